What follows belongs to an exercise in optimizing a design on an open flow for a short achievable clock period and few clock cycles; a production flow would make more cautious choices.
Only simulation tests tie the RTL to the original design; equivalence was not proved.
The runs stand in the order in which they began. Some may have run side by side, so a run need not build on the results above it, and the first need not be the original design.
The series may have gaps, and a smaller design here may also do less where the tests do not look.
No driver is modelled on the clock port, so clocking that relies on it looks cheaper here than on a real chip.

==> design/flow/design.v <==
module bech32_engine (
    input  wire        clk,
    input  wire        rst_n,
    input  wire        cmd_valid,
    output wire        cmd_ready,
    input  wire [31:0] cmd_word,
    output wire        rsp_valid,
    input  wire        rsp_ready,
    output wire [3:0]  rsp_code,
    output wire [31:0] rsp_data
);
    localparam PAY_DEPTH = 256;
    localparam PAY_AW    = 8;
    localparam C_OK = 4'd0, C_END = 4'd1, C_ILLEGAL = 4'd2, C_VALUE = 4'd3,
               C_PADDING = 4'd4, C_CHECKSUM = 4'd5, C_RP_FAILED = 4'd6,
               C_PAY_FULL = 4'd7, C_PAY_ADDR = 4'd8, C_TF_SHORT = 4'd9,
               C_TF_STATE = 4'd10;
    localparam OP_NOP = 8'h00, OP_SRST = 8'h01, OP_RD_REG = 8'h02, OP_CLR_ERR = 8'h03,
               OP_RP_CFG = 8'h10, OP_RP_PUSH = 8'h11, OP_RP_FLUSH = 8'h12,
               OP_CS_INIT = 8'h20, OP_CS_HRP_HI = 8'h21, OP_CS_HRP_SEP = 8'h22,
               OP_CS_HRP_LO = 8'h23, OP_CS_SYM = 8'h24, OP_CS_GEN = 8'h25,
               OP_CS_VERIFY = 8'h26, OP_PAY_CLR = 8'h30, OP_PAY_PUSH = 8'h31,
               OP_PAY_RD = 8'h32, OP_TF_START = 8'h38, OP_TF_NEXT = 8'h39;
    localparam S_IDLE  = 4'd0,   
               S_EXEC  = 4'd1,   
               S_RPLP  = 4'd2,   
               S_GEN   = 4'd3,   
               S_TS    = 4'd4,   
               S_HDR1  = 4'd5,   
               S_HDR2  = 4'd6,   
               S_VAL   = 4'd7,   
               S_REC   = 4'd8,   
               S_RSP   = 4'd9;   
    localparam [29:0] GEN0 = 30'h3b6a57b2, GEN1 = 30'h26508e6d, GEN2 = 30'h1ea119fa,
                      GEN3 = 30'h3d4233dd, GEN4 = 30'h2a1462b3;
    function [29:0] poly_step;
        input [29:0] c;
        input [4:0]  v;
        reg   [4:0]  b;
        reg   [29:0] n;
        begin
            b = c[29:25];
            n = {c[24:0], v};
            if (b[0]) n = n ^ GEN0;
            if (b[1]) n = n ^ GEN1;
            if (b[2]) n = n ^ GEN2;
            if (b[3]) n = n ^ GEN3;
            if (b[4]) n = n ^ GEN4;
            poly_step = n;
        end
    endfunction
    reg  [3:0]  state;
    reg  [31:0] cmd;
    reg  [3:0]  r_code;
    reg  [31:0] r_data;
    reg  [3:0]  rp_from, rp_to;
    reg         rp_pad;
    reg  [14:0] rp_acc;
    reg  [3:0]  rp_bits;
    reg         rp_fail;
    reg  [3:0]  lp_n;        
    reg  [14:0] lp_out;      
    reg  [29:0] cs_chk, cs_cks;
    reg         cs_cks_valid;
    reg  [29:0] gen_t;
    reg  [2:0]  gen_i;
    reg  [4:0]  pay [0:PAY_DEPTH-1];
    reg  [12:0] pay_wptr;
    reg  [1:0]  tf_phase, tf_stop;
    reg  [12:0] tf_pos, tf_end, tf_vstart;
    reg  [34:0] tf_ts;
    reg  [15:0] tf_cnt;
    reg         rec_valid, rec_xovf;
    reg  [4:0]  rec_tag;
    reg  [9:0]  rec_len, rec_nbytes;
    reg  [2:0]  rec_class;
    reg  [1:0]  rec_fstat;
    reg  [63:0] tf_xval;
    reg  [12:0] wk_addr;     
    reg  [9:0]  wk_cnt;      
    reg  [4:0]  wk_tag, wk_hi, wk_last;
    reg  [9:0]  wk_len;
    reg  [63:0] wk_x;
    reg         wk_xovf;
    reg  [34:0] ts_acc;
    reg  [15:0] err_flags;
    reg         ef_valid;
    reg  [3:0]  ef_code;
    reg  [7:0]  ef_op;
    wire [7:0]  op      = cmd[31:24];
    wire [7:0]  zero    = cmd[23:16];
    wire [15:0] operand = cmd[15:0];
    reg  [4:0]  opw;         
    reg         op_known;
    always @(*) begin
        op_known = 1'b1;
        case (op)
            OP_NOP, OP_SRST, OP_CLR_ERR, OP_RP_FLUSH, OP_CS_INIT, OP_CS_HRP_SEP,
            OP_CS_GEN, OP_CS_VERIFY, OP_PAY_CLR, OP_TF_NEXT: opw = 5'd0;
            OP_RD_REG, OP_CS_SYM, OP_PAY_PUSH:                opw = 5'd5;
            OP_RP_CFG:                                        opw = 5'd7;
            OP_RP_PUSH, OP_CS_HRP_HI, OP_CS_HRP_LO:           opw = 5'd8;
            OP_PAY_RD:                                        opw = 5'd12;
            OP_TF_START:                                      opw = 5'd13;
            default: begin opw = 5'd0; op_known = 1'b0; end
        endcase
    end
    wire [15:0] over_mask = 16'hffff << opw;
    wire        illegal   = !op_known || (zero != 8'd0) || ((operand & over_mask) != 16'd0);
    reg  [12:0] rd_addr;
    wire [4:0]  rd_data = pay[rd_addr[PAY_AW-1:0]];
    reg  [31:0] reg_val;
    always @(*) begin
        case (operand[4:0])
            5'd0:  reg_val = 32'h42433330;
            5'd1:  reg_val = {10'd0, cs_cks_valid, tf_stop, tf_phase, rp_fail, err_flags};
            5'd2:  reg_val = {ef_valid, 19'd0, ef_op, ef_code};
            5'd3:  reg_val = {2'd0, cs_chk};
            5'd4:  reg_val = {cs_cks_valid, 1'b0, cs_cks};
            5'd5:  reg_val = {25'd0, rp_pad, rp_tm1[2:0], rp_fm1[2:0]};
            5'd6:  reg_val = {12'd0, rp_bits, 1'b0, rp_acc};
            5'd7:  reg_val = {19'd0, pay_wptr};
            5'd8:  reg_val = {19'd0, tf_pos};
            5'd9:  reg_val = {19'd0, tf_end};
            5'd10: reg_val = {rec_valid, rec_xovf, rec_nbytes, rec_fstat, rec_class, rec_tag, rec_len};
            5'd11: reg_val = {19'd0, tf_vstart};
            5'd12: reg_val = tf_ts[31:0];
            5'd13: reg_val = {29'd0, tf_ts[34:32]};
            5'd14: reg_val = tf_xval[31:0];
            5'd15: reg_val = tf_xval[63:32];
            5'd16: reg_val = {16'd0, tf_cnt};
            default: reg_val = 32'd0;
        endcase
    end
    wire [3:0]  rp_fm1    = rp_from - 4'd1;
    wire [3:0]  rp_tm1    = rp_to - 4'd1;
    wire [3:0]  rp_w      = rp_from + rp_to - 4'd1;              
    wire [14:0] rp_wmask  = ~(15'h7fff << rp_w);
    wire [22:0] rp_shift  = {8'd0, rp_acc} << rp_from;
    wire [14:0] rp_newacc = (rp_shift[14:0] | {7'd0, operand[7:0]}) & rp_wmask;
    wire [8:0]  rp_vlimit = 9'd1 << rp_from;
    wire [7:0]  rp_tomask = ~(8'hff << rp_to);
    wire [3:0]  lp_bits_n = rp_bits - rp_to;
    wire [14:0] lp_grp    = (rp_acc >> lp_bits_n) & {7'd0, rp_tomask};
    wire [3:0]  fl_sh     = rp_to - rp_bits;
    wire [22:0] fl_shift  = {8'd0, rp_acc} << fl_sh;
    wire [7:0]  fl_g      = fl_shift[7:0] & rp_tomask;
    wire [12:0] tf_rem    = tf_end - tf_pos;
    wire [9:0]  hdr_len   = {wk_hi, rd_data};
    wire [12:0] vs        = tf_pos + 13'd3;
    wire [12:0] len5      = {3'd0, wk_len} * 13'd5;
    wire [2:0]  pad_bits  = len5[2:0];
    wire [9:0]  nbytes    = len5[12:3];
    wire [4:0]  pad_mask  = ~(5'h1f << pad_bits);
    wire        pad_bad   = (pad_bits >= 3'd5) || ((wk_last & pad_mask) != 5'd0);
    assign cmd_ready = (state == S_IDLE);
    assign rsp_valid = (state == S_RSP);
    assign rsp_code  = r_code;
    assign rsp_data  = r_data;
    always @(*) begin
        case (state)
            S_EXEC:  rd_addr = (op == OP_PAY_RD) ? {1'b0, operand[11:0]} : tf_pos;
            default: rd_addr = wk_addr;
        endcase
    end
    task reset_all;
        begin
            rp_from <= 4'd8; rp_to <= 4'd5; rp_pad <= 1'b1;
            rp_acc <= 15'd0; rp_bits <= 4'd0; rp_fail <= 1'b0;
            cs_chk <= 30'd1; cs_cks <= 30'd0; cs_cks_valid <= 1'b0;
            pay_wptr <= 13'd0;
            tf_clear;
            err_flags <= 16'd0; ef_valid <= 1'b0; ef_code <= 4'd0; ef_op <= 8'd0;
        end
    endtask
    task tf_clear;
        begin
            tf_phase <= 2'd0; tf_stop <= 2'd0; tf_pos <= 13'd0; tf_end <= 13'd0;
            tf_ts <= 35'd0; tf_cnt <= 16'd0;
            rec_clear;
        end
    endtask
    task rec_clear;
        begin
            rec_valid <= 1'b0; rec_tag <= 5'd0; rec_len <= 10'd0; rec_class <= 3'd0;
            rec_fstat <= 2'd0; rec_nbytes <= 10'd0; rec_xovf <= 1'b0;
            tf_vstart <= 13'd0; tf_xval <= 64'd0;
        end
    endtask
    task respond;
        input [3:0]  code;
        input [31:0] data;
        begin
            r_code <= code;
            r_data <= data;
            state  <= S_RSP;
        end
    endtask
    task raise;
        input [3:0] code;
        begin
            err_flags[code] <= 1'b1;
            if (!ef_valid) begin
                ef_valid <= 1'b1;
                ef_code  <= code;
                ef_op    <= op;
            end
            respond(code, 32'd0);
        end
    endtask
    always @(posedge clk) begin
        if (!rst_n) begin
            state  <= S_IDLE;
            r_code <= 4'd0;
            r_data <= 32'd0;
            reset_all;
        end else begin
            case (state)
            S_IDLE: begin
                if (cmd_valid) begin
                    cmd   <= cmd_word;
                    state <= S_EXEC;
                end
            end
            S_EXEC: begin
                if (illegal) begin
                    raise(C_ILLEGAL);
                end else begin
                    case (op)
                    OP_NOP: respond(C_OK, 32'd0);
                    OP_SRST: begin
                        reset_all;
                        respond(C_OK, 32'd0);
                    end
                    OP_RD_REG: begin
                        if (operand[4:0] > 5'd16) raise(C_ILLEGAL);
                        else respond(C_OK, reg_val);
                    end
                    OP_CLR_ERR: begin
                        err_flags <= 16'd0; ef_valid <= 1'b0; ef_code <= 4'd0; ef_op <= 8'd0;
                        respond(C_OK, {16'd0, err_flags});
                    end
                    OP_RP_CFG: begin
                        rp_from <= {1'b0, operand[2:0]} + 4'd1;
                        rp_to   <= {1'b0, operand[5:3]} + 4'd1;
                        rp_pad  <= operand[6];
                        rp_acc  <= 15'd0; rp_bits <= 4'd0; rp_fail <= 1'b0;
                        respond(C_OK, 32'd0);
                    end
                    OP_RP_PUSH: begin
                        if (rp_fail) raise(C_RP_FAILED);
                        else if ({1'b0, operand[7:0]} >= rp_vlimit) begin
                            rp_fail <= 1'b1;
                            raise(C_VALUE);
                        end else begin
                            rp_acc  <= rp_newacc;
                            rp_bits <= rp_bits + rp_from;
                            lp_n    <= 4'd0;
                            lp_out  <= 15'd0;
                            state   <= S_RPLP;
                        end
                    end
                    OP_RP_FLUSH: begin
                        if (rp_fail) raise(C_RP_FAILED);
                        else begin
                            rp_acc <= 15'd0; rp_bits <= 4'd0;
                            if (rp_pad) begin
                                if (rp_bits != 4'd0) respond(C_OK, {4'd1, 20'd0, fl_g});
                                else respond(C_OK, 32'd0);
                            end else if (rp_bits >= rp_from || fl_g != 8'd0) begin
                                raise(C_PADDING);
                            end else begin
                                respond(C_OK, 32'd0);
                            end
                        end
                    end
                    OP_CS_INIT: begin
                        cs_chk <= 30'd1; cs_cks <= 30'd0; cs_cks_valid <= 1'b0;
                        respond(C_OK, 32'd1);
                    end
                    OP_CS_HRP_HI, OP_CS_HRP_SEP, OP_CS_HRP_LO, OP_CS_SYM: begin
                        cs_chk <= poly_step(cs_chk, (op == OP_CS_HRP_HI)  ? {2'd0, operand[7:5]} :
                                                    (op == OP_CS_HRP_SEP) ? 5'd0 : operand[4:0]);
                        respond(C_OK, {2'd0, poly_step(cs_chk, (op == OP_CS_HRP_HI)  ? {2'd0, operand[7:5]} :
                                                               (op == OP_CS_HRP_SEP) ? 5'd0 : operand[4:0])});
                    end
                    OP_CS_GEN: begin
                        gen_t <= cs_chk;
                        gen_i <= 3'd0;
                        state <= S_GEN;
                    end
                    OP_CS_VERIFY: begin
                        if (cs_chk == 30'd1) respond(C_OK, 32'd1);
                        else raise(C_CHECKSUM);
                    end
                    OP_PAY_CLR: begin
                        pay_wptr <= 13'd0;
                        tf_clear;
                        respond(C_OK, 32'd0);
                    end
                    OP_PAY_PUSH: begin
                        if (pay_wptr == PAY_DEPTH) raise(C_PAY_FULL);
                        else begin
                            pay[pay_wptr[PAY_AW-1:0]] <= operand[4:0];
                            pay_wptr <= pay_wptr + 13'd1;
                            respond(C_OK, {19'd0, pay_wptr + 13'd1});
                        end
                    end
                    OP_PAY_RD: begin
                        if ({1'b0, operand[11:0]} >= pay_wptr) raise(C_PAY_ADDR);
                        else respond(C_OK, {27'd0, rd_data});
                    end
                    OP_TF_START: begin
                        if (operand[12:0] > pay_wptr) raise(C_PAY_ADDR);
                        else if (operand[12:0] < 13'd7) raise(C_TF_SHORT);
                        else begin
                            wk_addr <= 13'd0;
                            ts_acc  <= 35'd0;
                            state   <= S_TS;
                        end
                    end
                    OP_TF_NEXT: begin
                        if (tf_phase == 2'd0) raise(C_TF_STATE);
                        else if (tf_phase == 2'd2) respond(C_END, {30'd0, tf_stop});
                        else if (tf_rem < 13'd3) begin
                            tf_phase <= 2'd2;
                            tf_stop  <= (tf_rem == 13'd0) ? 2'd1 : 2'd2;
                            respond(C_END, (tf_rem == 13'd0) ? 32'd1 : 32'd2);
                        end else begin
                            wk_tag  <= rd_data;       
                            wk_addr <= tf_pos + 13'd1;
                            state   <= S_HDR1;
                        end
                    end
                    default: raise(C_ILLEGAL);
                    endcase
                end
            end
            S_RPLP: begin
                if (rp_bits >= rp_to) begin
                    rp_bits <= lp_bits_n;
                    lp_out  <= (lp_out << rp_to) | lp_grp;
                    lp_n    <= lp_n + 4'd1;
                end else begin
                    respond(C_OK, {lp_n, 13'd0, lp_out});
                end
            end
            S_GEN: begin
                if (gen_i == 3'd6) begin
                    cs_cks       <= gen_t ^ 30'd1;
                    cs_cks_valid <= 1'b1;
                    respond(C_OK, {2'd0, gen_t ^ 30'd1});
                end else begin
                    gen_t <= poly_step(gen_t, 5'd0);
                    gen_i <= gen_i + 3'd1;
                end
            end
            S_TS: begin
                if (wk_addr == 13'd7) begin
                    tf_ts    <= ts_acc;
                    tf_pos   <= 13'd7;
                    tf_end   <= operand[12:0];
                    tf_cnt   <= 16'd0;
                    tf_phase <= 2'd1;
                    tf_stop  <= 2'd0;
                    rec_clear;
                    respond(C_OK, ts_acc[31:0]);
                end else begin
                    ts_acc  <= {ts_acc[29:0], rd_data};
                    wk_addr <= wk_addr + 13'd1;
                end
            end
            S_HDR1: begin
                wk_hi   <= rd_data;
                wk_addr <= wk_addr + 13'd1;
                state   <= S_HDR2;
            end
            S_HDR2: begin
                if ({3'd0, hdr_len} > tf_rem - 13'd3) begin
                    tf_phase <= 2'd2;
                    tf_stop  <= 2'd3;
                    respond(C_END, 32'd3);
                end else begin
                    wk_len  <= hdr_len;
                    wk_cnt  <= hdr_len;
                    wk_addr <= wk_addr + 13'd1;
                    wk_x    <= 64'd0;
                    wk_xovf <= 1'b0;
                    wk_last <= 5'd0;
                    state   <= S_VAL;
                end
            end
            S_VAL: begin
                if (wk_cnt == 10'd0) begin
                    state <= S_REC;
                end else begin
                    wk_xovf <= wk_xovf | (wk_x[63:59] != 5'd0);
                    wk_x    <= {wk_x[58:0], rd_data};
                    wk_last <= rd_data;
                    wk_addr <= wk_addr + 13'd1;
                    wk_cnt  <= wk_cnt - 10'd1;
                end
            end
            S_REC: begin : rec
                reg [2:0]  cls;
                reg [1:0]  fst;
                reg [9:0]  nb;
                reg [63:0] xv;
                reg        xo;
                case (wk_tag)
                    5'd1:    cls = 3'd1;
                    5'd13:   cls = 3'd2;
                    5'd23:   cls = 3'd3;
                    5'd6:    cls = 3'd4;
                    default: cls = 3'd0;
                endcase
                fst = 2'd0; nb = 10'd0; xv = 64'd0; xo = 1'b0;
                case (cls)
                    3'd1, 3'd3: begin
                        if (pad_bad) begin fst = 2'd2; nb = 10'd0; end
                        else if (nbytes != 10'd32) begin fst = 2'd1; nb = nbytes; end
                        else begin fst = 2'd0; nb = nbytes; end
                    end
                    3'd2: begin
                        if (pad_bad) begin fst = 2'd2; nb = 10'd0; end
                        else begin fst = 2'd0; nb = nbytes; end
                    end
                    3'd4: begin xv = wk_x; xo = wk_xovf; end
                    default: ;
                endcase
                tf_pos     <= vs + {3'd0, wk_len};
                tf_cnt     <= tf_cnt + 16'd1;
                tf_vstart  <= vs;
                rec_valid  <= 1'b1;
                rec_tag    <= wk_tag;
                rec_len    <= wk_len;
                rec_class  <= cls;
                rec_fstat  <= fst;
                rec_nbytes <= nb;
                rec_xovf   <= xo;
                tf_xval    <= xv;
                respond(C_OK, {1'b1, xo, nb, fst, cls, wk_tag, wk_len});
            end
            S_RSP: begin
                if (rsp_ready) state <= S_IDLE;
            end
            default: state <= S_IDLE;
            endcase
        end
    end
endmodule
==> design/flow/config.mk <==
export PLATFORM = sky130hd
export DESIGN_NAME = bech32_engine
export DESIGN_NICKNAME = bech32_engine
export VERILOG_FILES = /design/flow/design.v
export SDC_FILE = /design/flow/constraint.sdc
export NUM_CORES = 4
export LEC_CHECK = 0
export CAP_MARGIN = 20
export CORE_MARGIN = 2
export CORE_UTILIZATION = 25
export PLACE_DENSITY = 0.45
export SLEW_MARGIN = 20
==> design/flow/run.sh <==
#!/bin/bash
# synth_recipe.tcl (not shown) runs the flow's synth.tcl, then flattens the netlist and writes it again
# the make line also repeats each setting of config.mk as NAME=value (left out here)
make -C /OpenROAD-flow-scripts/flow DESIGN_CONFIG=/design/flow/config.mk WORK_HOME=/design/flow/orfs CLKGATE_MAP_FILE= SYNTH_SCRIPT=/design/flow/synth_recipe.tcl finish
==> design/flow/constraint.sdc <==
create_clock -name core_clock -period 12.0 [get_ports {clk}]
set_input_delay 2.4000 -clock core_clock [delete_from_list [all_inputs] [get_ports {clk}]]
set_output_delay 2.4000 -clock core_clock [all_outputs]
set_load 0.01 [all_outputs]
==> results.tsv, run 1 <==
stage	metric	value	unit
run_status	status	complete, no violations	
yosys	Netlist cell types	105	
worst_setup_path	Crit path max-delay family	compound AO/OA/AOI/OAI gates	
worst_setup_path	critical path data arrival time	10.38	ns
timing	RSZ-0062 raised after global routing	false	
drt	DR iter-0 viols	9017	
timing	Fin. Hold Viols	0	
cells_and_area	Nets	7701	
global_route	vias in the first global route	61800	
yosys	Cell Area, Synth	84900	µm²
timing	Post-Route Setup TNS	0	ns
floorplanning	die area	344000	µm²
floorplanning	core box area	339000	µm²
worst_setup_path	CP startpoint	state[0]	
floorplanning	num ports	74	
clocking	clk slew on worst S/H paths	0.06	ns
cells_and_area	Area growth syn-to-layout	15.0	%
clocking	Post-CTS Setup Repair Bufs	0	
timing	final setup fails	0	
floorplanning	Row Count	214	
yosys	ys flop type	edfxtp_1	
yosys	Synthesized Nets	7728	
worst_setup_path	WP buf/inv	3	
worst_setup_path	crit-path max cell delay	0.88	ns
timing	Final Slew Violations	0	
drt	DR vias/cell	5.31	
clocking	# resized after CTS	0	
global_route	first-pass GRT wire length	497000	µm
global_route	grt ovf	0	
timing	normalized max-slew margin	24.7	%
clocking	clock buffer count from CTS	210	
yosys	Post-synth EDFFs	1507	
drt	post-route ant nets	0	
worst_setup_path	flop-to-flop setup slack	2.12	ns
hold_path	worst hold start	cs_cks[28]	
worst_setup_path	Setup CP Type	reg2reg	
global_route	gr usage total	19.9	%
drt	Pre-antenna DRT Iters	7	
floorplanning	die span in x	587	µm
clocking	H-tree lvl count	4	
clocking	hold buffers post-CTS	0	
drt	Post-Route WL	357000	µm
timing	highest clock rate	101	MHz
yosys	YS warnings	1	
worst_setup_path	Setup crit end kind	flip-flop	
worst_setup_path	RR Startpoint	state[0]	
placed_design	Final HPWL DP	237000	µm
yosys	Avg Cell Area, Syn	11.2	µm²
cells_and_area	ratio of cells with drive above 1 in the final layout	8.51	%
worst_setup_path	crit-path most repeated cell	a21oi_1	
placed_design	Routability Congestion	0.946	
yosys	post-synthesis sequential area ratio	61.8	%
clocking	Root Buffer	clkbuf_16	
timing	crit path time final	9.88	ns
clocking	Clock Latency Late Sink	0.93	ns
worst_setup_path	Max Fanout on Critical Path	55	
clocking	maximum buffer depth of the clock tree	4	
worst_setup_path	Critical Path RT	12.50	ns
flow_run	max_cap viols	0	
worst_setup_path	startpoint types	flip-flop	
yosys	post-synthesis instance total	7563	
global_route	antenna violations before repair	20	
timing	crit share post-route	82.4	%
timing	Worst Max-Slew Pin Slew	1.13	ns
yosys	FFs w/ async S/R, synth	0	%
timing	Setup Skew	0.120	ns
drt	DRC	0	
yosys	synthesis-stage register bit count	1867	
floorplanning	initial core utilization	25.1	%
hold_path	worst hold path type	reg2reg	
drt	via count	65000	
clocking	CTS Sinks	1867	
drt	wire per inst	29.2	µm
global_route	largest net degree at the start of global routing	214	
worst_setup_path	ordered list of cells on the worst path	or4b_1 -> a211oi_2 -> or3_4 -> buf_4 -> a221oi_1 -> nor3_1 -> nor3_1 -> a21oi_1 -> o21ai_1 -> nor4b_4 -> inv_1 -> ha_1 -> o21ai_0 -> a21oi_1 -> o21ai_0 -> a21oi_1 -> o311ai_0 -> a21oi_1 -> nor2_1 -> o21a_4 -> buf_4	
worst_setup_path	critical path's slowest cell	or4b_1	
clocking	CTS tree	built	
placed_design	# port buffers	73	
floorplanning	height of the die	587	µm
stage by stage:
| step | hold slack (ns) | std cells | setup slack, ns | utilization, % | area, µm² |
|---|---|---|---|---|---|
| 3_5_place_dp | 0.447 | 11900 | 2.35 | 26.8 | 90900 |
| 3_3_place_gp | 0.443 | 11900 | 2.09 | 26.8 | 90900 |
| 2_1_floorplan | 0.433 | 7563 | 1.63 | - | 84900 |
| 4_1_cts | 0.456 | 12200 | 2.32 | 28.8 | 97600 |
| 6_report | 0.455 | 12200 | 2.12 | 28.8 | 97700 |
| 5_1_grt | 0.472 | 12200 | 1.94 | 28.8 | 97600 |
final cells by class:
type / count / area, µm²
clock inverter: 103 / 968
tap: 4536 / 5680
antenna: 7 / 17.5
fill: 34900 / 241000
multi-input combinational: 5061 / 29900
timing repair buffer: 287 / 2470
sequential: 1867 / 52500
inverter: 109 / 417
clock buffer: 270 / 5700
flip-flops by register name, summed over array words and instances (netlist names), 8 cells and up, named ones only:
| name | flops |
|---|---|
| cmd | 32 |
| cs_chk | 30 |
| cs_cks | 30 |
| ef_op | 8 |
| err_flags | 9 |
| gen_t | 30 |
| lp_out | 15 |
| pay | 1280 |
| pay_wptr | 13 |
| r_data | 32 |
| rec_len | 10 |
| rec_nbytes | 10 |
| rp_acc | 15 |
| tf_cnt | 16 |
| tf_end | 13 |
| tf_pos | 13 |
| tf_ts | 35 |
| tf_vstart | 13 |
| tf_xval | 64 |
| ts_acc | 35 |
| wk_addr | 13 |
| wk_cnt | 10 |
| wk_len | 10 |
| wk_x | 60 |
worst reg2reg max path: stages (launching register included):
cell and delay, ns:
dfxtp_1 0.76, or4b_1 0.89, a211oi_2 0.83, or3_4 0.65, buf_4 0.77, a221oi_1 0.46
nor3_1 0.48, nor3_1 0.11, a21oi_1 0.61, o21ai_1 0.37, nor4b_4 0.62, inv_1 0.20
ha_1 0.34, o21ai_0 0.10, a21oi_1 0.12, o21ai_0 0.18, a21oi_1 0.10, o311ai_0 0.43
a21oi_1 0.16, nor2_1 0.21, o21a_4 0.63, buf_4 0.53
per-layer routing:
metal	wire [µm]	part of all wire, %	GRT usage (%)
met1	151000	42	27.4
met5	13	0.0036	0
met3	31000	8.7	3.75
met4	15200	4.3	7.60
met2	160000	45	31.0
cells in the final DEF, fill, tap and decap left out, types with 85 or more instances in the layout:
master     instances
edfxtp_1        1507
nand2_1         1194
nor2_1           760
a21oi_1          460
dfxtp_1          360
nand3_1          357
a22oi_1          305
clkbuf_16        214
mux2i_1          209
buf_4            201
o21ai_0          198
xnor2_1          126
ha_1             121
a31oi_1          111
inv_1            105
and2_1           102
nor3_1            85
worst paths after layout:
kind,end,cells past startpoint
worst max-delay path,wk_x[11],21
worst min-delay path,cs_cks[28],2
worst max register to register,wk_x[11],21
worst min register to register,cs_cks[28],2
kinds of logic (layout without fill, tap and decap cells):
| kind of cell | after synthesis | after routing | synth area share, % |
|---|---|---|---|
| and+or+nand+nor | 2860 | 2860 | 14.9 |
| DFF | 1867 | 1867 | 61.8 |
| other | 0 | 7 | 0 |
| muxes | 244 | 244 | 3.03 |
| adders and majority gates | 131 | 131 | 1.99 |
| buffers and inverters | 635 | 769 | 3.47 |
| AOI/OAI and AO/OA | 1632 | 1632 | 12.8 |
| xor gates and xnor gates | 194 | 194 | 2.00 |
cell usage after synthesis (all sizes together) (85+ instances only):
cell type	instances	share of area, %
edfxtp	1507	53
nand2	1198	5.3
nor2	783	3.5
a21oi	470	2.8
nand3	361	2.1
dfxtp	360	8.5
clkbuf	316	1.4
a22oi	305	2.7
buf	210	1.6
mux2i	209	2.5
o21ai	208	1.2
xnor2	126	1.3
ha	122	1.8
a31oi	114	0.85
inv	106	0.47
and2	103	0.76
nor3	97	0.59
a211oi	85	0.77
Testbench counts, summed over its fixed seeds: cycles 87,454.
Power of run 1 is not shown: the default activity estimate is doubtful for this run.
==> run 2, diff against run 1 <==
==> design/flow/design.v (replaced) <==
module bech32_engine (
    input  wire        clk,
    input  wire        rst_n,
    input  wire        cmd_valid,
    output wire        cmd_ready,
    input  wire [31:0] cmd_word,
    output wire        rsp_valid,
    input  wire        rsp_ready,
    output wire [3:0]  rsp_code,
    output wire [31:0] rsp_data
);
    localparam C_OK = 4'd0, C_END = 4'd1, C_ILLEGAL = 4'd2, C_VALUE = 4'd3,
               C_PADDING = 4'd4, C_CHECKSUM = 4'd5, C_RP_FAILED = 4'd6,
               C_PAY_FULL = 4'd7, C_PAY_ADDR = 4'd8, C_TF_SHORT = 4'd9,
               C_TF_STATE = 4'd10;
    localparam OP_NOP = 8'h00, OP_SRST = 8'h01, OP_RD_REG = 8'h02, OP_CLR_ERR = 8'h03,
               OP_RP_CFG = 8'h10, OP_RP_PUSH = 8'h11, OP_RP_FLUSH = 8'h12,
               OP_CS_INIT = 8'h20, OP_CS_HRP_HI = 8'h21, OP_CS_HRP_SEP = 8'h22,
               OP_CS_HRP_LO = 8'h23, OP_CS_SYM = 8'h24, OP_CS_GEN = 8'h25,
               OP_CS_VERIFY = 8'h26, OP_PAY_CLR = 8'h30, OP_PAY_PUSH = 8'h31,
               OP_PAY_RD = 8'h32, OP_TF_START = 8'h38, OP_TF_NEXT = 8'h39;
    localparam [29:0] GEN0 = 30'h3b6a57b2, GEN1 = 30'h26508e6d, GEN2 = 30'h1ea119fa,
                      GEN3 = 30'h3d4233dd, GEN4 = 30'h2a1462b3;
    reg         idle_q;      
    reg         rsp_q;       
    reg         exec_q;      
    reg         upd_q;       
    reg  [31:0] cmd;
    reg  [3:0]  r_code;
    reg  [31:0] r_data;
    reg  [2:0]  rp_fm1, rp_tm1;
    reg         rp_pad;
    reg  [14:0] rp_acc;
    reg  [3:0]  rp_bits;
    reg         rp_fail;
    reg  [29:0] cs_chk, cs_cks;
    reg         cs_cks_valid;
    reg  [4:0]  pay [0:255];
    reg  [8:0]  pay_wptr;
    reg  [1:0]  tf_phase, tf_stop;
    reg  [8:0]  tf_pos, tf_end, tf_vstart;
    reg  [34:0] tf_ts;
    reg  [7:0]  tf_cnt;
    reg         rec_valid, rec_xovf;
    reg  [4:0]  rec_tag;
    reg  [9:0]  rec_len, rec_nbytes;
    reg  [2:0]  rec_class;
    reg  [1:0]  rec_fstat;
    reg  [63:0] tf_xval;
    reg  [15:0] err_flags;
    reg         ef_valid;
    reg  [3:0]  ef_code;
    reg  [7:0]  ef_op;
    localparam W_IDLE = 3'd0, W_READ = 3'd1, W_HDR = 3'd2, W_LAST = 3'd3, W_SCAN = 3'd4;
    reg  [2:0]  wk_st;
    reg         wk_done;
    reg  [7:0]  wa0, wa1, wa2, wa3;
    reg  [8:0]  wk_pos, wk_rem;
    reg  [4:0]  wc0, wc1, wc2;
    reg  [9:0]  wk_cnt;
    reg  [63:0] wk_x;
    reg         wk_xo;
    reg         nx_end;
    reg  [1:0]  nx_stop;
    reg  [4:0]  nx_tag;
    reg  [9:0]  nx_len, nx_nb;
    reg  [2:0]  nx_cls;
    reg  [1:0]  nx_fst;
    reg  [8:0]  nx_vs, nx_pos, nx_rem;
    wire [3:0]  rp_from = {1'b0, rp_fm1} + 4'd1;
    wire [3:0]  rp_to   = {1'b0, rp_tm1} + 4'd1;
    wire [3:0]  rp_s    = rp_bits + rp_from;                       
    wire [3:0]  rp_n    = rp_s / rp_to;
    wire [3:0]  rp_r    = rp_s % rp_to;
    wire [14:0] rp_wmask = ~(15'h7fff << (rp_from + rp_to - 4'd1));
    wire [22:0] rp_accsh = {8'd0, rp_acc} << rp_from;
    wire [14:0] rp_acc_s = rp_accsh[14:0] & rp_wmask;
    wire [14:0] rp_jmask = ~(15'h7fff << (rp_s - rp_r));
    wire [14:0] rp_part  = (rp_acc_s >> rp_r) & rp_jmask;
    wire [7:0]  rp_vhi   = 8'hff << rp_from;                        
    wire [7:0]  rp_tomask = ~(8'hff << rp_to);
    wire [22:0] fl_shift = {8'd0, rp_acc} << (rp_to - rp_bits);
    wire [7:0]  fl_g     = fl_shift[7:0] & rp_tomask;
    wire        fl_ok    = rp_pad || !((rp_bits >= rp_from) || (fl_g != 8'd0));
    wire [31:0] fl_data  = (rp_pad && rp_bits != 4'd0) ? {4'd1, 20'd0, fl_g} : 32'd0;
    wire [4:0]  cs_b = cs_chk[29:25];
    wire [29:0] cs_g = ({30{cs_b[0]}} & GEN0) ^ ({30{cs_b[1]}} & GEN1) ^ ({30{cs_b[2]}} & GEN2) ^
                       ({30{cs_b[3]}} & GEN3) ^ ({30{cs_b[4]}} & GEN4);
    wire [29:0] cs_hi = {cs_chk[24:0], 5'd0} ^ cs_g;               
    reg  [29:0] gt;                                                
    always @(*) begin
        gt[0] = ^(cs_chk & 30'h1c1efb1a);
        gt[1] = ^(cs_chk & 30'h3a2d7235);
        gt[2] = ^(cs_chk & 30'h344ae06a);
        gt[3] = ^(cs_chk & 30'h368bbfce);
        gt[4] = ^(cs_chk & 30'h2f077f9d);
        gt[5] = ^(cs_chk & 30'h1892fcb7);
        gt[6] = ^(cs_chk & 30'h3325f96e);
        gt[7] = ^(cs_chk & 30'h265b72dd);
        gt[8] = ^(cs_chk & 30'h16249d2d);
        gt[9] = ^(cs_chk & 30'h2c493e5b);
        gt[10] = ^(cs_chk & 30'h23874dc3);
        gt[11] = ^(cs_chk & 30'h071e9fa6);
        gt[12] = ^(cs_chk & 30'h0c3d3f4d);
        gt[13] = ^(cs_chk & 30'h39edb378);
        gt[14] = ^(cs_chk & 30'h31cbe6f1);
        gt[15] = ^(cs_chk & 30'h118955a2);
        gt[16] = ^(cs_chk & 30'h2112ab64);
        gt[17] = ^(cs_chk & 30'h0235d2e9);
        gt[18] = ^(cs_chk & 30'h15e27470);
        gt[19] = ^(cs_chk & 30'h29c4e8c1);
        gt[20] = ^(cs_chk & 30'h381e42f2);
        gt[21] = ^(cs_chk & 30'h302c05c5);
        gt[22] = ^(cs_chk & 30'h22488bab);
        gt[23] = ^(cs_chk & 30'h3e8fd1a4);
        gt[24] = ^(cs_chk & 30'h3d0f2369);
        gt[25] = ^(cs_chk & 30'h1885c1b7);
        gt[26] = ^(cs_chk & 30'h330b076e);
        gt[27] = ^(cs_chk & 30'h26160afd);
        gt[28] = ^(cs_chk & 30'h16a9506d);
        gt[29] = ^(cs_chk & 30'h2d42a0db);
    end
    wire [29:0] gen_cks = gt ^ 30'd1;
    wire [34:0] ts_now = {pay[0], pay[1], pay[2], pay[3], pay[4], pay[5], pay[6]};
    wire [8:0]  wptr_inc = pay_wptr + 9'd1;
    wire        pay_full = pay_wptr[8];
    wire        tf_ready = (tf_phase == 2'd2) || (tf_phase == 2'd1 && wk_done);
    wire [3:0]  tf_code  = (tf_phase == 2'd2 || nx_end) ? C_END : C_OK;
    wire [31:0] tf_data  = (tf_phase == 2'd2) ? {30'd0, tf_stop} :
                           nx_end ? {30'd0, nx_stop} :
                           {1'b1, (nx_cls == 3'd4) & wk_xo, nx_nb, nx_fst, nx_cls, nx_tag, nx_len};
    wire        ev_ok   [0:1];
    wire [3:0]  ev_code [0:1];
    wire [31:0] ev_data [0:1];
    genvar gi;
    generate
        for (gi = 0; gi < 2; gi = gi + 1) begin : ev
            wire [31:0] w   = (gi == 0) ? cmd_word : cmd;
            wire [7:0]  op  = w[31:24];
            wire        zok = (w[23:16] == 8'd0);
            wire        o0  = zok && (w[15:0] == 16'd0);
            wire        o5  = zok && (w[15:5] == 11'd0);
            wire        o7  = zok && (w[15:7] == 9'd0);
            wire        o8  = zok && (w[15:8] == 8'd0);
            wire        o13 = zok && (w[15:13] == 3'd0);
            reg         ok;
            reg  [3:0]  code;
            reg  [31:0] data;
            always @(*) begin
                ok = 1'b0; code = C_OK; data = 32'd0;
                case (op)
                    OP_NOP:      ok = o0;
                    OP_SRST:     ok = o0;
                    OP_CLR_ERR:  begin ok = o0; data = {16'd0, err_flags}; end
                    OP_RP_CFG:   ok = o7;
                    OP_RP_PUSH:  begin
                        ok   = o8 && !rp_fail && ((w[7:0] & rp_vhi) == 8'd0);
                        data = {rp_n, 13'd0, rp_part | ({7'd0, w[7:0]} >> rp_r)};
                    end
                    OP_RP_FLUSH: begin ok = o0 && !rp_fail && fl_ok; data = fl_data; end
                    OP_CS_INIT:  begin ok = o0; data = 32'd1; end
                    OP_CS_HRP_HI: begin
                        ok = o8;
                        data = {2'd0, cs_hi[29:5], cs_hi[4:0] ^ {2'd0, w[7:5]}};
                    end
                    OP_CS_HRP_SEP: begin ok = o0; data = {2'd0, cs_hi}; end
                    OP_CS_HRP_LO: begin
                        ok = o8;
                        data = {2'd0, cs_hi[29:5], cs_hi[4:0] ^ w[4:0]};
                    end
                    OP_CS_SYM: begin
                        ok = o5;
                        data = {2'd0, cs_hi[29:5], cs_hi[4:0] ^ w[4:0]};
                    end
                    OP_CS_GEN:    begin ok = o0; data = {2'd0, gen_cks}; end
                    OP_CS_VERIFY: begin ok = o0 && (cs_chk == 30'd1); data = 32'd1; end
                    OP_PAY_CLR:   ok = o0;
                    OP_PAY_PUSH:  begin ok = o5 && !pay_full; data = {23'd0, wptr_inc}; end
                    OP_TF_START:  begin
                        ok = o13 && (w[12:0] <= {4'd0, pay_wptr}) && (w[12:0] >= 13'd7);
                        data = ts_now[31:0];
                    end
                    OP_TF_NEXT:   begin ok = o0 && tf_ready; code = tf_code; data = tf_data; end
                    default: ;
                endcase
            end
            assign ev_ok[gi]   = ok;
            assign ev_code[gi] = code;
            assign ev_data[gi] = data;
        end
    endgenerate
    wire [7:0]  c_op      = cmd[31:24];
    wire [15:0] c_opd     = cmd[15:0];
    reg  [4:0]  c_w;
    reg         c_known;
    always @(*) begin
        c_known = 1'b1;
        case (c_op)
            OP_NOP, OP_SRST, OP_CLR_ERR, OP_RP_FLUSH, OP_CS_INIT, OP_CS_HRP_SEP,
            OP_CS_GEN, OP_CS_VERIFY, OP_PAY_CLR, OP_TF_NEXT: c_w = 5'd0;
            OP_RD_REG, OP_CS_SYM, OP_PAY_PUSH:                c_w = 5'd5;
            OP_RP_CFG:                                        c_w = 5'd7;
            OP_RP_PUSH, OP_CS_HRP_HI, OP_CS_HRP_LO:           c_w = 5'd8;
            OP_PAY_RD:                                        c_w = 5'd12;
            OP_TF_START:                                      c_w = 5'd13;
            default: begin c_w = 5'd0; c_known = 1'b0; end
        endcase
    end
    wire c_illegal = !c_known || (cmd[23:16] != 8'd0) || ((c_opd & (16'hffff << c_w)) != 16'd0);
    reg  [31:0] reg_val;
    always @(*) begin
        case (c_opd[4:0])
            5'd0:  reg_val = 32'h42433330;
            5'd1:  reg_val = {10'd0, cs_cks_valid, tf_stop, tf_phase, rp_fail, err_flags};
            5'd2:  reg_val = {ef_valid, 19'd0, ef_op, ef_code};
            5'd3:  reg_val = {2'd0, cs_chk};
            5'd4:  reg_val = {cs_cks_valid, 1'b0, cs_cks};
            5'd5:  reg_val = {25'd0, rp_pad, rp_tm1, rp_fm1};
            5'd6:  reg_val = {12'd0, rp_bits, 1'b0, rp_acc};
            5'd7:  reg_val = {23'd0, pay_wptr};
            5'd8:  reg_val = {23'd0, tf_pos};
            5'd9:  reg_val = {23'd0, tf_end};
            5'd10: reg_val = {rec_valid, rec_xovf, rec_nbytes, rec_fstat, rec_class, rec_tag, rec_len};
            5'd11: reg_val = {23'd0, tf_vstart};
            5'd12: reg_val = tf_ts[31:0];
            5'd13: reg_val = {29'd0, tf_ts[34:32]};
            5'd14: reg_val = tf_xval[31:0];
            5'd15: reg_val = tf_xval[63:32];
            5'd16: reg_val = {24'd0, tf_cnt};
            default: reg_val = 32'd0;
        endcase
    end
    wire [4:0]  c_rd = pay[c_opd[7:0]];
    wire [9:0]  wk_len   = {wc1, wc2};
    wire [8:0]  wk_vs    = wk_pos + 9'd3;
    wire [12:0] wk_len5  = {3'd0, nx_len} * 13'd5;
    wire [2:0]  wk_pb    = wk_len5[2:0];
    wire [4:0]  wk_pmask = ~(5'h1f << wk_pb);
    wire [4:0]  wk_last  = pay[wa3];
    wire        wk_bad   = (wk_pb >= 3'd5) || ((wk_last & wk_pmask) != 5'd0);
    wire [4:0]  wk_scan  = pay[wa3];
    assign cmd_ready = idle_q;
    assign rsp_valid = rsp_q;
    assign rsp_code  = r_code;
    assign rsp_data  = r_data;
    task reset_all;
        begin
            rp_fm1 <= 3'd7; rp_tm1 <= 3'd4; rp_pad <= 1'b1;
            rp_acc <= 15'd0; rp_bits <= 4'd0; rp_fail <= 1'b0;
            cs_chk <= 30'd1; cs_cks <= 30'd0; cs_cks_valid <= 1'b0;
            pay_wptr <= 9'd0;
            tf_clear;
            err_flags <= 16'd0; ef_valid <= 1'b0; ef_code <= 4'd0; ef_op <= 8'd0;
        end
    endtask
    task tf_clear;
        begin
            tf_phase <= 2'd0; tf_stop <= 2'd0; tf_pos <= 9'd0; tf_end <= 9'd0;
            tf_ts <= 35'd0; tf_cnt <= 8'd0;
            rec_clear;
            wk_st <= W_IDLE; wk_done <= 1'b0;
        end
    endtask
    task rec_clear;
        begin
            rec_valid <= 1'b0; rec_tag <= 5'd0; rec_len <= 10'd0; rec_class <= 3'd0;
            rec_fstat <= 2'd0; rec_nbytes <= 10'd0; rec_xovf <= 1'b0;
            tf_vstart <= 9'd0; tf_xval <= 64'd0;
        end
    endtask
    task raise;
        input [3:0] code;
        begin
            err_flags[code] <= 1'b1;
            if (!ef_valid) begin
                ef_valid <= 1'b1;
                ef_code  <= code;
                ef_op    <= c_op;
            end
            r_code <= code;
            r_data <= 32'd0;
            exec_q <= 1'b0;
            rsp_q  <= 1'b1;
        end
    endtask
    task answer;
        input [3:0]  code;
        input [31:0] data;
        begin
            r_code <= code;
            r_data <= data;
            exec_q <= 1'b0;
            rsp_q  <= 1'b1;
            upd_q  <= 1'b1;
        end
    endtask
    always @(posedge clk) begin
        if (!rst_n) begin
            idle_q <= 1'b1;
            rsp_q  <= 1'b0;
            exec_q <= 1'b0;
            upd_q  <= 1'b0;
            r_code <= 4'd0;
            r_data <= 32'd0;
            reset_all;
        end else begin
            case (wk_st)
            W_READ: begin
                wc0   <= pay[wa0];
                wc1   <= pay[wa1];
                wc2   <= pay[wa2];
                wk_st <= W_HDR;
            end
            W_HDR: begin
                nx_tag <= wc0;
                nx_len <= wk_len;
                nx_vs  <= wk_vs;
                nx_pos <= wk_vs + wk_len[8:0];
                nx_rem <= wk_rem - 9'd3 - wk_len[8:0];
                wa3    <= wk_vs[7:0];
                wk_cnt <= wk_len;
                wk_x   <= 64'd0;
                wk_xo  <= 1'b0;
                nx_fst <= 2'd0;
                nx_nb  <= 10'd0;
                case (wc0)
                    5'd1:    nx_cls <= 3'd1;
                    5'd13:   nx_cls <= 3'd2;
                    5'd23:   nx_cls <= 3'd3;
                    5'd6:    nx_cls <= 3'd4;
                    default: nx_cls <= 3'd0;
                endcase
                if (wk_rem < 9'd3) begin
                    nx_end  <= 1'b1;
                    nx_stop <= (wk_rem == 9'd0) ? 2'd1 : 2'd2;
                    wk_st   <= W_IDLE;
                    wk_done <= 1'b1;
                end else if ({3'd0, wk_len} > {4'd0, wk_rem} - 13'd3) begin
                    nx_end  <= 1'b1;
                    nx_stop <= 2'd3;
                    wk_st   <= W_IDLE;
                    wk_done <= 1'b1;
                end else begin
                    nx_end <= 1'b0;
                    if (wc0 == 5'd6) begin
                        if (wk_len == 10'd0) begin
                            wk_st   <= W_IDLE;
                            wk_done <= 1'b1;
                        end else begin
                            wk_st <= W_SCAN;
                        end
                    end else if (wc0 == 5'd1 || wc0 == 5'd13 || wc0 == 5'd23) begin
                        wa3   <= wk_vs[7:0] + wk_len[7:0] - 8'd1;
                        wk_st <= W_LAST;
                    end else begin
                        wk_st   <= W_IDLE;
                        wk_done <= 1'b1;
                    end
                end
            end
            W_LAST: begin
                if (wk_bad) begin
                    nx_fst <= 2'd2;
                    nx_nb  <= 10'd0;
                end else begin
                    nx_nb  <= wk_len5[12:3];
                    nx_fst <= (nx_cls != 3'd2 && wk_len5[12:3] != 10'd32) ? 2'd1 : 2'd0;
                end
                wk_st   <= W_IDLE;
                wk_done <= 1'b1;
            end
            W_SCAN: begin
                wk_xo  <= wk_xo | (wk_x[63:59] != 5'd0);
                wk_x   <= {wk_x[58:0], wk_scan};
                wa3    <= wa3 + 8'd1;
                wk_cnt <= wk_cnt - 10'd1;
                if (wk_cnt == 10'd1) begin
                    wk_st   <= W_IDLE;
                    wk_done <= 1'b1;
                end
            end
            default: ;
            endcase
            if (idle_q) begin
                r_code <= ev_code[0];
                r_data <= ev_data[0];
                if (cmd_valid) begin
                    cmd    <= cmd_word;
                    idle_q <= 1'b0;
                    if (ev_ok[0]) begin
                        rsp_q <= 1'b1;
                        upd_q <= 1'b1;
                    end else begin
                        exec_q <= 1'b1;
                    end
                end
            end
            if (exec_q) begin
                if (ev_ok[1]) begin
                    answer(ev_code[1], ev_data[1]);
                end else if (c_illegal) begin
                    raise(C_ILLEGAL);
                end else begin
                    case (c_op)
                    OP_RD_REG: begin
                        if (c_opd[4:0] > 5'd16) raise(C_ILLEGAL);
                        else answer(C_OK, reg_val);
                    end
                    OP_RP_PUSH: begin
                        if (rp_fail) raise(C_RP_FAILED);
                        else begin
                            rp_fail <= 1'b1;
                            raise(C_VALUE);
                        end
                    end
                    OP_RP_FLUSH: begin
                        if (rp_fail) raise(C_RP_FAILED);
                        else begin
                            rp_acc  <= 15'd0;
                            rp_bits <= 4'd0;
                            raise(C_PADDING);
                        end
                    end
                    OP_CS_VERIFY: raise(C_CHECKSUM);
                    OP_PAY_PUSH:  raise(C_PAY_FULL);
                    OP_PAY_RD: begin
                        if ({1'b0, c_opd[11:0]} >= {4'd0, pay_wptr}) raise(C_PAY_ADDR);
                        else answer(C_OK, {27'd0, c_rd});
                    end
                    OP_TF_START: begin
                        if (c_opd[12:0] > {4'd0, pay_wptr}) raise(C_PAY_ADDR);
                        else raise(C_TF_SHORT);
                    end
                    OP_TF_NEXT: begin
                        if (tf_phase == 2'd0) raise(C_TF_STATE);
                    end
                    default: raise(C_ILLEGAL);
                    endcase
                end
            end
            if (rsp_q && rsp_ready) begin
                rsp_q  <= 1'b0;
                idle_q <= 1'b1;
            end
            if (upd_q) begin
                upd_q <= 1'b0;
                case (c_op)
                OP_SRST: reset_all;
                OP_CLR_ERR: begin
                    err_flags <= 16'd0; ef_valid <= 1'b0; ef_code <= 4'd0; ef_op <= 8'd0;
                end
                OP_RP_CFG: begin
                    rp_fm1 <= c_opd[2:0];
                    rp_tm1 <= c_opd[5:3];
                    rp_pad <= c_opd[6];
                    rp_acc <= 15'd0; rp_bits <= 4'd0; rp_fail <= 1'b0;
                end
                OP_RP_PUSH: begin
                    rp_acc  <= rp_acc_s | {7'd0, c_opd[7:0]};
                    rp_bits <= rp_r;
                end
                OP_RP_FLUSH: begin
                    rp_acc <= 15'd0; rp_bits <= 4'd0;
                end
                OP_CS_INIT: begin
                    cs_chk <= 30'd1; cs_cks <= 30'd0; cs_cks_valid <= 1'b0;
                end
                OP_CS_HRP_HI, OP_CS_HRP_SEP, OP_CS_HRP_LO, OP_CS_SYM:
                    cs_chk <= r_data[29:0];
                OP_CS_GEN: begin
                    cs_cks <= r_data[29:0]; cs_cks_valid <= 1'b1;
                end
                OP_PAY_CLR: begin
                    pay_wptr <= 9'd0;
                    tf_clear;
                end
                OP_PAY_PUSH: begin
                    pay[pay_wptr[7:0]] <= c_opd[4:0];
                    pay_wptr <= wptr_inc;
                end
                OP_TF_START: begin
                    tf_ts    <= ts_now;
                    tf_pos   <= 9'd7;
                    tf_end   <= c_opd[8:0];
                    tf_cnt   <= 8'd0;
                    tf_phase <= 2'd1;
                    tf_stop  <= 2'd0;
                    rec_clear;
                    wk_pos  <= 9'd7;
                    wk_rem  <= c_opd[8:0] - 9'd7;
                    wa0     <= 8'd7;
                    wa1     <= 8'd8;
                    wa2     <= 8'd9;
                    wk_st   <= W_READ;
                    wk_done <= 1'b0;
                end
                OP_TF_NEXT: begin
                    if (tf_phase == 2'd1) begin
                        if (nx_end) begin
                            tf_phase <= 2'd2;
                            tf_stop  <= nx_stop;
                        end else begin
                            tf_pos     <= nx_pos;
                            tf_vstart  <= nx_vs;
                            tf_cnt     <= tf_cnt + 8'd1;
                            rec_valid  <= 1'b1;
                            rec_tag    <= nx_tag;
                            rec_len    <= nx_len;
                            rec_class  <= nx_cls;
                            rec_fstat  <= nx_fst;
                            rec_nbytes <= nx_nb;
                            rec_xovf   <= (nx_cls == 3'd4) & wk_xo;
                            tf_xval    <= (nx_cls == 3'd4) ? wk_x : 64'd0;
                            wk_pos  <= nx_pos;
                            wk_rem  <= nx_rem;
                            wa0     <= nx_pos[7:0];
                            wa1     <= nx_pos[7:0] + 8'd1;
                            wa2     <= nx_pos[7:0] + 8'd2;
                            wk_st   <= W_READ;
                            wk_done <= 1'b0;
                        end
                    end
                end
                default: ;
                endcase
            end
        end
    end
endmodule
==> run 2 against run 1 <==
Die area increased by 49%; critical endpoint is now r_data[3]; register-to-register slack got worse by 0.37 ns; critical path type unchanged; sequential cell count decreased by 10; wire length up 73%; synthesized cell count increased by 21%.
==> results.tsv, run 2 <==
stage	metric	value	unit
run_status	status	complete, no violations	
cells_and_area	Core Util, Final	28.3	%
yosys	commonest cells in the netlist	mux4_2, edfxtp_1, clkbuf_1, nor2_1, nand2_1	
clocking	Post-CTS Setup Repair Bufs	0	
yosys	FFs w/ async S/R, synth	0	%
worst_setup_path	Setup CP Type	reg2reg	
hold_path	worst hold path type	reg2reg	
placed_design	Final HPWL DP	418000	µm
worst_setup_path	FF-to-FF path depth	33	
clocking	H-tree lvl count	4	
global_route	largest net degree at the start of global routing	167	
timing	Final Slew Violations	0	
drt	DR iter-0 viols	15600	
global_route	met3 GRT Util	6.40	%
yosys	Cell Area, Synth	127000	µm²
global_route	first-pass GRT wire length	831000	µm
global_route	vias in the first global route	93300	
floorplanning	height of the die	717	µm
hold_path	hold depth	1	
yosys	dominant cells by area after synthesis	edfxtp_1, mux4_2, dfxtp_1	
worst_setup_path	crit-path most repeated cell	ha_1	
worst_setup_path	Setup crit end kind	flip-flop	
worst_setup_path	critical path's slowest cell	dfxtp_1	
drt	wire per inst	39.0	µm
yosys	top cell type's share of synthesized area	35.5	%
floorplanning	initial core utilization	25.1	%
drt	post-route ant nets	0	
global_route	met2 Track Usage GR	35.5	%
flow_run	max_cap viols	0	
timing	Post-Route Setup TNS	0	ns
drt	Post-Route WL	616000	µm
cells_and_area	Layout Cells excl Fill	15800	
global_route	grt ovf	0	
cells_and_area	most frequent cells in the layout	mux4_2, edfxtp_1, nor2_1	
timing	Fin. Hold Viols	0	
yosys	Yosys top cell by area	edfxtp_1	
worst_setup_path	startpoint types	flip-flop	
timing	highest clock rate	97.5	MHz
clocking	maximum buffer depth of the clock tree	4	
yosys	Avg Cell Area, Syn	13.8	µm²
timing	crit share post-route	85.4	%
yosys	synthesis-stage register bit count	1857	
yosys	Netlist cell types	103	
yosys	Synthesized Nets	9376	
drt	via count	97600	
worst_setup_path	Max Fanout on Critical Path	30	
worst_setup_path	flop-to-flop setup slack	1.75	ns
cells_and_area	Area growth syn-to-layout	12.5	%
timing	normalized max-slew margin	14.5	%
timing	Setup Skew	0.106	ns
cells_and_area	ratio of cells with drive above 1 in the final layout	29.5	%
placed_design	# port buffers	73	
floorplanning	die area	514000	µm²
placed_design	Routability Congestion	0.955	
timing	Worst Max-Slew Pin Slew	1.25	ns
cells_and_area	Reg area	52300	µm²
global_route	gr usage total	23.3	%
timing	RSZ-0062 raised after global routing	false	
placed_design	Inst Count DP	15400	
cells_and_area	fill count	50700	
clocking	hold buffers post-CTS	0	
floorplanning	die span in x	717	µm
yosys	ys flop type	edfxtp_1	
clocking	CTS tree	built	
worst_setup_path	critical path data arrival time	11.16	ns
clocking	CTS Sinks	1857	
drt	DR vias/cell	6.17	
floorplanning	num ports	74	
clocking	Root Buffer	clkbuf_16	
worst_setup_path	crit-path max cell delay	0.60	ns
timing	final setup fails	0	
floorplanning	core box area	506000	µm²
cells_and_area	commonest non-fill, non-tap cell in the layout	mux4_2	
cells_and_area	max reg flops	1280	
clocking	clk slew on worst S/H paths	0.07	ns
yosys	Post-synth EDFFs	1503	
yosys	post-synthesis sequential area ratio	41.1	%
cells_and_area	Multi-input gate area	70800	µm²
clocking	# resized after CTS	0	
global_route	antenna violations before repair	54	
clocking	clock buffer count from CTS	221	
drt	DRC	0	
yosys	YS warnings	1	
global_route	GRT Max-Usage Layer	met2	
clocking	Clock Latency Late Sink	1.01	ns
cells_and_area	Nets	9094	
yosys	post-synthesis instance total	9178	
drt	Pre-antenna DRT Iters	9	
timing	crit path time final	10.25	ns
floorplanning	Row Count	261	
yosys	top-count cell post-synth	mux4_2	
global_route	met1 Track Usage GR	29.7	%
worst_setup_path	Critical Path RT	12.91	ns
[run 2: cell count changes after synthesis, moves of 123 or more]
cell / previous run / this run
nand3_1: 359 / 183
buf_1: 25 / 148
xnor2_1: 126 / 253
nor2_1: 779 / 526
mux4_2: 8 / 1767
a22o_1: 22 / 149
nand2_1: 1198 / 490
clkbuf_1: 315 / 567
[run 2: area by class of cell]
type | instances | share of cell area, %
timing repair buffer | 367 | 2.26
multi-input combinational | 6279 | 49.6
clock inverter | 150 | 1.17
clock buffer | 260 | 4.10
inverter | 170 | 0.448
antenna | 19 | 0.0333
sequential | 1857 | 36.6
tap | 6706 | 5.87
[run 2: metrics by stage]
| stage | instance area (µm²) | hold slack (ns) | setup WS [ns] |
|---|---|---|---|
| 3_5_place_dp | 135000 | 0.440 | 1.92 |
| 5_1_grt | 143000 | 0.467 | 0.957 |
| 3_3_place_gp | 135000 | 0.436 | 2.01 |
| 6_report | 143000 | 0.431 | 1.75 |
| 4_1_cts | 143000 | 0.444 | 1.87 |
| 2_1_floorplan | 127000 | 0.422 | 2.83 |
[run 2: kinds of logic after synthesis]
| logic type | Yosys count | synth area share, % |
|---|---|---|
| DFF | 1857 | 41.1 |
| and+or+nand+nor | 1758 | 6.55 |
| muxes | 2216 | 35.0 |
| buffers and inverters | 1042 | 3.37 |
| xor gates and xnor gates | 336 | 2.42 |
| AOI/OAI and AO/OA | 1806 | 9.86 |
| adders and majority gates | 163 | 1.65 |
[run 2: worst paths after layout]
kind | from | to
worst min-delay path | wk_x[12] | tf_xval[12]
worst min register to register | wk_x[12] | tf_xval[12]
worst max register to register | rp_fm1[0] | r_data[3]
worst max-delay path | rp_fm1[0] | r_data[3]
[run 2: worst max-delay path: cells and delay by family (launching register included)]
family / cells / cell delay, ns
compound gates: 13 / 3.42
xor+xnor: 2 / 0.62
fa+ha+maj: 7 / 2.24
buf+inv: 5 / 1.25
flops: 1 / 0.60
mux: 2 / 0.95
simple gates: 4 / 1.03
[run 2: layer usage]
layer  vias up  share of wire (%)
met5         -              0.022
met4        20                6.9
met3      1465                 11
met2      7276                 44
met1     51300                 38
li1      37500                  -
Testbench counts for the RTL of run 2, summed over its fixed seeds: cycles 53,139.
Power of run 2 is not shown: the default activity estimate is doubtful for this run.
==> run 3, diff against run 2 <==
--- a/design/flow/design.v
+++ b/design/flow/design.v
@@ -69,18 +69,188 @@
     reg  [8:0]  nx_vs, nx_pos, nx_rem;
-    wire [3:0]  rp_from = {1'b0, rp_fm1} + 4'd1;
-    wire [3:0]  rp_to   = {1'b0, rp_tm1} + 4'd1;
-    wire [3:0]  rp_s    = rp_bits + rp_from;                       
-    wire [3:0]  rp_n    = rp_s / rp_to;
-    wire [3:0]  rp_r    = rp_s % rp_to;
-    wire [14:0] rp_wmask = ~(15'h7fff << (rp_from + rp_to - 4'd1));
-    wire [22:0] rp_accsh = {8'd0, rp_acc} << rp_from;
-    wire [14:0] rp_acc_s = rp_accsh[14:0] & rp_wmask;
-    wire [14:0] rp_jmask = ~(15'h7fff << (rp_s - rp_r));
-    wire [14:0] rp_part  = (rp_acc_s >> rp_r) & rp_jmask;
-    wire [7:0]  rp_vhi   = 8'hff << rp_from;                        
-    wire [7:0]  rp_tomask = ~(8'hff << rp_to);
-    wire [22:0] fl_shift = {8'd0, rp_acc} << (rp_to - rp_bits);
-    wire [7:0]  fl_g     = fl_shift[7:0] & rp_tomask;
-    wire        fl_ok    = rp_pad || !((rp_bits >= rp_from) || (fl_g != 8'd0));
-    wire [31:0] fl_data  = (rp_pad && rp_bits != 4'd0) ? {4'd1, 20'd0, fl_g} : 32'd0;
+    function [10:0] rp_div;                                        
+        input [3:0] s;
+        input [2:0] tm1;
+        begin
+            case ({s, tm1})
+            {4'd0, 3'd0}: rp_div = {4'd0, 3'd0, 4'd0};
+            {4'd0, 3'd1}: rp_div = {4'd0, 3'd0, 4'd0};
+            {4'd0, 3'd2}: rp_div = {4'd0, 3'd0, 4'd0};
+            {4'd0, 3'd3}: rp_div = {4'd0, 3'd0, 4'd0};
+            {4'd0, 3'd4}: rp_div = {4'd0, 3'd0, 4'd0};
+            {4'd0, 3'd5}: rp_div = {4'd0, 3'd0, 4'd0};
+            {4'd0, 3'd6}: rp_div = {4'd0, 3'd0, 4'd0};
+            {4'd0, 3'd7}: rp_div = {4'd0, 3'd0, 4'd0};
+            {4'd1, 3'd0}: rp_div = {4'd1, 3'd0, 4'd1};
+            {4'd1, 3'd1}: rp_div = {4'd0, 3'd1, 4'd0};
+            {4'd1, 3'd2}: rp_div = {4'd0, 3'd1, 4'd0};
+            {4'd1, 3'd3}: rp_div = {4'd0, 3'd1, 4'd0};
+            {4'd1, 3'd4}: rp_div = {4'd0, 3'd1, 4'd0};
+            {4'd1, 3'd5}: rp_div = {4'd0, 3'd1, 4'd0};
+            {4'd1, 3'd6}: rp_div = {4'd0, 3'd1, 4'd0};
+            {4'd1, 3'd7}: rp_div = {4'd0, 3'd1, 4'd0};
+            {4'd2, 3'd0}: rp_div = {4'd2, 3'd0, 4'd2};
+            {4'd2, 3'd1}: rp_div = {4'd1, 3'd0, 4'd2};
+            {4'd2, 3'd2}: rp_div = {4'd0, 3'd2, 4'd0};
+            {4'd2, 3'd3}: rp_div = {4'd0, 3'd2, 4'd0};
+            {4'd2, 3'd4}: rp_div = {4'd0, 3'd2, 4'd0};
+            {4'd2, 3'd5}: rp_div = {4'd0, 3'd2, 4'd0};
+            {4'd2, 3'd6}: rp_div = {4'd0, 3'd2, 4'd0};
+            {4'd2, 3'd7}: rp_div = {4'd0, 3'd2, 4'd0};
+            {4'd3, 3'd0}: rp_div = {4'd3, 3'd0, 4'd3};
+            {4'd3, 3'd1}: rp_div = {4'd1, 3'd1, 4'd2};
+            {4'd3, 3'd2}: rp_div = {4'd1, 3'd0, 4'd3};
+            {4'd3, 3'd3}: rp_div = {4'd0, 3'd3, 4'd0};
+            {4'd3, 3'd4}: rp_div = {4'd0, 3'd3, 4'd0};
+            {4'd3, 3'd5}: rp_div = {4'd0, 3'd3, 4'd0};
+            {4'd3, 3'd6}: rp_div = {4'd0, 3'd3, 4'd0};
+            {4'd3, 3'd7}: rp_div = {4'd0, 3'd3, 4'd0};
+            {4'd4, 3'd0}: rp_div = {4'd4, 3'd0, 4'd4};
+            {4'd4, 3'd1}: rp_div = {4'd2, 3'd0, 4'd4};
+            {4'd4, 3'd2}: rp_div = {4'd1, 3'd1, 4'd3};
+            {4'd4, 3'd3}: rp_div = {4'd1, 3'd0, 4'd4};
+            {4'd4, 3'd4}: rp_div = {4'd0, 3'd4, 4'd0};
+            {4'd4, 3'd5}: rp_div = {4'd0, 3'd4, 4'd0};
+            {4'd4, 3'd6}: rp_div = {4'd0, 3'd4, 4'd0};
+            {4'd4, 3'd7}: rp_div = {4'd0, 3'd4, 4'd0};
+            {4'd5, 3'd0}: rp_div = {4'd5, 3'd0, 4'd5};
+            {4'd5, 3'd1}: rp_div = {4'd2, 3'd1, 4'd4};
+            {4'd5, 3'd2}: rp_div = {4'd1, 3'd2, 4'd3};
+            {4'd5, 3'd3}: rp_div = {4'd1, 3'd1, 4'd4};
+            {4'd5, 3'd4}: rp_div = {4'd1, 3'd0, 4'd5};
+            {4'd5, 3'd5}: rp_div = {4'd0, 3'd5, 4'd0};
+            {4'd5, 3'd6}: rp_div = {4'd0, 3'd5, 4'd0};
+            {4'd5, 3'd7}: rp_div = {4'd0, 3'd5, 4'd0};
+            {4'd6, 3'd0}: rp_div = {4'd6, 3'd0, 4'd6};
+            {4'd6, 3'd1}: rp_div = {4'd3, 3'd0, 4'd6};
+            {4'd6, 3'd2}: rp_div = {4'd2, 3'd0, 4'd6};
+            {4'd6, 3'd3}: rp_div = {4'd1, 3'd2, 4'd4};
+            {4'd6, 3'd4}: rp_div = {4'd1, 3'd1, 4'd5};
+            {4'd6, 3'd5}: rp_div = {4'd1, 3'd0, 4'd6};
+            {4'd6, 3'd6}: rp_div = {4'd0, 3'd6, 4'd0};
+            {4'd6, 3'd7}: rp_div = {4'd0, 3'd6, 4'd0};
+            {4'd7, 3'd0}: rp_div = {4'd7, 3'd0, 4'd7};
+            {4'd7, 3'd1}: rp_div = {4'd3, 3'd1, 4'd6};
+            {4'd7, 3'd2}: rp_div = {4'd2, 3'd1, 4'd6};
+            {4'd7, 3'd3}: rp_div = {4'd1, 3'd3, 4'd4};
+            {4'd7, 3'd4}: rp_div = {4'd1, 3'd2, 4'd5};
+            {4'd7, 3'd5}: rp_div = {4'd1, 3'd1, 4'd6};
+            {4'd7, 3'd6}: rp_div = {4'd1, 3'd0, 4'd7};
+            {4'd7, 3'd7}: rp_div = {4'd0, 3'd7, 4'd0};
+            {4'd8, 3'd0}: rp_div = {4'd8, 3'd0, 4'd8};
+            {4'd8, 3'd1}: rp_div = {4'd4, 3'd0, 4'd8};
+            {4'd8, 3'd2}: rp_div = {4'd2, 3'd2, 4'd6};
+            {4'd8, 3'd3}: rp_div = {4'd2, 3'd0, 4'd8};
+            {4'd8, 3'd4}: rp_div = {4'd1, 3'd3, 4'd5};
+            {4'd8, 3'd5}: rp_div = {4'd1, 3'd2, 4'd6};
+            {4'd8, 3'd6}: rp_div = {4'd1, 3'd1, 4'd7};
+            {4'd8, 3'd7}: rp_div = {4'd1, 3'd0, 4'd8};
+            {4'd9, 3'd0}: rp_div = {4'd9, 3'd0, 4'd9};
+            {4'd9, 3'd1}: rp_div = {4'd4, 3'd1, 4'd8};
+            {4'd9, 3'd2}: rp_div = {4'd3, 3'd0, 4'd9};
+            {4'd9, 3'd3}: rp_div = {4'd2, 3'd1, 4'd8};
+            {4'd9, 3'd4}: rp_div = {4'd1, 3'd4, 4'd5};
+            {4'd9, 3'd5}: rp_div = {4'd1, 3'd3, 4'd6};
+            {4'd9, 3'd6}: rp_div = {4'd1, 3'd2, 4'd7};
+            {4'd9, 3'd7}: rp_div = {4'd1, 3'd1, 4'd8};
+            {4'd10, 3'd0}: rp_div = {4'd10, 3'd0, 4'd10};
+            {4'd10, 3'd1}: rp_div = {4'd5, 3'd0, 4'd10};
+            {4'd10, 3'd2}: rp_div = {4'd3, 3'd1, 4'd9};
+            {4'd10, 3'd3}: rp_div = {4'd2, 3'd2, 4'd8};
+            {4'd10, 3'd4}: rp_div = {4'd2, 3'd0, 4'd10};
+            {4'd10, 3'd5}: rp_div = {4'd1, 3'd4, 4'd6};
+            {4'd10, 3'd6}: rp_div = {4'd1, 3'd3, 4'd7};
+            {4'd10, 3'd7}: rp_div = {4'd1, 3'd2, 4'd8};
+            {4'd11, 3'd0}: rp_div = {4'd11, 3'd0, 4'd11};
+            {4'd11, 3'd1}: rp_div = {4'd5, 3'd1, 4'd10};
+            {4'd11, 3'd2}: rp_div = {4'd3, 3'd2, 4'd9};
+            {4'd11, 3'd3}: rp_div = {4'd2, 3'd3, 4'd8};
+            {4'd11, 3'd4}: rp_div = {4'd2, 3'd1, 4'd10};
+            {4'd11, 3'd5}: rp_div = {4'd1, 3'd5, 4'd6};
+            {4'd11, 3'd6}: rp_div = {4'd1, 3'd4, 4'd7};
+            {4'd11, 3'd7}: rp_div = {4'd1, 3'd3, 4'd8};
+            {4'd12, 3'd0}: rp_div = {4'd12, 3'd0, 4'd12};
+            {4'd12, 3'd1}: rp_div = {4'd6, 3'd0, 4'd12};
+            {4'd12, 3'd2}: rp_div = {4'd4, 3'd0, 4'd12};
+            {4'd12, 3'd3}: rp_div = {4'd3, 3'd0, 4'd12};
+            {4'd12, 3'd4}: rp_div = {4'd2, 3'd2, 4'd10};
+            {4'd12, 3'd5}: rp_div = {4'd2, 3'd0, 4'd12};
+            {4'd12, 3'd6}: rp_div = {4'd1, 3'd5, 4'd7};
+            {4'd12, 3'd7}: rp_div = {4'd1, 3'd4, 4'd8};
+            {4'd13, 3'd0}: rp_div = {4'd13, 3'd0, 4'd13};
+            {4'd13, 3'd1}: rp_div = {4'd6, 3'd1, 4'd12};
+            {4'd13, 3'd2}: rp_div = {4'd4, 3'd1, 4'd12};
+            {4'd13, 3'd3}: rp_div = {4'd3, 3'd1, 4'd12};
+            {4'd13, 3'd4}: rp_div = {4'd2, 3'd3, 4'd10};
+            {4'd13, 3'd5}: rp_div = {4'd2, 3'd1, 4'd12};
+            {4'd13, 3'd6}: rp_div = {4'd1, 3'd6, 4'd7};
+            {4'd13, 3'd7}: rp_div = {4'd1, 3'd5, 4'd8};
+            {4'd14, 3'd0}: rp_div = {4'd14, 3'd0, 4'd14};
+            {4'd14, 3'd1}: rp_div = {4'd7, 3'd0, 4'd14};
+            {4'd14, 3'd2}: rp_div = {4'd4, 3'd2, 4'd12};
+            {4'd14, 3'd3}: rp_div = {4'd3, 3'd2, 4'd12};
+            {4'd14, 3'd4}: rp_div = {4'd2, 3'd4, 4'd10};
+            {4'd14, 3'd5}: rp_div = {4'd2, 3'd2, 4'd12};
+            {4'd14, 3'd6}: rp_div = {4'd2, 3'd0, 4'd14};
+            {4'd14, 3'd7}: rp_div = {4'd1, 3'd6, 4'd8};
+            {4'd15, 3'd0}: rp_div = {4'd15, 3'd0, 4'd15};
+            {4'd15, 3'd1}: rp_div = {4'd7, 3'd1, 4'd14};
+            {4'd15, 3'd2}: rp_div = {4'd5, 3'd0, 4'd15};
+            {4'd15, 3'd3}: rp_div = {4'd3, 3'd3, 4'd12};
+            {4'd15, 3'd4}: rp_div = {4'd3, 3'd0, 4'd15};
+            {4'd15, 3'd5}: rp_div = {4'd2, 3'd3, 4'd12};
+            {4'd15, 3'd6}: rp_div = {4'd2, 3'd1, 4'd14};
+            {4'd15, 3'd7}: rp_div = {4'd1, 3'd7, 4'd8};
+            default: rp_div = 11'd0;
+            endcase
+        end
+    endfunction
+    function [60:0] rp_derive;
+        input [2:0] b;
+        input [2:0] fm1;
+        input [2:0] tm1;
+        reg   [3:0] s, f, t, n, nt, k;
+        reg   [2:0] r;
+        reg   [10:0] d;
+        begin
+            f = {1'b0, fm1} + 4'd1;
+            t = {1'b0, tm1} + 4'd1;
+            s = {1'b0, b} + f;
+            d = rp_div(s, tm1);
+            n = d[10:7]; r = d[6:4]; nt = d[3:0];
+            k = f - {1'b0, r};
+            rp_derive = {n,                                        
+                         r,                                        
+                         k,                                        
+                         ~(15'h7fff << nt),                        
+                         8'hff << f,                               
+                         ~(15'h7fff << (f + t - 4'd1)),            
+                         t - {1'b0, b},                            
+                         ~(8'hff << t)};                           
+        end
+    endfunction
+    task rp_set;
+        input [2:0] b;
+        input [2:0] fm1;
+        input [2:0] tm1;
+        begin
+            {rpd_n, rpd_r, rpd_k, rpd_jm, rpd_vhi, rpd_wm, rpd_fsh, rpd_tm} <= rp_derive(b, fm1, tm1);
+            rpd_bgef <= ({1'b0, b} >= {1'b0, fm1} + 4'd1);
+            rpd_bnz  <= (b != 3'd0);
+            rp_bits  <= {1'b0, b};
+            rp_fm1   <= fm1;
+            rp_tm1   <= tm1;
+        end
+    endtask
+    reg  [3:0]  rpd_n, rpd_k, rpd_fsh;
+    reg  [2:0]  rpd_r;
+    reg  [14:0] rpd_jm, rpd_wm;
+    reg  [7:0]  rpd_vhi, rpd_tm;
+    reg         rpd_bgef;    
+    reg         rpd_bnz;     
+    wire [14:0] rp_part  = ({rp_acc} << rpd_k) & rpd_jm;
+    wire [22:0] rp_accsh = {8'd0, rp_acc} << ({1'b0, rp_fm1} + 4'd1);
+    wire [22:0] fl_shift = {8'd0, rp_acc} << rpd_fsh;
+    wire [7:0]  fl_g     = fl_shift[7:0] & rpd_tm;
+    wire        fl_ok    = rp_pad || !(rpd_bgef || (fl_g != 8'd0));
+    wire [31:0] fl_data  = (rp_pad && rpd_bnz) ? {4'd1, 20'd0, fl_g} : 32'd0;
     wire [4:0]  cs_b = cs_chk[29:25];
@@ -156,4 +326,4 @@
                     OP_RP_PUSH:  begin
-                        ok   = o8 && !rp_fail && ((w[7:0] & rp_vhi) == 8'd0);
-                        data = {rp_n, 13'd0, rp_part | ({7'd0, w[7:0]} >> rp_r)};
+                        ok   = o8 && !rp_fail && ((w[7:0] & rpd_vhi) == 8'd0);
+                        data = {rpd_n, 13'd0, rp_part | ({7'd0, w[7:0]} >> rpd_r)};
                     end
@@ -235,3 +405,3 @@
     wire [8:0]  wk_vs    = wk_pos + 9'd3;
-    wire [12:0] wk_len5  = {3'd0, nx_len} * 13'd5;
+    reg  [12:0] wk_len5;
     wire [2:0]  wk_pb    = wk_len5[2:0];
@@ -247,4 +417,4 @@
         begin
-            rp_fm1 <= 3'd7; rp_tm1 <= 3'd4; rp_pad <= 1'b1;
-            rp_acc <= 15'd0; rp_bits <= 4'd0; rp_fail <= 1'b0;
+            rp_set(3'd0, 3'd7, 3'd4); rp_pad <= 1'b1;
+            rp_acc <= 15'd0; rp_fail <= 1'b0;
             cs_chk <= 30'd1; cs_cks <= 30'd0; cs_cks_valid <= 1'b0;
@@ -316,2 +486,3 @@
                 nx_len <= wk_len;
+                wk_len5 <= {wk_len, 2'b00} + {3'd0, wk_len};
                 nx_vs  <= wk_vs;
@@ -419,3 +590,3 @@
                             rp_acc  <= 15'd0;
-                            rp_bits <= 4'd0;
+                            rp_set(3'd0, rp_fm1, rp_tm1);
                             raise(C_PADDING);
@@ -452,13 +623,13 @@
                 OP_RP_CFG: begin
-                    rp_fm1 <= c_opd[2:0];
-                    rp_tm1 <= c_opd[5:3];
+                    rp_set(3'd0, c_opd[2:0], c_opd[5:3]);
                     rp_pad <= c_opd[6];
-                    rp_acc <= 15'd0; rp_bits <= 4'd0; rp_fail <= 1'b0;
+                    rp_acc <= 15'd0; rp_fail <= 1'b0;
                 end
                 OP_RP_PUSH: begin
-                    rp_acc  <= rp_acc_s | {7'd0, c_opd[7:0]};
-                    rp_bits <= rp_r;
+                    rp_acc  <= (rp_accsh[14:0] & rpd_wm) | {7'd0, c_opd[7:0]};
+                    rp_set(rpd_r, rp_fm1, rp_tm1);
                 end
                 OP_RP_FLUSH: begin
-                    rp_acc <= 15'd0; rp_bits <= 4'd0;
+                    rp_acc <= 15'd0;
+                    rp_set(3'd0, rp_fm1, rp_tm1);
                 end
==> design/flow/flow/run.sh (new file) <==
#!/bin/bash
# Own layout flow: the standard flow (standard.sh, the standard synthesis
# unchanged) with these changes to how the layout is made:
#  * repair_timing aims at SETUP_SLACK_MARGIN ns more setup slack than the
#    12 ns clock needs, so the layout is optimised for a short period;
set -eo pipefail
here=$(cd "$(dirname "$0")" && pwd)
bash standard.sh SETUP_SLACK_MARGIN=8.5 \
  POST_CTS_TCL="$here/post_cts.tcl" finish > standard.log 2>&1
==> design/flow/flow/clock_tree.tcl (new file) <==
# A two-level clock tree in place of the one CTS made.  All clock buffers that
# CTS inserted are removed; the register clock pins are split by recursive
# bisection (across the longer side of each group's bounding box) into groups
# of at most CT_GROUP pins, each driven by a clkbuf_16 at the group's
# centroid; those leaf buffers are split the same way into four groups, each
# driven by a clkbuf_16 at its centroid, and the clock port drives those four.
# Every register sees exactly two buffers between the clock port and its clock
# pin, so the tree is balanced by construction and only its depth goes down.
proc ct_is_buf {inst} {
  set m [[$inst getMaster] getName]
  return [expr {[string match "sky130_fd_sc_hd__clkbuf_*" $m] || [string match "sky130_fd_sc_hd__buf_*" $m]}]
}
proc ct_out_net {inst} {
  foreach it [$inst getITerms] {
    if {[$it isOutputSignal]} { return [$it getNet] }
  }
  return "NULL"
}
proc ct_center {it} {
  set box [[$it getInst] getBBox]
  return [list [expr {([$box xMin] + [$box xMax]) / 2}] [expr {([$box yMin] + [$box yMax]) / 2}]]
}
# pts: list of {x y payload}; returns a list of groups of at most n points each (n >= 1), or
# exactly k groups when k > 0
proc ct_split {pts n k} {
  set cnt [llength $pts]
  if {($k > 0 && $k == 1) || ($k == 0 && $cnt <= $n)} { return [list $pts] }
  set xs [lsort -integer [lmap p $pts {lindex $p 0}]]
  set ys [lsort -integer [lmap p $pts {lindex $p 1}]]
  set idx [expr {([lindex $xs end] - [lindex $xs 0]) >= ([lindex $ys end] - [lindex $ys 0]) ? 0 : 1}]
  set pts [lsort -integer -index $idx $pts]
  if {$k > 0} {
    set h [expr {$cnt / 2}]
    set k2 [expr {$k / 2}]
  } else {
    # split so both halves fill whole groups as far as possible
    set groups [expr {($cnt + $n - 1) / $n}]
    set h [expr {($groups / 2) * $cnt / $groups}]
    set k2 0
  }
  return [concat [ct_split [lrange $pts 0 [expr {$h - 1}]] $n $k2] [ct_split [lrange $pts $h end] $n $k2]]
}
proc ct_add_buf {block name pts in_net} {
  set master [[ord::get_db] findMaster sky130_fd_sc_hd__clkbuf_16]
  set sx 0; set sy 0
  foreach p $pts { incr sx [lindex $p 0]; incr sy [lindex $p 1] }
  set cx [expr {$sx / [llength $pts]}]
  set cy [expr {$sy / [llength $pts]}]
  set inst [odb::dbInst_create $block $master $name]
  set net [odb::dbNet_create $block "${name}_net"]
  $net setSigType CLOCK
  $inst setLocation [expr {$cx - 3000}] [expr {$cy - 1360}]
  $inst setPlacementStatus PLACED
  set in_it "NULL"
  foreach it [$inst getITerms] {
    set mt [[$it getMTerm] getName]
    if {$mt eq "A"} { if {$in_net ne "NULL"} { $it connect $in_net }; set in_it $it }
    if {$mt eq "X"} { $it connect $net }
  }
  foreach p $pts { [lindex $p 2] connect $net }
  return [list $cx $cy $in_it]
}
proc ct_rebuild {group_size mid_groups} {
  set block [ord::get_db_block]
  set clk_net [$block findNet clk]
  set bufs {}
  set sinks {}
  set queue [list $clk_net]
  while {[llength $queue]} {
    set net [lindex $queue 0]
    set queue [lrange $queue 1 end]
    if {$net eq "NULL"} { continue }
    foreach it [$net getITerms] {
      if {![$it isInputSignal]} { continue }
      set inst [$it getInst]
      if {[ct_is_buf $inst]} {
        lappend bufs $inst
        lappend queue [ct_out_net $inst]
      } else {
        lappend sinks $it
      }
    }
  }
  puts "clock_tree: CTS made [llength $bufs] buffers for [llength $sinks] clock pins"
  foreach inst $bufs {
    set on [ct_out_net $inst]
    foreach it [$inst getITerms] { $it disconnect }
    odb::dbInst_destroy $inst
    if {$on ne "NULL"} { odb::dbNet_destroy $on }
  }
  set pts {}
  foreach it $sinks {
    $it disconnect
    lappend pts [concat [ct_center $it] [list $it]]
  }
  set leaves {}
  set i 0
  foreach g [ct_split $pts $group_size 0] {
    lappend leaves [ct_add_buf $block "clkbuf_leaf_$i" $g "NULL"]
    incr i
  }
  if {$mid_groups > 0} {
    set mids {}
    set i 0
    foreach g [ct_split $leaves 0 $mid_groups] {
      lappend mids [ct_add_buf $block "clkbuf_mid_$i" $g "NULL"]
      incr i
    }
  } else {
    set mids $leaves
  }
  set i 0
  foreach g [ct_split $mids 0 4] {
    set r [ct_add_buf $block "clkbuf_top_$i" $g $clk_net]
    puts "clock_tree: clkbuf_top_$i at ([lindex $r 0], [lindex $r 1]) drives [llength $g] buffers"
    incr i
  }
  puts "clock_tree: [llength $leaves] leaf buffers"
}
==> design/flow/flow/post_cts.tcl (new file) <==
source [file join [file dirname [info script]] clock_tree.tcl]
set block [ord::get_db_block]
set clk_net [$block findNet clk]
set loads {}
foreach it [$clk_net getITerms] { if {[$it isInputSignal]} { lappend loads $it } }
puts "post_cts: clock port net has [llength $loads] cell pins"
if {[llength $loads] == 1 && [ct_is_buf [[lindex $loads 0] getInst]]} {
  set root [[lindex $loads 0] getInst]
  set out_net [ct_out_net $root]
  set kids {}
  set ok 1
  foreach it [$out_net getITerms] {
    if {![$it isInputSignal]} { continue }
    lappend kids $it
    if {![ct_is_buf [$it getInst]]} { set ok 0 }
  }
  puts "post_cts: root [$root getName] drives [llength $kids] pins; all buffers: $ok"
  if {$ok} {
    foreach it [$root getITerms] { $it disconnect }
    odb::dbInst_destroy $root
    odb::dbNet_destroy $out_net
    if {[llength $kids] <= 4} {
      foreach it $kids { $it connect $clk_net }
    } else {
      set pts {}
      foreach it $kids {
        $it disconnect
        lappend pts [concat [ct_center $it] [list $it]]
      }
      set i 0
      foreach g [ct_split $pts 0 4] {
        set r [ct_add_buf $block "clkbuf_top_$i" $g $clk_net]
        puts "post_cts: clkbuf_top_$i at ([lindex $r 0], [lindex $r 1]) drives [llength $g] buffers"
        incr i
      }
    }
    set_placement_padding -global \
      -left $::env(CELL_PAD_IN_SITES_DETAIL_PLACEMENT) \
      -right $::env(CELL_PAD_IN_SITES_DETAIL_PLACEMENT)
    detailed_placement
    estimate_parasitics -placement
    repair_timing_helper
    detailed_placement
    check_placement -verbose
    estimate_parasitics -placement
    report_clock_skew
    report_worst_slack -max
    report_worst_slack -min
  }
}
==> design/flow/standard.sh (new file) <==
#!/bin/bash
# synth_recipe.tcl (not shown) runs the flow's synth.tcl, then flattens the netlist and writes it again
# the make line also repeats each setting of config.mk as NAME=value (left out here)
make -C /OpenROAD-flow-scripts/flow DESIGN_CONFIG=/design/flow/config.mk WORK_HOME=/design/flow/orfs CLKGATE_MAP_FILE= SYNTH_SCRIPT=/design/flow/synth_recipe.tcl "${@:-finish}"
--- a/design/flow/config.mk
+++ b/design/flow/config.mk
@@ -7,2 +7,3 @@
 export LEC_CHECK = 0
+export ABC_CLOCK_PERIOD_IN_PS = 3000
 export CAP_MARGIN = 20
removed: design/flow/run.sh
==> run 3 against run 2 <==
Largest cell class unchanged; fmax increased by 150%; still clean; core utilization grew 3.6 points; sequential cell count grew 74; clock skew up 0.040 ns; setup slack improved by 6.1 ns; register-to-register slack improved by 6.1 ns; via count grew 16%; critical path type unchanged; sequential share of layout area fell by 4.6 points; synthesized cell count rose by 7.1%; wire length up 21%; final cell count up 11%; critical path depth down 19.
==> results.tsv, run 3 <==
stage	metric	value	unit
cells_and_area	Area growth syn-to-layout	26.9	%
cells_and_area	commonest non-fill, non-tap cell in the layout	mux4_2	
drt	Pre-antenna DRT Iters	14	
drt	met2 wire length	322000	µm
worst_setup_path	Setup crit end kind	flip-flop	
global_route	gr usage total	26.6	%
drt	DR vias/cell	6.45	
clocking	Clock Latency Late Sink	0.78	ns
timing	Worst Max-Slew Pin Slew	1.22	ns
global_route	largest net degree at the start of global routing	97	
yosys	Adder-Cell Fraction of Synth Area	1.70	%
drt	met1 WL	264000	µm
cells_and_area	Nets	10500	
drt	metal3 WL	96600	µm
yosys	dominant cells by area after synthesis	edfxtp_1, mux4_2, dfxtp_1	
timing	normalized max-slew margin	18.6	%
yosys	top cell type's share of synthesized area	34.2	%
global_route	vias in the first global route	106000	
drt	Post-Route WL	747000	µm
yosys	Synthesized Nets	10000	
worst_setup_path	Crit path max-delay family	buffers and inverters	
worst_setup_path	Critical Path RT	12.54	ns
yosys	largest family of logic cells by synthesized area	multiplexers	
floorplanning	num ports	74	
yosys	fraction of the mapped netlist area in simple logic gates	7.13	%
worst_setup_path	critical path data arrival time	4.71	ns
yosys	Post-synth EDFFs	1514	
drt	DR iter-0 viols	20600	
yosys	YS warnings	1	
global_route	first-pass GRT wire length	988000	µm
placed_design	# port buffers	73	
clocking	CTS tree	built	
yosys	Compound-Gate Fraction of Synth Area	10.1	%
yosys	Netlist cell types	106	
global_route	grt ovf	0	
worst_setup_path	Max Fanout on Critical Path	17	
timing	Post-Route Setup TNS	0	ns
timing	crit share post-route	34.8	%
cells_and_area	most frequent cells in the layout	mux4_2, edfxtp_1, buf_4	
hold_path	worst hold path type	reg2reg	
floorplanning	initial core utilization	25.1	%
drt	DRC	0	
yosys	commonest cells in the netlist	mux4_2, edfxtp_1, nor2_1, clkbuf_1, nand2_1	
worst_setup_path	critical path's slowest cell	mux4_2	
drt	wire per inst	42.6	µm
floorplanning	height of the die	734	µm
worst_setup_path	ordered list of cells on the worst path	buf_4 -> buf_4 -> buf_16 -> mux4_2 -> nand2_1 -> a21oi_1 -> a211oi_1 -> nand3_1 -> nor4bb_1 -> buf_4 -> a32oi_4 -> buf_12 -> and3_4 -> o311a_1	
timing	RSZ-0062 raised after global routing	true	
yosys	ys flop type	edfxtp_1	
yosys	Avg Cell Area, Syn	13.5	µm²
worst_setup_path	Setup CP Type	reg2reg	
global_route	antenna violations before repair	41	
floorplanning	Row Count	267	
timing	Final Slew Violations	0	
placed_design	Routability Congestion	0.963	
run_status	status	complete, no violations	
drt	Top Metal Used	met5	
drt	via count	113000	
yosys	xor and xnor area share after synthesis	2.22	%
yosys	post-synthesis sequential area ratio	40.4	%
cells_and_area	max reg flops	1280	
timing	Fin. Hold Viols	0	
cells_and_area	fill count	51400	
timing	crit path time final	4.17	ns
flow_run	max_cap viols	0	
cells_and_area	ratio of cells with drive above 1 in the final layout	41.8	%
floorplanning	die area	538000	µm²
worst_setup_path	startpoint types	flip-flop	
yosys	FFs w/ async S/R, synth	0	%
yosys	Yosys top cell by area	edfxtp_1	
yosys	synthesis-stage register bit count	1931	
timing	final setup fails	0	
worst_setup_path	crit-path most repeated cell	buf_4	
floorplanning	core box area	530000	µm²
timing	highest clock rate	240	MHz
clocking	CTS Sinks	1931	
timing	Setup Skew	0.146	ns
worst_setup_path	crit-path max cell delay	0.55	ns
yosys	mux contribution to synthesized area	34.6	%
yosys	post-synthesis instance total	9830	
worst_setup_path	WP buf/inv	5	
yosys	Cell Area, Synth	133000	µm²
clocking	clk slew on worst S/H paths	0.06	ns
floorplanning	die span in x	734	µm
drt	post-route ant nets	0	
placed_design	Final HPWL DP	456000	µm
yosys	top-count cell post-synth	mux4_2	
run 3: cell types whose count changed after synthesis, moves of 50 or more:
cell      delta
a22oi_1    +111
and2_1      -65
and3_1      +76
buf_2       +70
clkbuf_1    +50
dfxtp_1     +63
mux2_2      -95
mux4_2      +69
nor2_1     +275
nor2b_1     -66
o221ai_1    -80
o22ai_1     -75
run 3: layout make-up, without the clock buffers:
type / count / area, µm² / share of cell area (%)
multi-input combinational: 6736 / 80100 / 47.4
tap: 6994 / 8750 / 5.18
timing repair buffer: 1216 / 17300 / 10.3
timing repair inverter: 1 / 5.00 / 0.00296
antenna: 22 / 55.1 / 0.0326
inverter: 198 / 925 / 0.547
clock inverter: 146 / 1400 / 0.828
sequential: 1931 / 54000 / 32.0
run 3: per-stage QoR:
stage,utilization (%),setup WS (ns),cell area (µm²),hold slack [ns],instances
after floorplan,-,4.58,136000,0.427,9830
after global placement,27.2,4.86,144000,0.435,16300
after detailed placement,27.2,4.92,144000,0.444,16300
after global routing,31.9,7.83,169000,0.468,17500
final,31.9,7.83,169000,0.422,17500
run 3: final timing paths:
check | from | endpoint | cells after the start | slack (ns)
setup / recovery | flip-flop | nx_fst[0] | 14 | 7.83
hold / removal | nx_vs[4] | tf_vstart[4] | 1 | 0.42
setup reg to reg | flip-flop | nx_fst[0] | 14 | 7.83
hold reg to reg | nx_vs[4] | tf_vstart[4] | 1 | 0.42
run 3: logic make-up after synthesis:
kind of cell             Yosys count
AO/OA/AOI/OAI                   1935
XOR/XNOR                         325
adder cells (fa/ha/maj)          174
buffers and inverters           1170
flip-flops                      1931
multiplexers                    2261
AND/OR/NAND/NOR                 2034
run 3: layer usage:
metal,GRT usage (%),vias to the layer above
met5,0,-
met4,17.3,28
li1,-,42000
met1,32.5,58600
met3,9.02,2412
met2,39.9,10100
Testbench counts for the RTL of run 3, summed over its fixed seeds: cycles 53,139.
Power of run 3 is not shown: the default activity estimate is doubtful for this run.

[port drivers added, routing unchanged]
Ports are ideal in the flow. The routed layouts listed here were re-timed in OpenROAD.
Step 1: set_driving_cell puts a clkbuf_16 on clk and a buf_2 on each other input, an assumption about the parent block.
Step 2 times the ports against the registers' clock, not the clock port: input delays grow and output delays shrink by t, the midpoint of the rising clock arrivals with the driver on.
a / b / c = no drivers / after step 1 / after step 2; a / b = the first two.
| run | shift t [ns] | setup WS [ns] | worst register clock-pin slew, ns | worst slew at a driven data input, ns | pins driven straight from the clock port |
|---|---|---|---|---|---|
| run 1 | 0.962 | 2.118 / 2.118 / 2.118 | 0.07 / 0.07 | 0.20 | 1 |
| run 2 | 1.076 | 1.748 / 1.748 / 1.748 | 0.07 / 0.07 | 0.05 | 1 |
| run 3 | 0.966 | 7.829 / 7.829 / 7.127 | 0.07 / 0.07 | 0.22 | 4 |
After both steps setup and hold are still met in every run listed. The setup slack of run 3, which loses most, moves by 0.000 ns with the drivers and by -0.702 ns with both steps.
